From an optimization exercise on the open Yosys and OpenROAD flow, aimed at small area, a short achievable clock period and few clock cycles; shortcuts taken in it are not production practice. Function was checked by simulation only, so behaviour that the tests miss may differ from the original. Runs are listed by start time; runs that overlapped did not see each other's results, and the first one shown may already differ from the original design. Some runs may be left out. An edit can pass the tests and still lose a function that they never use.

**flow/design.v**
```verilog
module prng_sampler (
    input  wire        clk,
    input  wire        rst,           
    input  wire        cmd_valid,
    output wire        cmd_ready,
    input  wire [2:0]  cmd_op,
    input  wire [1:0]  cmd_gen,
    input  wire [31:0] cmd_a,
    input  wire [31:0] cmd_b,
    output reg         rsp_valid,
    output reg  [31:0] rsp_data,
    output reg  [1:0]  rsp_status
);
    localparam OP_SET = 3'd0, OP_GET = 3'd1, OP_NEXT = 3'd2, OP_UNIFORM = 3'd3;
    localparam G_XS = 2'd0, G_MINSTD = 2'd1, G_MARS = 2'd2, G_SHIFT = 2'd3;
    localparam ST_OK = 2'd0, ST_PARAM = 2'd1, ST_BAD = 2'd2;
    localparam S_IDLE = 2'd0, S_THRESH = 2'd1, S_DRAW = 2'd2, S_MOD = 2'd3;
    localparam [31:0] M31 = 32'h7FFF_FFFF;
    reg [31:0] xs_state, minstd_state, mars_state;
    reg [4:0]  sh_a, sh_b, sh_c;
    reg [1:0]  state;
    reg [1:0]  gen;
    reg [31:0] lower;
    reg [31:0] range;
    reg [31:0] thresh;
    reg [32:0] rem;       
    reg [31:0] quo;       
    reg [5:0]  cnt;
    assign cmd_ready = (state == S_IDLE);
    function [31:0] xs_step(input [31:0] s_in, input [4:0] a, input [4:0] b, input [4:0] c);
        reg [31:0] s;
        begin
            s = s_in;
            s = s ^ (s << a);
            s = s ^ (s >> b);
            s = s ^ (s << c);
            xs_step = s;
        end
    endfunction
    function [31:0] lcg_step(input [31:0] x, input [17:0] mult, input [31:0] add);
        reg [49:0] p;
        reg [31:0] s;
        reg [31:0] t;
        begin
            p = mult * x + add;
            s = {13'd0, p[49:31]} + {1'b0, p[30:0]};
            t = {1'b0, s[30:0]} + {31'd0, s[31]};
            if (t == M31)
                t = 32'd0;
            lcg_step = t;
        end
    endfunction
    wire [31:0] xs_nx     = xs_step(xs_state, sh_a, sh_b, sh_c);
    wire [31:0] minstd_nx = lcg_step(minstd_state, 18'd48271, 32'd0);
    wire [31:0] mars_nx   = lcg_step(mars_state, 18'd69069, 32'd362437);
    wire [1:0]  dsel = (state == S_IDLE) ? cmd_gen : gen;
    reg  [31:0] draw;
    always @(*) begin
        case (dsel)
            G_XS:     draw = xs_nx;
            G_MINSTD: draw = minstd_nx;
            default:  draw = mars_nx;
        endcase
    end
    wire [32:0] rem_sh  = {rem[31:0], quo[31]};
    wire [33:0] rem_sub = {1'b0, rem_sh} - {2'b0, range};
    wire [32:0] rem_nx  = rem_sub[33] ? rem_sh : rem_sub[32:0];
    wire accept = cmd_valid && cmd_ready;
    wire [31:0] cmd_range = cmd_b - cmd_a;
    always @(posedge clk) begin
        if (rst) begin
            xs_state     <= 32'd0;
            minstd_state <= 32'd0;
            mars_state   <= 32'd0;
            sh_a         <= 5'd1;
            sh_b         <= 5'd3;
            sh_c         <= 5'd10;
            state        <= S_IDLE;
            rsp_valid    <= 1'b0;
            rsp_data     <= 32'd0;
            rsp_status   <= ST_OK;
            gen          <= 2'd0;
            lower        <= 32'd0;
            range        <= 32'd0;
            thresh       <= 32'd0;
            rem          <= 33'd0;
            quo          <= 32'd0;
            cnt          <= 6'd0;
        end else begin
            rsp_valid <= 1'b0;
            case (state)
            S_IDLE: if (accept) begin
                rsp_data   <= 32'd0;
                rsp_status <= ST_OK;
                case (cmd_op)
                OP_SET: begin
                    rsp_valid <= 1'b1;
                    case (cmd_gen)
                        G_XS:     xs_state     <= cmd_a;
                        G_MINSTD: minstd_state <= cmd_a;
                        G_MARS:   mars_state   <= cmd_a;
                        default: begin
                            sh_a <= cmd_a[4:0];
                            sh_b <= cmd_a[12:8];
                            sh_c <= cmd_a[20:16];
                        end
                    endcase
                end
                OP_GET: begin
                    rsp_valid <= 1'b1;
                    case (cmd_gen)
                        G_XS:     rsp_data <= xs_state;
                        G_MINSTD: rsp_data <= minstd_state;
                        G_MARS:   rsp_data <= mars_state;
                        default:  rsp_data <= {11'd0, sh_c, 3'd0, sh_b, 3'd0, sh_a};
                    endcase
                end
                OP_NEXT: begin
                    rsp_valid <= 1'b1;
                    if (cmd_gen == G_SHIFT) begin
                        rsp_status <= ST_BAD;
                    end else begin
                        rsp_data <= draw;
                        case (cmd_gen)
                            G_XS:     xs_state     <= xs_nx;
                            G_MINSTD: minstd_state <= minstd_nx;
                            default:  mars_state   <= mars_nx;
                        endcase
                    end
                end
                OP_UNIFORM: begin
                    if (cmd_gen == G_SHIFT) begin
                        rsp_valid  <= 1'b1;
                        rsp_status <= ST_BAD;
                    end else if (cmd_a > cmd_b) begin
                        rsp_valid  <= 1'b1;
                        rsp_status <= ST_PARAM;
                    end else if (cmd_range == 32'd0) begin
                        rsp_valid  <= 1'b1;
                        rsp_data   <= cmd_a;
                    end else begin
                        gen   <= cmd_gen;
                        lower <= cmd_a;
                        range <= cmd_range;
                        rem   <= 33'd0;
                        quo   <= 32'd0 - cmd_range;
                        cnt   <= 6'd0;
                        state <= S_THRESH;
                    end
                end
                default: begin
                    rsp_valid  <= 1'b1;
                    rsp_status <= ST_BAD;
                end
                endcase
            end
            S_THRESH: begin
                rem <= rem_nx;
                quo <= {quo[30:0], 1'b0};
                cnt <= cnt + 6'd1;
                if (cnt == 6'd31) begin
                    thresh <= rem_nx[31:0];
                    state  <= S_DRAW;
                end
            end
            S_DRAW: begin
                case (gen)
                    G_XS:     xs_state     <= xs_nx;
                    G_MINSTD: minstd_state <= minstd_nx;
                    default:  mars_state   <= mars_nx;
                endcase
                if (draw >= thresh) begin
                    rem   <= 33'd0;
                    quo   <= draw;
                    cnt   <= 6'd0;
                    state <= S_MOD;
                end
            end
            S_MOD: begin
                rem <= rem_nx;
                quo <= {quo[30:0], 1'b0};
                cnt <= cnt + 6'd1;
                if (cnt == 6'd31) begin
                    rsp_valid <= 1'b1;
                    rsp_data  <= lower + rem_nx[31:0];
                    state     <= S_IDLE;
                end
            end
            endcase
        end
    end
endmodule
```
**flow/run.sh**
```bash
#!/bin/bash
# synth_recipe.tcl (not shown) runs the flow's synth.tcl, then flattens the netlist and writes it again
# the make line also repeats each setting of config.mk as NAME=value (left out here)
make -C /OpenROAD-flow-scripts/flow DESIGN_CONFIG=/design/flow/config.mk WORK_HOME=/design/flow/orfs CLKGATE_MAP_FILE= SYNTH_SCRIPT=/design/flow/synth_recipe.tcl finish
```
**flow/config.mk**
```make
export PLATFORM = sky130hd
export DESIGN_NAME = prng_sampler
export DESIGN_NICKNAME = prng_sampler
export VERILOG_FILES = /design/flow/design.v
export SDC_FILE = /design/flow/constraint.sdc
export NUM_CORES = 4
export LEC_CHECK = 0
export CAP_MARGIN = 20
export CORE_MARGIN = 2
export CORE_UTILIZATION = 40
export PLACE_DENSITY = 0.6
export SLEW_MARGIN = 20
```
**flow/constraint.sdc**
```tcl
create_clock -name core_clock -period 17.0 [get_ports {clk}]
set_input_delay 3.4000 -clock core_clock [delete_from_list [all_inputs] [get_ports {clk}]]
set_output_delay 3.4000 -clock core_clock [all_outputs]
set_load 0.01 [all_outputs]
```
==> out/results.ini, run 1 <==
[synthesis]
synth_edf_count=0
synth.most_common_cell=inv_1
synth_cell_types=128
netlist.area_leader.share=0.148
synth_area_leaders=fa_1 (15%), ha_1 (14%), dfxtp_1 (11%), inv_1 (5.4%), nand2_1 (4.1%)
synth_largest_area_cell=fa_1
synth_top_cells_by_count=inv_1 (789), ha_1 (601), nand2_1 (597)
postSynthAreaPerCell_um2=7.98
yosys_most_used_dff=dfxtp_1
synth_area_um2=55200
async_flop_share=0
ys_ff_latch=316
syn_inst=6909
synth_nets=7989
ys_seq_area_frac=0.115
ys_warn_count=1

[job]
drv_cap=0

[grt]
antenna_found_initial=21
grt_max_degree=70
grt_pass1_vias=52200
grt_overflow=0
grt_pass1_wl_mm=362
grt.total_usage=0.346

[routing]
drc=0
first_pass_iters=10
antenna_left=0
routed_wl_mm=252
wl_per_cell_um=28.6
viasPerCell=6.41
vias=56500
drt_iter0_markers=7967

[status]
status=no timing/DRC/antenna violations

[timing]
worstMarginPinSlew_ns=1.37
slew_headroom=0.0812
hold_violations=0
fin_crit_sh=0.953
clock_skew_ns=0.0568
finalMaxSlewViolations=0
period_minus_slack_ns=16.20
whs_ns=0.455
fmax_mhz=61.7
setup_viol=0

[worst_setup_path]
crit_type=register to register
critPathMaxFanout=10
required_ns=17.56
crit_top_cell=a21o_1
reg2reg_slack_ns=0.80
critPathCaptureType=register
arrival_ns=16.76
cpPeakStageDelay_ns=0.60
crit_path_top_delay_cell=fa_1
critPathLaunchType=register

[floorplan]
die_w_um=375
rows=136
start_util=0.402
dieHeight_um=375
io_pins=108
core_area_um2=137000
die_area_um2=141000

[cts]
clk_path_buf_depth=3
cts_tree=done
htree_levels=2
cts.clk_slew.worst_paths_ns=0.06
clock-sinks=316
clk_latency_ns=0.65
cts_buffers=42
root_buffer=clkbuf_16

[min_path]
hold_class=register to register

[place]
port_buffers=107
place_congestion=1.10
hpwlAfterDp_mm=201

[final_layout]
finalNetCount=8057
drive_above_1_share=0.0888
area_delta_synth_final_pct=10.2

[worst max-delay path, delay by kind of cell, from the launching register on]
| family | cells | cell delay [ns] |
|---|---|---|
| AO/OA/AOI/OAI | 32 | 5.81 |
| XOR/XNOR | 2 | 0.53 |
| adder cells (fa/ha/maj) | 11 | 4.56 |
| buffers and inverters | 7 | 0.92 |
| flip-flops | 1 | 0.36 |
| multiplexers | 1 | 0.13 |
| AND/OR/NAND/NOR | 15 | 3.76 |
[stage by stage]
step	cells	worst slack, ns	TNS, ns	instance area, um^2	util
final	8817	0.799	0	60800	0.443
after global routing	8802	-0.0395	-0.119	60700	0.443
after CTS	8781	0.0440	0	60300	0.440
after detailed placement	8706	-0.117	-2.27	58900	0.429
after global placement	8706	0.0837	0	58900	0.429
after floorplan	6909	1.07	0	55200	-
[per-layer routing]
| metal | track usage | vias to the layer above | part of all wire |
|---|---|---|---|
| li1 | - | 24900 | - |
| met1 | 0.470 | 27500 | 0.42 |
| met2 | 0.502 | 3349 | 0.41 |
| met3 | 0.0892 | 765 | 0.11 |
| met4 | 0.176 | 16 | 0.063 |
| met5 | 0.0154 | - | 0.0014 |
[registers in the layout, summed over array words and instances (netlist names), 5 cells and up]
name / count
quo: 32
lower: 32
minstd_state: 32
rem: 32
sh_a: 5
rsp_data: 32
mars_state: 32
range: 32
thresh: 32
xs_state: 32
cnt: 6
sh_c: 5
sh_b: 5
[layout make-up]
class,count,area (um^2)
diodes,16,40.0
clock buffers,54,1160
clock inverters,20,302
fillers,13800,76400
inverters,794,2980
multi-input cells,5461,44700
flip-flops and latches,316,6340
well taps,1794,2240
repair buffers,362,3000
[cell usage in the layout (no fill, tap or decap), drive strengths merged, types with 27 or more instances in the layout]
master,Yosys,final
xor2,123,123
xnor2,229,229
ha,601,601
nor2,508,508
o221ai,27,27
nand2,597,597
nand4,58,58
o31ai,29,29
a21oi,439,439
o211ai,91,91
a311oi,27,27
a31oi,115,115
nand2b,78,78
fa,407,407
a211oi,121,121
nor3,151,151
nor2b,37,37
o21a,61,61
and2,61,61
a221oi,52,52
o22ai,42,42
or3,74,74
dfxtp,316,316
mux2,45,45
mux2i,120,120
clkbuf,254,54
or2,50,50
a22oi,42,42
and3,69,69
inv,790,789
a21o,101,101
nand3,149,149
a211o,27,27
mux4,55,55
nor4,63,63
o21ai,332,334
clkdlybuf4s50,0,104
buf,86,258
[timing repair]
action                     in CTS  in global routing
setup endpoints to repair      62                 72
pin swaps                       1                 16
setup buffers                   1                 19
cloned                          0                  2
hold buffers                    0                  0
resized for setup               3                 60
[logic make-up (layout without fill, tap and decap cells)]
family / after synthesis / count (layout) / share of synthesized area
multiplexers: 220 / 220 / 0.0540
XOR/XNOR: 353 / 353 / 0.0566
AND/OR/NAND/NOR: 2042 / 2042 / 0.182
adder cells (fa/ha/maj): 1008 / 1008 / 0.284
flip-flops: 316 / 316 / 0.115
buffers and inverters: 1134 / 1230 / 0.0810
AO/OA/AOI/OAI: 1836 / 1838 / 0.228
other: 0 / 16 / 0
[final timing paths]
path                                   to            start  cells after the start
worst min register to register  range[28]        range[28]                      2
worst max register to register    quo[20]  minstd_state[8]                     68
worst min-delay path            range[28]        range[28]                      2
worst max-delay path              quo[20]  minstd_state[8]                     68
Testbench counts, summed over its fixed seeds: cycles 188,992.
Power of run 1 is not shown: the default activity estimate is doubtful for this run.
==> run 2, diff against run 1 <==
==> flow/design.v (replaced) <==
module prng_sampler (
    input  wire        clk,
    input  wire        rst,           
    input  wire        cmd_valid,
    output wire        cmd_ready,
    input  wire [2:0]  cmd_op,
    input  wire [1:0]  cmd_gen,
    input  wire [31:0] cmd_a,
    input  wire [31:0] cmd_b,
    output reg         rsp_valid,
    output reg  [31:0] rsp_data,
    output reg  [1:0]  rsp_status
);
    localparam K = 2;                       
    localparam OP_SET = 3'd0, OP_GET = 3'd1, OP_NEXT = 3'd2, OP_UNIFORM = 3'd3;
    localparam G_XS = 2'd0, G_MINSTD = 2'd1, G_MARS = 2'd2, G_SHIFT = 2'd3;
    localparam ST_OK = 2'd0, ST_PARAM = 2'd1, ST_BAD = 2'd2;
    localparam M_NONE = 2'd0, M_DIV = 2'd1, M_CHK = 2'd2;
    reg [31:0] xs_state, minstd_state, mars_state;
    reg [4:0]  sh_a, sh_b, sh_c;
    reg        vld_r;
    reg [2:0]  op_r;
    reg [1:0]  gen_r;
    reg [31:0] a_r, b_r;
    reg [1:0]  mode;
    reg        phase_t;      
    reg [1:0]  g;
    reg [31:0] lower;
    reg [31:0] rem;
    reg [31:0] dv;           
    reg [31:0] d0;           
    reg [4:0]  s0;           
    reg [5:0]  rs;           
    reg        qf;           
    reg        pv, padd;
    reg [1:0]  pst;
    wire ex = vld_r && (mode == M_NONE);
    assign cmd_ready = !vld_r || (mode == M_NONE);
    function [31:0] xs_step(input [31:0] s_in, input [4:0] a, input [4:0] b, input [4:0] c);
        reg [31:0] s;
        begin
            s = s_in;
            s = s ^ (s << a);
            s = s ^ (s >> b);
            s = s ^ (s << c);
            xs_step = s;
        end
    endfunction
    function [30:0] rl(input [30:0] x, input integer k);
        rl = (x << k) | (x >> (31 - k));
    endfunction
    function [61:0] csa(input [30:0] a, input [30:0] b, input [30:0] c);
        reg [30:0] s, m;
        begin
            s = a ^ b ^ c;
            m = (a & b) | (a & c) | (b & c);
            csa = {s, m[29:0], m[30]};
        end
    endfunction
    function [30:0] addm(input [30:0] a, input [30:0] b);
        reg [31:0] s0, s1;
        reg [30:0] t;
        begin
            s0 = {1'b0, a} + {1'b0, b};
            s1 = {1'b0, a} + {1'b0, b} + 32'd1;
            t  = s0[31] ? s1[30:0] : s0[30:0];
            addm = (&t) ? 31'd0 : t;
        end
    endfunction
    function [31:0] minstd_step(input [31:0] x);
        reg [30:0] xl, t0, t1, t2, t3, t4, t5, t6;
        reg [61:0] c0, c1, c2, c3, c4;
        begin
            xl = x[30:0];
            t0 = rl(xl, 16);
            t1 = ~rl(xl, 14);
            t2 = ~rl(xl, 10);
            t3 = rl(xl, 7);
            t4 = rl(xl, 4);
            t5 = ~xl;
            t6 = x[31] ? 31'd48271 : 31'd0;
            c0 = csa(t0, t1, t2);
            c1 = csa(t3, t4, t5);
            c2 = csa(c0[61:31], c0[30:0], c1[61:31]);
            c3 = csa(c1[30:0], t6, c2[61:31]);
            c4 = csa(c2[30:0], c3[61:31], c3[30:0]);
            minstd_step = {1'b0, addm(c4[61:31], c4[30:0])};
        end
    endfunction
    function [31:0] mars_step(input [31:0] x);
        reg [30:0] xl, t0, t1, t2, t3, t4, t5, t6, t7;
        reg [61:0] c0, c1, c2, c3, c4, c5;
        begin
            xl = x[30:0];
            t0 = rl(xl, 16);
            t1 = rl(xl, 12);
            t2 = ~rl(xl, 9);
            t3 = ~rl(xl, 6);
            t4 = rl(xl, 4);
            t5 = ~rl(xl, 2);
            t6 = xl;
            t7 = x[31] ? 31'd431506 : 31'd362437;
            c0 = csa(t0, t1, t2);
            c1 = csa(t3, t4, t5);
            c2 = csa(t6, t7, c0[61:31]);
            c3 = csa(c0[30:0], c1[61:31], c1[30:0]);
            c4 = csa(c2[61:31], c2[30:0], c3[61:31]);
            c5 = csa(c3[30:0], c4[61:31], c4[30:0]);
            mars_step = {1'b0, addm(c5[61:31], c5[30:0])};
        end
    endfunction
    wire [31:0] xs_nx     = xs_step(xs_state, sh_a, sh_b, sh_c);
    wire [31:0] minstd_nx = minstd_step(minstd_state);
    wire [31:0] mars_nx   = mars_step(mars_state);
    wire [31:0] shift_word = {11'd0, sh_c, 3'd0, sh_b, 3'd0, sh_a};
    wire [32:0] diff   = {1'b0, b_r} - {1'b0, a_r};
    wire [31:0] range  = diff[31:0];
    wire        a_gt_b = diff[32];
    wire        r_zero = (range == 32'd0);
    wire is_set  = (op_r == OP_SET);
    wire is_get  = (op_r == OP_GET);
    wire is_next = (op_r == OP_NEXT) && (gen_r != G_SHIFT);
    wire is_uni  = (op_r == OP_UNIFORM) && (gen_r != G_SHIFT);
    wire uni_go  = is_uni && !a_gt_b && !r_zero;
    reg [31:0] nrm;
    reg [4:0]  nsh;
    always @(*) begin
        nrm = range;
        nsh = 5'd0;
        if (nrm[31:16] == 16'd0) begin nrm = nrm << 16; nsh[4] = 1'b1; end
        if (nrm[31:24] == 8'd0)  begin nrm = nrm << 8;  nsh[3] = 1'b1; end
        if (nrm[31:28] == 4'd0)  begin nrm = nrm << 4;  nsh[2] = 1'b1; end
        if (nrm[31:30] == 2'd0)  begin nrm = nrm << 2;  nsh[1] = 1'b1; end
        if (nrm[31] == 1'b0)     begin nrm = nrm << 1;  nsh[0] = 1'b1; end
    end
    reg [31:0] rq [0:K];
    reg        sub_any;
    integer i;
    always @(*) begin
        rq[0] = rem;
        sub_any = 1'b0;
        for (i = 0; i < K; i = i + 1) begin
            if ((rs > i) && (rq[i] >= (dv >> i))) begin
                rq[i+1] = rq[i] - (dv >> i);
                sub_any = 1'b1;
            end else begin
                rq[i+1] = rq[i];
            end
        end
    end
    wire div_last = (rs <= K);
    wire qf_nx    = qf | sub_any;
    reg [31:0] g_state, g_nx;
    always @(*) begin
        case (g)
            G_XS:     begin g_state = xs_state;     g_nx = xs_nx;     end
            G_MINSTD: begin g_state = minstd_state; g_nx = minstd_nx; end
            default:  begin g_state = mars_state;   g_nx = mars_nx;   end
        endcase
    end
    reg [31:0] e_state, e_nx;
    always @(*) begin
        case (gen_r)
            G_XS:     begin e_state = xs_state;     e_nx = xs_nx;     end
            G_MINSTD: begin e_state = minstd_state; e_nx = minstd_nx; end
            G_MARS:   begin e_state = mars_state;   e_nx = mars_nx;   end
            default:  begin e_state = shift_word;   e_nx = mars_nx;   end
        endcase
    end
    wire chk_acc = (g_state > rem) || (d0 == 32'h8000_0000);
    wire ex_draw  = ex && (is_next || uni_go);
    wire chk_draw = (mode == M_CHK) && !chk_acc;
    wire draw_xs  = (ex_draw && gen_r == G_XS)     || (chk_draw && g == G_XS);
    wire draw_ms  = (ex_draw && gen_r == G_MINSTD) || (chk_draw && g == G_MINSTD);
    wire draw_mr  = (ex_draw && gen_r == G_MARS)   || (chk_draw && g == G_MARS);
    wire ex_set   = ex && is_set;
    always @(posedge clk) begin
        if (cmd_ready) begin
            op_r  <= cmd_op;
            gen_r <= cmd_gen;
            a_r   <= cmd_a;
            b_r   <= cmd_b;
        end
        rsp_data   <= rem + (padd ? lower : 32'd0);
        rsp_status <= pst;
        if (rst) begin
            xs_state     <= 32'd0;
            minstd_state <= 32'd0;
            mars_state   <= 32'd0;
            sh_a         <= 5'd1;
            sh_b         <= 5'd3;
            sh_c         <= 5'd10;
            vld_r        <= 1'b0;
            mode         <= M_NONE;
            pv           <= 1'b0;
            rsp_valid    <= 1'b0;
        end else begin
            rsp_valid <= pv;
            pv        <= 1'b0;
            if (cmd_ready) vld_r <= cmd_valid;
            if (draw_xs)                               xs_state <= xs_nx;
            else if (ex_set && gen_r == G_XS)          xs_state <= a_r;
            if (draw_ms)                               minstd_state <= minstd_nx;
            else if (ex_set && gen_r == G_MINSTD)      minstd_state <= a_r;
            if (draw_mr)                               mars_state <= mars_nx;
            else if (ex_set && gen_r == G_MARS)        mars_state <= a_r;
            if (ex_set && gen_r == G_SHIFT) begin
                sh_a <= a_r[4:0];
                sh_b <= a_r[12:8];
                sh_c <= a_r[20:16];
            end
            if (ex) begin
                pst  <= ST_OK;
                padd <= 1'b0;
                pv   <= 1'b1;
                rem  <= 32'd0;
                case (op_r)
                OP_SET: ;
                OP_GET:  rem <= e_state;
                OP_NEXT: begin
                    if (gen_r == G_SHIFT) pst <= ST_BAD;
                    else rem <= e_nx;
                end
                OP_UNIFORM: begin
                    if (gen_r == G_SHIFT) pst <= ST_BAD;
                    else if (a_gt_b) pst <= ST_PARAM;
                    else if (r_zero) rem <= a_r;
                    else begin
                        pv      <= 1'b0;
                        rem     <= e_nx;
                        lower   <= a_r;
                        g       <= gen_r;
                        dv      <= nrm;
                        d0      <= nrm;
                        s0      <= nsh;
                        rs      <= {1'b0, nsh} + 6'd1;
                        qf      <= 1'b0;
                        phase_t <= 1'b0;
                        mode    <= M_DIV;
                    end
                end
                default: pst <= ST_BAD;
                endcase
            end else if (mode == M_DIV) begin
                rem <= rq[K];
                dv  <= dv >> K;
                rs  <= rs - K;
                qf  <= qf_nx;
                if (div_last) begin
                    if (phase_t) begin
                        mode <= M_CHK;
                    end else if (qf_nx) begin
                        mode <= M_NONE;
                        pv   <= 1'b1;
                        padd <= 1'b1;
                        pst  <= ST_OK;
                    end else begin
                        rem     <= ~d0;
                        dv      <= d0;
                        rs      <= {1'b0, s0} + 6'd1;
                        phase_t <= 1'b1;
                    end
                end
            end else if (mode == M_CHK) begin
                if (chk_acc) begin
                    rem  <= g_state;
                    mode <= M_NONE;
                    pv   <= 1'b1;
                    padd <= 1'b1;
                    pst  <= ST_OK;
                end else begin
                    rem     <= g_nx;
                    dv      <= d0;
                    rs      <= {1'b0, s0} + 6'd1;
                    qf      <= 1'b0;
                    phase_t <= 1'b0;
                    mode    <= M_DIV;
                end
            end
        end
    end
endmodule
==> run 2 against run 1 <==
- register-to-register slack improved by 5.4 ns
- core utilization fell by 0.31 points
- sequential cell count rose by 49
- count of clock-buffer cells in the layout rose by 3
- non-clock buffer count fell by 130
- critical path depth fell by 32
- cell count fell by 12%
- wire length fell by 6.6%
- critical endpoint is now rem[21]
==> out/results.ini, run 2 <==
[grt]
grt_overflow=0  ; unchanged
grt_pass1_vias=46400  ; -11%
grt_max_degree=72  ; +2.9%
grt_pass1_wl_mm=337  ; -7.0%
grt.total_usage=0.360  ; +0.0145
antenna_found_initial=13  ; -38%

[routing]
first_pass_iters=22  ; +12
vias=50200  ; -11%
viasPerCell=6.50  ; +1.4%
drt_iter0_markers=6742  ; -15%
drc=0  ; unchanged
routed_wl_mm=235  ; -6.6%
wl_per_cell_um=30.5  ; +6.6%
antenna_left=0  ; unchanged

[final_layout]
drive_above_1_share=0.0714  ; -0.0174
n_fill_cell=12300  ; -11%
finalNetCount=6687  ; -17%
final_common_cell=inv_1
final_cell_mix=inv_1 (626), nand2_1 (541), nor2_1 (523)
seq_area_um2=9460  ; +49%
area_delta_synth_final_pct=9.10
multi_input_area_um2=37000  ; -17%

[cts]
cts.clk_slew.worst_paths_ns=0.07  ; about the same
cts_buffers=45  ; +7.1%
cts_tree=done
postCtsSetupBuffers=0  ; -1
clk_latency_ns=0.64  ; about the same
clk_path_buf_depth=3  ; unchanged
ctsHoldBuffers=0  ; unchanged
cts-resized-gates=0  ; -3
root_buffer=clkbuf_16
htree_levels=2  ; unchanged
clock-sinks=365  ; +16%

[timing]
rsz0062_at_grt=no
finalSetupTns_ns=0  ; unchanged
clock_skew_ns=0.0489  ; -0.00790 ns
setup_viol=0  ; unchanged
finalMaxSlewViolations=0  ; unchanged
slew_headroom=0.154  ; +0.0732
worstMarginPinSlew_ns=1.26  ; -0.114 ns
hold_violations=0  ; unchanged
worst_slack_ns=6.20  ; +5.40 ns
fmax_mhz=92.6  ; +50%
period_minus_slack_ns=10.80  ; -5.40 ns
fin_crit_sh=0.635  ; -0.318

[worst_setup_path]
critical_path_buf_inv_count=5  ; -2
path_delay_family=compound AO/OA/AOI/OAI gates
critPathCaptureType=register
cpPeakStageDelay_ns=0.69  ; +0.09 ns
critPathMaxFanout=56  ; +46
crit_top_cell=a21oi_1
arrival_ns=11.10  ; -5.66 ns
crit_path_top_delay_cell=o41ai_1
crit_type=register to register
required_ns=17.30  ; -0.26 ns
critPathLaunchType=register

[place]
port_buffers=107  ; unchanged
dp_slack_ns=6.47  ; +6.59 ns
place_congestion=1.07  ; -2.3%
hpwlAfterDp_mm=185  ; -8.1%

[synthesis]
synth_edf_count=215  ; +215
synth_area_leaders=edfxtp_1 (13%), fa_1 (12%), ha_1 (6.7%), dfxtp_1 (6.0%), inv_1 (4.7%)
synth_area_um2=49900  ; -9.5%
netlist.area_leader.share=0.129  ; -0.0184
synth_compound_area_frac=0.221  ; -0.00644
ys_seq_area_frac=0.189  ; +0.0748
synth_fa_ha_area_frac=0.189  ; -0.0953
synth_mux_area_frac=0.0920  ; +0.0381
ys_ff_latch=365  ; +16%
synth_largest_area_cell=edfxtp_1
synth_nets=6741  ; -16%
postSynthAreaPerCell_um2=8.19  ; +2.6%
ys_warn_count=2  ; +1
synth_cell_types=96  ; -25%
synth_xor_area_frac=0.0493  ; -0.00728
synth_comb_area_leader=compound AO/OA/AOI/OAI gates
synthSimpleGateAreaFrac=0.185  ; +0.00295
syn_inst=6098  ; -12%
async_flop_share=0  ; unchanged
synth_top_cells_by_count=inv_1 (626), nand2_1 (541), nor2_1 (526)
yosys_most_used_dff=edfxtp_1
synth.most_common_cell=inv_1

[min_path]
hold_class=register to register

[floorplan]
die_area_um2=128000  ; -9.4%
core_area_um2=124000  ; -9.7%
dieHeight_um=357  ; -4.8%
rows=129  ; -5.1%
start_util=0.403  ; +0.00115
die_w_um=357  ; -4.8%
io_pins=108  ; unchanged

[status]
status=no timing/DRC/antenna violations

[job]
drv_cap=0  ; unchanged

==> run 2: cell count changes after synthesis, sizes merged, moves of 43 or more <==
cell and change:
xnor2 -43, a31oi -53, edfxtp +215, fa -103, dfxtp -166, mux2i +93, o21ai -45, inv -163
ha -334, nand2 -56, a21oi -58
==> run 2: per-layer routing <==
| layer | wire, um | vias to the layer above | global-route usage |
|---|---|---|---|
| met5 | 38 | - | 0 |
| met4 | 15800 | 6 | 0.205 |
| met3 | 25200 | 592 | 0.0804 |
| met2 | 98300 | 3093 | 0.523 |
| met1 | 96100 | 24600 | 0.493 |
| li1 | - | 21900 | - |
==> run 2: cells by family after synthesis <==
| logic type | after synthesis |
|---|---|
| xor+xnor | 281 |
| simple gates | 1922 |
| fa+ha+maj | 571 |
| mux | 353 |
| buf+inv | 968 |
| flops | 365 |
| compound gates | 1638 |
==> run 2: final cells by class <==
class | count | share of cell area
well taps | 1637 | 0.0376
diodes | 4 | 0.000184
multi-input cells | 4765 | 0.679
flip-flops and latches | 365 | 0.174
inverters | 635 | 0.0438
clock buffers | 57 | 0.0240
repair buffers | 232 | 0.0372
clock inverters | 27 | 0.00492
==> run 2: worst paths after layout <==
check / start / endpoint / slack [ns] / depth (start not counted)
max: rem[0] / rem[21] / 6.20 / 36
min: pst[1] / rsp_status[1] / 0.34 / 0
max reg2reg: rem[0] / rem[21] / 6.20 / 36
min reg2reg: pst[1] / rsp_status[1] / 0.34 / 0
==> run 2: per-stage QoR <==
| step | cell area [um^2] | utilization | std cells | hold WS [ns] |
|---|---|---|---|---|
| after CTS | 54400 | 0.439 | 7717 | 0.345 |
| final | 54500 | 0.440 | 7722 | 0.341 |
| after floorplan | 49900 | - | 6098 | 0.323 |
| after detailed placement | 52800 | 0.427 | 7633 | 0.333 |
| after global routing | 54500 | 0.440 | 7720 | 0.359 |
| after global placement | 52800 | 0.427 | 7633 | 0.328 |
Testbench counts for the RTL of run 2, summed over its fixed seeds: cycles 34,719.
Power of run 2 is not shown: the default activity estimate is doubtful for this run.
==> run 3, diff against run 2 <==
--- a/flow/design.v
+++ b/flow/design.v
@@ -11,7 +11,7 @@
     output reg  [31:0] rsp_data,
     output reg  [1:0]  rsp_status
 );
-    localparam K = 2;                       
+    parameter K = 3;                       
     localparam OP_SET = 3'd0, OP_GET = 3'd1, OP_NEXT = 3'd2, OP_UNIFORM = 3'd3;
     localparam G_XS = 2'd0, G_MINSTD = 2'd1, G_MARS = 2'd2, G_SHIFT = 2'd3;
     localparam ST_OK = 2'd0, ST_PARAM = 2'd1, ST_BAD = 2'd2;
@@ -67,56 +67,40 @@
             addm = (&t) ? 31'd0 : t;
         end
     endfunction
-    function [31:0] minstd_step(input [31:0] x);
-        reg [30:0] xl, t0, t1, t2, t3, t4, t5, t6;
-        reg [61:0] c0, c1, c2, c3, c4;
+    function [31:0] lcg_step(input [31:0] x, input is_m);
+        reg [30:0] xl, t0, t1, t2, t3, t4, t5, t6, t7;
+        reg [61:0] c0, c1, c2, c3, c4, c5;
         begin
             xl = x[30:0];
             t0 = rl(xl, 16);
-            t1 = ~rl(xl, 14);
-            t2 = ~rl(xl, 10);
-            t3 = rl(xl, 7);
-            t4 = rl(xl, 4);
-            t5 = ~xl;
-            t6 = x[31] ? 31'd48271 : 31'd0;
-            c0 = csa(t0, t1, t2);
-            c1 = csa(t3, t4, t5);
-            c2 = csa(c0[61:31], c0[30:0], c1[61:31]);
-            c3 = csa(c1[30:0], t6, c2[61:31]);
-            c4 = csa(c2[30:0], c3[61:31], c3[30:0]);
-            minstd_step = {1'b0, addm(c4[61:31], c4[30:0])};
-        end
-    endfunction
-    function [31:0] mars_step(input [31:0] x);
-        reg [30:0] xl, t0, t1, t2, t3, t4, t5, t6, t7;
-        reg [61:0] c0, c1, c2, c3, c4, c5;
-        begin
-            xl = x[30:0];
-            t0 = rl(xl, 16);
-            t1 = rl(xl, 12);
-            t2 = ~rl(xl, 9);
-            t3 = ~rl(xl, 6);
-            t4 = rl(xl, 4);
-            t5 = ~rl(xl, 2);
-            t6 = xl;
-            t7 = x[31] ? 31'd431506 : 31'd362437;
+            t1 = rl(xl, 4);
+            t2 = xl ^ {31{is_m}};
+            t3 = is_m ? ~rl(xl, 14) : rl(xl, 12);
+            t4 = is_m ? ~rl(xl, 10) : ~rl(xl, 9);
+            t5 = is_m ? rl(xl, 7) : ~rl(xl, 6);
+            t6 = is_m ? 31'd0 : ~rl(xl, 2);
+            t7 = is_m ? (x[31] ? 31'd48271 : 31'd0) : (x[31] ? 31'd431506 : 31'd362437);
             c0 = csa(t0, t1, t2);
             c1 = csa(t3, t4, t5);
             c2 = csa(t6, t7, c0[61:31]);
             c3 = csa(c0[30:0], c1[61:31], c1[30:0]);
             c4 = csa(c2[61:31], c2[30:0], c3[61:31]);
             c5 = csa(c3[30:0], c4[61:31], c4[30:0]);
-            mars_step = {1'b0, addm(c5[61:31], c5[30:0])};
+            lcg_step = {1'b0, addm(c5[61:31], c5[30:0])};
         end
     endfunction
     wire [31:0] xs_nx     = xs_step(xs_state, sh_a, sh_b, sh_c);
-    wire [31:0] minstd_nx = minstd_step(minstd_state);
-    wire [31:0] mars_nx   = mars_step(mars_state);
+    wire [1:0]  dsel   = (mode == M_NONE) ? gen_r : g;
+    wire        sel_m  = (dsel == G_MINSTD);
+    wire [31:0] lcg_x  = sel_m ? minstd_state : mars_state;
+    wire [31:0] lcg_nx = lcg_step(lcg_x, sel_m);
     wire [31:0] shift_word = {11'd0, sh_c, 3'd0, sh_b, 3'd0, sh_a};
     wire [32:0] diff   = {1'b0, b_r} - {1'b0, a_r};
     wire [31:0] range  = diff[31:0];
     wire        a_gt_b = diff[32];
     wire        r_zero = (range == 32'd0);
+    wire [31:0] rm1    = b_r + ~a_r;                  
+    wire        pow2   = ((range & rm1) == 32'd0);    
     wire is_set  = (op_r == OP_SET);
     wire is_get  = (op_r == OP_GET);
     wire is_next = (op_r == OP_NEXT) && (gen_r != G_SHIFT);
@@ -150,29 +134,21 @@
     end
     wire div_last = (rs <= K);
     wire qf_nx    = qf | sub_any;
-    reg [31:0] g_state, g_nx;
+    reg [31:0] d_state;
     always @(*) begin
-        case (g)
-            G_XS:     begin g_state = xs_state;     g_nx = xs_nx;     end
-            G_MINSTD: begin g_state = minstd_state; g_nx = minstd_nx; end
-            default:  begin g_state = mars_state;   g_nx = mars_nx;   end
+        case (dsel)
+            G_XS:     d_state = xs_state;
+            G_MINSTD: d_state = minstd_state;
+            G_MARS:   d_state = mars_state;
+            default:  d_state = shift_word;
         endcase
     end
-    reg [31:0] e_state, e_nx;
-    always @(*) begin
-        case (gen_r)
-            G_XS:     begin e_state = xs_state;     e_nx = xs_nx;     end
-            G_MINSTD: begin e_state = minstd_state; e_nx = minstd_nx; end
-            G_MARS:   begin e_state = mars_state;   e_nx = mars_nx;   end
-            default:  begin e_state = shift_word;   e_nx = mars_nx;   end
-        endcase
-    end
-    wire chk_acc = (g_state > rem) || (d0 == 32'h8000_0000);
-    wire ex_draw  = ex && (is_next || uni_go);
-    wire chk_draw = (mode == M_CHK) && !chk_acc;
-    wire draw_xs  = (ex_draw && gen_r == G_XS)     || (chk_draw && g == G_XS);
-    wire draw_ms  = (ex_draw && gen_r == G_MINSTD) || (chk_draw && g == G_MINSTD);
-    wire draw_mr  = (ex_draw && gen_r == G_MARS)   || (chk_draw && g == G_MARS);
+    wire [31:0] d_nx = (dsel == G_XS) ? xs_nx : lcg_nx;
+    wire chk_acc = (d_state > rem) || (d0 == 32'h8000_0000);
+    wire any_draw = (ex && (is_next || uni_go)) || ((mode == M_CHK) && !chk_acc);
+    wire draw_xs  = any_draw && (dsel == G_XS);
+    wire draw_ms  = any_draw && (dsel == G_MINSTD);
+    wire draw_mr  = any_draw && (dsel == G_MARS);
     wire ex_set   = ex && is_set;
     always @(posedge clk) begin
         if (cmd_ready) begin
@@ -200,9 +176,9 @@
             if (cmd_ready) vld_r <= cmd_valid;
             if (draw_xs)                               xs_state <= xs_nx;
             else if (ex_set && gen_r == G_XS)          xs_state <= a_r;
-            if (draw_ms)                               minstd_state <= minstd_nx;
+            if (draw_ms)                               minstd_state <= lcg_nx;
             else if (ex_set && gen_r == G_MINSTD)      minstd_state <= a_r;
-            if (draw_mr)                               mars_state <= mars_nx;
+            if (draw_mr)                               mars_state <= lcg_nx;
             else if (ex_set && gen_r == G_MARS)        mars_state <= a_r;
             if (ex_set && gen_r == G_SHIFT) begin
                 sh_a <= a_r[4:0];
@@ -216,18 +192,22 @@
                 rem  <= 32'd0;
                 case (op_r)
                 OP_SET: ;
-                OP_GET:  rem <= e_state;
+                OP_GET:  rem <= d_state;
                 OP_NEXT: begin
                     if (gen_r == G_SHIFT) pst <= ST_BAD;
-                    else rem <= e_nx;
+                    else rem <= d_nx;
                 end
                 OP_UNIFORM: begin
                     if (gen_r == G_SHIFT) pst <= ST_BAD;
                     else if (a_gt_b) pst <= ST_PARAM;
                     else if (r_zero) rem <= a_r;
-                    else begin
+                    else if (pow2) begin
+                        rem     <= d_nx & rm1;
+                        lower   <= a_r;
+                        padd    <= 1'b1;
+                    end else begin
                         pv      <= 1'b0;
-                        rem     <= e_nx;
+                        rem     <= d_nx;
                         lower   <= a_r;
                         g       <= gen_r;
                         dv      <= nrm;
@@ -263,13 +243,13 @@
                 end
             end else if (mode == M_CHK) begin
                 if (chk_acc) begin
-                    rem  <= g_state;
+                    rem  <= d_state;
                     mode <= M_NONE;
                     pv   <= 1'b1;
                     padd <= 1'b1;
                     pst  <= ST_OK;
                 end else begin
-                    rem     <= g_nx;
+                    rem     <= d_nx;
                     dv      <= d0;
                     rs      <= {1'b0, s0} + 6'd1;
                     qf      <= 1'b0;
==> run 3 against run 2 <==
- maximum frequency is 15% lower
- setup slack worse by 1.9 ns
- wire length is 0.12% higher
- register-to-register slack worse by 1.9 ns
==> out/results.ini, run 3 <==
[status]
status=no timing/DRC/antenna violations

[synthesis]
synth_cell_types=120  ; +25%
synth_nets=6457  ; -4.2%
synth_edf_count=215  ; unchanged
ys_seq_area_frac=0.198  ; +0.00855
syn_inst=5979  ; -2.0%
synth_top_cells_by_count=nand2_1 (652), nor2_1 (504), a21oi_1 (419)
synth_area_um2=47800  ; -4.3%
synth_area_leaders=edfxtp_1 (14%), ha_1 (6.8%), dfxtp_1 (6.3%), fa_1 (6.1%), nand2_1 (5.1%)
synth.most_common_cell=nand2_1
synth_largest_area_cell=edfxtp_1
ys_warn_count=2  ; unchanged
async_flop_share=0  ; unchanged
netlist.area_leader.share=0.135  ; +0.00584
ys_ff_latch=365  ; unchanged
yosys_most_used_dff=edfxtp_1
postSynthAreaPerCell_um2=7.99  ; -2.4%

[worst_setup_path]
arrival_ns=13.07  ; +1.97 ns
crit_path_top_delay_cell=nand2b_2
timing.critical_path.from=rem[0]
critPathMaxFanout=58  ; +3.6%
cpPeakStageDelay_ns=0.70  ; about the same
crit_type=register to register
timing.rr.end=dv[16]
r2r_start=rem[0]
required_ns=17.38  ; +0.08 ns
crit_top_cell=buf_4
ff2ff_path_depth=46  ; +28%
critPathLaunchType=register
critPathCaptureType=register
reg2reg_slack_ns=4.31  ; -1.89 ns

[min_path]
hp-start=pst[1]
holdPathEnd=rsp_status[1]
whs_path_depth=0  ; unchanged
hold_class=register to register

[cts]
cts_buffers=44  ; -2.2%
cts_tree=done
clk_latency_ns=0.65  ; about the same
clock-sinks=365  ; unchanged
cts.clk_slew.worst_paths_ns=0.06  ; about the same
ctsHoldBuffers=0  ; unchanged
root_buffer=clkbuf_16
postCtsSetupBuffers=0  ; unchanged
cts-resized-gates=0  ; unchanged
clk_path_buf_depth=3  ; unchanged
htree_levels=2  ; unchanged

[routing]
first_pass_iters=8  ; -64%
drc=0  ; unchanged
wl_per_cell_um=31.5  ; +3.4%
routed_wl_mm=236  ; +0.12%
viasPerCell=6.62  ; +1.8%
vias=49400  ; -1.5%
drt_iter0_markers=6564  ; -2.6%
antenna_left=0  ; unchanged

[final_layout]
final_common_cell=nand2_1
final_cell_mix=nand2_1 (650), nor2_1 (501), a21oi_1 (419)
area_delta_synth_final_pct=8.61
n_fill_cell=12000  ; -2.6%
finalNetCount=6372  ; -4.7%
drive_above_1_share=0.0788  ; +0.00738
fin_util=0.439  ; -0.00119
stdcell_area_um2=51900  ; -4.7%

[timing]
hold_violations=0  ; unchanged
whs_ns=0.350  ; +0.00909 ns
worstMarginPinSlew_ns=1.22  ; -0.0442 ns
rsz0062_at_grt=no
period_minus_slack_ns=12.69  ; +1.89 ns
clock_skew_ns=0.0404  ; -0.00849 ns
slew_headroom=0.181  ; +0.0269
fin_crit_sh=0.746  ; +0.111
fmax_mhz=78.8  ; -15%
setup_viol=0  ; unchanged
finalMaxSlewViolations=0  ; unchanged
finalSetupTns_ns=0  ; unchanged

[grt]
met2_usage=0.583  ; +0.0601
grt_max_degree=75  ; +4.2%
grt_overflow=0  ; unchanged
grt_util_met1=0.484  ; -0.00858
antenna_found_initial=15  ; +2
grt.total_usage=0.376  ; +0.0154
grt_pass1_wl_mm=337  ; about the same
grt_pass1_vias=46400  ; +0.034%
top_usage_layer=met2
use_met3=0.0726  ; -0.00775

[floorplan]
rows=126  ; -2.3%
core_area_um2=118000  ; -4.5%
start_util=0.404  ; +0.000727
die_area_um2=122000  ; -4.3%
die_w_um=350  ; -2.2%
dieHeight_um=350  ; -2.2%
io_pins=108  ; unchanged

[place]
place_congestion=1.05  ; -2.0%
hpwlAfterDp_mm=189  ; +2.2%
placed_cell_area_um2=50300  ; -4.8%
port_buffers=107  ; unchanged

[job]
drv_cap=0  ; unchanged

-- run 3: changes by cell type after synthesis, sizes merged, moves of 22 or more --
cell,before,now
inv,627,361
fa,304,145
nand2,541,652
o21ai,287,397
xnor2,186,228
a21oi,381,422
a211oi,146,183
and3,57,93
buf,48,84
o22ai,68,35
a22oi,76,47
a21o,101,129
nor3,150,122
xor2,95,117
-- run 3: metal layers --
metal	share of wire	vias up
li1	-	21800
met1	0.40	24000
met2	0.44	2950
met3	0.094	654
met4	0.072	8
met5	0.00024	-
-- run 3: cell families after synthesis --
group	after synthesis	share of synthesized area
buf+inv	724	0.0599
mux	353	0.0973
flops	365	0.198
simple gates	1991	0.198
fa+ha+maj	409	0.130
compound gates	1792	0.253
xor+xnor	345	0.0638
-- run 3: stage by stage --
step                instances  setup slack, ns
finish                   7474             4.31
global route             7466             3.44
CTS                      7466             4.45
detailed placement       7384             4.49
global placement         7384             4.62
floorplan                5979             6.97
-- run 3: how the worst max path moves through the flow --
stage	endpoint	slack [ns]	depth (start not counted)
global route	dv[16]	3.44	46
detailed placement	dv[16]	4.49	46
CTS	dv[16]	4.45	46
floorplan	rem[2]	6.97	48
global placement	dv[15]	4.62	46
finish	dv[16]	4.31	46
-- run 3: worst max-delay path, delay by kind of cell, from the launching register on --
family	cells	cell delay [ns]
multiplexers	3	0.72
AO/OA/AOI/OAI	23	5.95
adder cells (fa/ha/maj)	5	1.54
buffers and inverters	7	1.95
AND/OR/NAND/NOR	8	1.63
flip-flops	1	0.50
-- run 3: layout make-up --
cell class,instances,area (um^2),share of cell area
Antenna cell,8,20.0,0.000386
Clock buffer,50,1130,0.0219
Clock inverter,32,405,0.00781
Inverter,362,1360,0.0262
Multi-Input combinational cell,4890,35600,0.686
Sequential cell,365,9470,0.182
Tap cell,1536,1920,0.0370
Timing Repair Buffer,231,2000,0.0385
Testbench counts for the RTL of run 3, summed over its fixed seeds: cycles 21,957.
Power of run 3 is not shown: the default activity estimate is doubtful for this run.
==> run 4, diff against run 3 <==
--- a/flow/design.v
+++ b/flow/design.v
@@ -7,11 +7,13 @@
     input  wire [1:0]  cmd_gen,
     input  wire [31:0] cmd_a,
     input  wire [31:0] cmd_b,
-    output reg         rsp_valid,
-    output reg  [31:0] rsp_data,
-    output reg  [1:0]  rsp_status
+    output wire        rsp_valid,
+    output wire [31:0] rsp_data,
+    output wire [1:0]  rsp_status
 );
-    parameter K = 3;                       
+    parameter K  = 3;                       
+    parameter KS = 4;                       
+    localparam NSC = 16 / KS;               
     localparam OP_SET = 3'd0, OP_GET = 3'd1, OP_NEXT = 3'd2, OP_UNIFORM = 3'd3;
     localparam G_XS = 2'd0, G_MINSTD = 2'd1, G_MARS = 2'd2, G_SHIFT = 2'd3;
     localparam ST_OK = 2'd0, ST_PARAM = 2'd1, ST_BAD = 2'd2;
@@ -32,9 +34,16 @@
     reg [4:0]  s0;           
     reg [5:0]  rs;           
     reg        qf;           
+    reg        sm;           
+    reg [7:0]  srem;         
+    reg [7:0]  srng;         
+    reg [9:0]  srng3;        
     reg        pv, padd;
     reg [1:0]  pst;
     wire ex = vld_r && (mode == M_NONE);
+    assign rsp_valid  = pv;
+    assign rsp_status = pst;
+    assign rsp_data   = rem + (padd ? lower : 32'd0);
     assign cmd_ready = !vld_r || (mode == M_NONE);
     function [31:0] xs_step(input [31:0] s_in, input [4:0] a, input [4:0] b, input [4:0] c);
         reg [31:0] s;
@@ -132,8 +141,29 @@
             end
         end
     end
-    wire div_last = (rs <= K);
-    wire qf_nx    = qf | sub_any;
+    reg [9:0]  st [0:KS];
+    reg [7:0]  sr [0:KS];
+    reg [10:0] sd1, sd2, sd3;
+    reg        ssub_any;
+    integer j;
+    always @(*) begin
+        sr[0] = srem;
+        ssub_any = 1'b0;
+        for (j = 0; j < KS; j = j + 1) begin
+            st[j] = {sr[j], rem[31-2*j], rem[30-2*j]};
+            sd1 = {1'b0, st[j]} - {3'b0, srng};
+            sd2 = {1'b0, st[j]} - {2'b0, srng, 1'b0};
+            sd3 = {1'b0, st[j]} - {1'b0, srng3};
+            if (!sd3[10])      sr[j+1] = sd3[7:0];
+            else if (!sd2[10]) sr[j+1] = sd2[7:0];
+            else if (!sd1[10]) sr[j+1] = sd1[7:0];
+            else               sr[j+1] = st[j][7:0];
+            if (!sd1[10]) ssub_any = 1'b1;
+        end
+    end
+    wire small_rng = (range[31:8] == 24'd0);
+    wire div_last = sm ? (rs == 6'd1) : (rs <= K);
+    wire qf_nx    = qf | (sm ? ssub_any : sub_any);
     reg [31:0] d_state;
     always @(*) begin
         case (dsel)
@@ -157,8 +187,6 @@
             a_r   <= cmd_a;
             b_r   <= cmd_b;
         end
-        rsp_data   <= rem + (padd ? lower : 32'd0);
-        rsp_status <= pst;
         if (rst) begin
             xs_state     <= 32'd0;
             minstd_state <= 32'd0;
@@ -169,9 +197,7 @@
             vld_r        <= 1'b0;
             mode         <= M_NONE;
             pv           <= 1'b0;
-            rsp_valid    <= 1'b0;
         end else begin
-            rsp_valid <= pv;
             pv        <= 1'b0;
             if (cmd_ready) vld_r <= cmd_valid;
             if (draw_xs)                               xs_state <= xs_nx;
@@ -213,7 +239,11 @@
                         dv      <= nrm;
                         d0      <= nrm;
                         s0      <= nsh;
-                        rs      <= {1'b0, nsh} + 6'd1;
+                        sm      <= small_rng;
+                        srng    <= range[7:0];
+                        srng3   <= {2'b0, range[7:0]} + {1'b0, range[7:0], 1'b0};
+                        srem    <= 8'd0;
+                        rs      <= small_rng ? NSC : {1'b0, nsh} + 6'd1;
                         qf      <= 1'b0;
                         phase_t <= 1'b0;
                         mode    <= M_DIV;
@@ -222,9 +252,15 @@
                 default: pst <= ST_BAD;
                 endcase
             end else if (mode == M_DIV) begin
-                rem <= rq[K];
-                dv  <= dv >> K;
-                rs  <= rs - K;
+                if (sm) begin
+                    srem <= sr[KS];
+                    rs   <= rs - 6'd1;
+                    rem  <= div_last ? {24'd0, sr[KS]} : (rem << (2*KS));
+                end else begin
+                    rem <= rq[K];
+                    dv  <= dv >> K;
+                    rs  <= rs - K;
+                end
                 qf  <= qf_nx;
                 if (div_last) begin
                     if (phase_t) begin
@@ -235,9 +271,10 @@
                         padd <= 1'b1;
                         pst  <= ST_OK;
                     end else begin
-                        rem     <= ~d0;
+                        rem     <= sm ? 32'hFFFF_FFFF : ~d0;
                         dv      <= d0;
-                        rs      <= {1'b0, s0} + 6'd1;
+                        srem    <= 8'd0;
+                        rs      <= sm ? NSC : {1'b0, s0} + 6'd1;
                         phase_t <= 1'b1;
                     end
                 end
@@ -251,7 +288,8 @@
                 end else begin
                     rem     <= d_nx;
                     dv      <= d0;
-                    rs      <= {1'b0, s0} + 6'd1;
+                    srem    <= 8'd0;
+                    rs      <= sm ? NSC : {1'b0, s0} + 6'd1;
                     qf      <= 1'b0;
                     phase_t <= 1'b0;
                     mode    <= M_DIV;
--- a/flow/config.mk
+++ b/flow/config.mk
@@ -9,4 +9,5 @@
 export CORE_MARGIN = 2
 export CORE_UTILIZATION = 40
 export PLACE_DENSITY = 0.6
+export SETUP_SLACK_MARGIN = 5
 export SLEW_MARGIN = 20
==> run 4 against run 3 <==
- cell count rose by 8.7%
- critical endpoint is now rem[27]
- still clean
- critical path type unchanged
- global-route usage is 2.3 points lower
- hold slack better by 0.13 ns
- area after synthesis rose by 7.7%
- cell area grew 7.5%
- via count is 7.6% higher
==> out/results.ini, run 4 <==
[routing]
first_pass_iters=7  ; -1
viasPerCell=6.55  ; -1.0%
drt_iter0_markers=7230  ; +10%
wl_per_cell_um=29.5  ; -6.3%
antenna_left=0  ; unchanged
vias=53200  ; +7.6%
drc=0  ; unchanged
routed_wl_mm=240  ; +1.8%

[floorplan]
start_util=0.403  ; -0.000675
die_area_um2=131000  ; +7.6%
io_pins=108  ; unchanged
rows=131  ; +4.0%
die_w_um=363  ; +3.7%
dieHeight_um=363  ; +3.7%
core_area_um2=128000  ; +7.9%

[worst_setup_path]
critPathCaptureType=register
crit_path_top_delay_cell=o311ai_0
timing.rr.end=rem[27]
cpPeakStageDelay_ns=0.72  ; +0.02 ns
reg2reg_slack_ns=5.40  ; +1.09 ns
critPathLaunchType=register
arrival_ns=11.95  ; -1.12 ns
ff2ff_path_depth=33  ; -28%
required_ns=17.35  ; -0.03 ns
r2r_start=mode[0]
crit_type=register to register
critPathMaxFanout=41  ; -29%

[grt]
grt.total_usage=0.353  ; -0.0231
grt_overflow=0  ; unchanged
grt_pass1_vias=49700  ; +7.1%
grt_pass1_wl_mm=345  ; +2.4%
grt_max_degree=74  ; -1.3%
antenna_found_initial=7  ; -8

[timing]
period_minus_slack_ns=11.60  ; -1.09 ns
hold_violations=0  ; unchanged
fmax_mhz=86.2  ; +9.4%
clock_skew_ns=0.0439  ; +0.00356 ns
fin_crit_sh=0.682  ; -0.0640
slew_headroom=0.200  ; +0.0185
finalMaxSlewViolations=0  ; unchanged
setup_viol=0  ; unchanged
rsz0062_at_grt=yes
worstMarginPinSlew_ns=1.19  ; -0.0230 ns
finalSetupTns_ns=0  ; unchanged

[final_layout]
area_delta_synth_final_pct=8.47
drive_above_1_share=0.0681  ; -0.0106
final_common_cell=nor2_1
final_cell_mix=nor2_1 (710), a21oi_1 (570), nand2_1 (531)
finalNetCount=7022  ; +10%

[min_path]
whs_path_depth=2  ; +2
hold_class=register to register
hp-start=sh_a[1]
holdPathEnd=sh_a[1]

[synthesis]
synth.most_common_cell=nor2_1
ys_warn_count=4  ; +2
postSynthAreaPerCell_um2=7.87  ; -1.4%
ys_ff_latch=356  ; -2.5%
async_flop_share=0  ; unchanged
ys_seq_area_frac=0.185  ; -0.0125
synth_cell_types=111  ; -7.5%
synth_top_cells_by_count=nor2_1 (717), a21oi_1 (576), nand2_1 (534)
yosys_most_used_dff=edfxtp_1
syn_inst=6531  ; +9.2%
synth_area_leaders=edfxtp_1 (14%), ha_1 (8.9%), fa_1 (6.4%), a21oi_1 (5.6%), nor2_1 (5.2%)
synth_area_um2=51400  ; +7.7%
netlist.area_leader.share=0.141  ; +0.00555
synth_nets=7131  ; +10%
synth_largest_area_cell=edfxtp_1
synth_edf_count=241  ; +12%

[cts]
clock-sinks=356  ; -2.5%
root_buffer=clkbuf_16
cts.clk_slew.worst_paths_ns=0.07  ; about the same
htree_levels=2  ; unchanged
ctsHoldBuffers=0  ; unchanged
clk_path_buf_depth=3  ; unchanged
clk_latency_ns=0.64  ; about the same
cts_buffers=45  ; +2.3%
cts_tree=done

[place]
place_congestion=1.07  ; +1.7%
port_buffers=107  ; unchanged
hpwlAfterDp_mm=190  ; +0.32%

[job]
drv_cap=0  ; unchanged

[status]
status=no timing/DRC/antenna violations

==> run 4: cell types whose count changed in the layout (fill, tap and decap cells not counted), sizes merged, moves of 36 or more <==
cell | before | now
a21oi | 422 | 576
and3 | 93 | 45
ha | 261 | 364
inv | 370 | 414
mux2i | 195 | 241
nand2 | 652 | 534
nor2 | 505 | 717
o21ai | 397 | 433
==> run 4: stage by stage <==
step / std cells / hold WS [ns] / worst slack [ns] / area [um^2] / utilization
floorplan: 6531 / 0.424 / 6.37 / 51400 / -
global placement: 8017 / 0.462 / 4.33 / 53900 / 0.422
detailed placement: 8017 / 0.467 / 3.97 / 53900 / 0.422
CTS: 8104 / 0.484 / 4.99 / 55500 / 0.435
global route: 8122 / 0.498 / 4.86 / 55800 / 0.437
finish: 8124 / 0.481 / 5.40 / 55800 / 0.437
==> run 4: metal layers <==
layer	share of wire	vias to the layer above	global-route usage
met5	0.00014	-	0
met4	0.076	6	0.215
met3	0.10	763	0.0738
met2	0.44	3172	0.549
met1	0.39	25600	0.447
li1	-	23700	-
==> run 4: how the worst max path moves through the flow <==
stage	start	endpoint	slack, ns
floorplan	rem[0]	rem[16]	6.37
global placement	rem[0]	rem[29]	4.33
detailed placement	rem[0]	rem[29]	3.97
CTS	rem[0]	rem[29]	4.99
global route	rem[30]	rem[24]	4.86
finish	mode[0]	rem[27]	5.40
==> run 4: cell type report <==
class | instances | area, um^2
Clock buffer | 52 | 1200
Tap cell | 1662 | 2080
Inverter | 414 | 1560
Sequential cell | 356 | 9540
Multi-Input combinational cell | 5382 | 39100
Timing Repair Buffer | 223 | 1980
Clock inverter | 32 | 335
Antenna cell | 3 | 7.51
Fill cell | 12900 | 71700
==> run 4: critical path, delay by kind of cell (launching register included) <==
| kind | cells | cell delay (ns) |
|---|---|---|
| flip-flops | 1 | 0.42 |
| buffers and inverters | 5 | 1.50 |
| AO/OA/AOI/OAI | 9 | 3.04 |
| adder cells (fa/ha/maj) | 5 | 2.14 |
| AND/OR/NAND/NOR | 11 | 3.05 |
| multiplexers | 2 | 0.67 |
| XOR/XNOR | 1 | 0.48 |
==> run 4: repair_timing <==
action	CTS	global route
endpoints found under the hold margin	0	0
resized for setup	17	31
setup buffers	2	17
setup endpoints to repair	85	100
gates cloned	1	0
pin swaps	1	6
==> run 4: cells by family after synthesis <==
family	count (synthesis)	share of synthesized area
XOR/XNOR	402	0.0690
adder cells (fa/ha/maj)	537	0.154
multiplexers	361	0.0858
AO/OA/AOI/OAI	2068	0.263
AND/OR/NAND/NOR	2013	0.182
buffers and inverters	794	0.0604
flip-flops	356	0.185
Testbench counts for the RTL of run 4, summed over its fixed seeds: cycles 14,988.
Power of run 4 is not shown: the default activity estimate is doubtful for this run.
==> run 5, diff against run 4 <==
==> flow/config.mk (replaced) <==
export PLATFORM = sky130hd
export DESIGN_NAME = prng_sampler
export DESIGN_NICKNAME = prng_sampler
export VERILOG_FILES = /design/flow/design.v
export SDC_FILE = /design/flow/constraint.sdc
export NUM_CORES = 4
export LEC_CHECK = 0
export CAP_MARGIN = 10
export CORE_MARGIN = 2
export CORE_UTILIZATION = 50
export PLACE_DENSITY = 0.6
export SETUP_SLACK_MARGIN = 5
export SLEW_MARGIN = 10
==> run 5 against run 4 <==
- still clean
- sequential cell count stayed put
- via count rose by 0.63%
- clock skew down 0.011 ns
- register-to-register slack improved by 0.08 ns
- maximum frequency grew 0.65%
- core utilization is 10 points higher
- area after synthesis stayed put
- setup slack improved by 0.075 ns
- global-route usage increased by 7.7 points
- wire length down 1.6%
- hold slack gained 0.030 ns
- largest cell class unchanged
==> out/results.ini, run 5 <==
[routing]
wl_per_cell_um=30.2  ; +2.3%
vias=53500  ; +0.63%
routed_wl_mm=236  ; -1.6%
antenna_left=0  ; unchanged
drc=0  ; unchanged
first_pass_iters=11  ; +4
viasPerCell=6.85  ; +4.6%
drt_iter0_markers=7364  ; +1.9%

[worst_setup_path]
critPathCaptureType=register
critPathMaxFanout=76  ; +85%
ff2ff_path_depth=34  ; +3.0%
r2r_start=mode[0]
crit_type=register to register
timing.critical_path.from=mode[0]
cpPeakStageDelay_ns=0.78  ; +0.06 ns
crit_top_cell=fa_1
crit_path_top_delay_cell=or4_1
required_ns=17.35  ; about the same
critPathLaunchType=register
arrival_ns=11.88  ; -0.07 ns

[floorplan]
die_w_um=325  ; -10%
die_area_um2=105000  ; -20%
start_util=0.505  ; +0.101
rows=117  ; -11%
dieHeight_um=325  ; -10%
io_pins=108  ; unchanged
core_area_um2=102000  ; -20%

[grt]
antenna_found_initial=12  ; +5
grt_max_degree=84  ; +14%
grt_pass1_vias=49300  ; -0.88%
grt_overflow=0  ; unchanged
grt_pass1_wl_mm=339  ; -1.6%
grt.total_usage=0.430  ; +0.0769

[cts]
cts_tree=done
root_buffer=clkbuf_16
cts_buffers=42  ; -6.7%
cts.clk_slew.worst_paths_ns=0.07  ; about the same
htree_levels=2  ; unchanged
ctsHoldBuffers=0  ; unchanged
clk_latency_ns=0.63  ; about the same
clk_path_buf_depth=3  ; unchanged
clock-sinks=356  ; unchanged

[status]
status=no timing/DRC/antenna violations

[synthesis]
yosys_most_used_dff=edfxtp_1
synth_area_um2=51400  ; unchanged
synth_area_leaders=edfxtp_1 (14%), ha_1 (8.9%), fa_1 (6.4%), a21oi_1 (5.6%), nor2_1 (5.2%)
synth_cell_types=111  ; unchanged
postSynthAreaPerCell_um2=7.87  ; unchanged
netlist.area_leader.share=0.141  ; unchanged
ys_ff_latch=356  ; unchanged
synth_top_cells_by_count=nor2_1 (717), a21oi_1 (576), nand2_1 (534)
synth_nets=7131  ; unchanged
ys_warn_count=4  ; unchanged
synth.most_common_cell=nor2_1
ys_seq_area_frac=0.185  ; unchanged
async_flop_share=0  ; unchanged
synth_edf_count=241  ; unchanged
synth_largest_area_cell=edfxtp_1
syn_inst=6531  ; unchanged

[timing]
period_minus_slack_ns=11.53  ; -0.0753 ns
clock_skew_ns=0.0333  ; -0.0106 ns
rsz0062_at_grt=no
finalMaxSlewViolations=0  ; unchanged
finalSetupTns_ns=0  ; unchanged
setup_viol=0  ; unchanged
worstMarginPinSlew_ns=1.26  ; +0.0636 ns
hold_violations=0  ; unchanged
slew_headroom=0.150  ; -0.0502
fin_crit_sh=0.678  ; -0.00443
fmax_mhz=86.8  ; +0.65%

[min_path]
hold_class=register to register
hp-start=a_r[22]
whs_path_depth=0  ; -2

[final_layout]
final_cell_mix=nor2_1 (710), a21oi_1 (570), nand2_1 (531)
drive_above_1_share=0.0646  ; -0.00353
area_delta_synth_final_pct=7.26
n_fill_cell=9866  ; -24%
finalNetCount=7007  ; -0.21%
final_common_cell=nor2_1

[place]
port_buffers=107  ; unchanged
place_congestion=1.06  ; -0.73%
hpwlAfterDp_mm=185  ; -2.5%

[job]
drv_cap=0  ; unchanged

run 5: cell counts after synthesis:
No cell type changed its count.
run 5: worst paths after layout:
check | end | slack, ns
worst min-delay path | lower[22] | 0.51
worst max register to register | rem[15] | 5.47
worst max-delay path | rem[15] | 5.47
worst min register to register | lower[22] | 0.51
run 5: repair_timing:
action | 4_1_cts | 5_1_grt
pin swaps | 0 | 4
endpoints found under the setup margin | 72 | 145
setup buffers | 0 | 11
cloned | 0 | 0
resized for setup | 10 | 43
run 5: final cells by class:
type	instances	area (um^2)	area share
Antenna cell	7	17.5	0.000318
Clock buffer	50	1100	0.0200
Multi-Input combinational cell	5381	39000	0.708
Timing Repair Buffer	212	1910	0.0347
Tap cell	1368	1710	0.0310
Inverter	414	1560	0.0283
Clock inverter	27	269	0.00488
Sequential cell	356	9540	0.173
run 5: metrics by stage:
stage / worst slack (ns) / instances / instance area [um^2] / util / hold slack [ns]
finish: 5.47 / 7815 / 55200 / 0.541 / 0.511
global route: 5.03 / 7809 / 55100 / 0.541 / 0.538
CTS: 4.99 / 7796 / 54900 / 0.539 / 0.510
detailed placement: 4.36 / 7719 / 53500 / 0.525 / 0.530
global placement: 4.48 / 7719 / 53500 / 0.525 / 0.548
floorplan: 6.37 / 6531 / 51400 / - / 0.424
run 5: metal layers:
layer  vias up  global-route usage  part of all wire
met3       867               0.107              0.11
met4         8               0.279             0.083
met5         -                   0           0.00020
met1     25500               0.541              0.38
li1      23700                   -                 -
met2      3518               0.655              0.43
run 5: critical path: cells and delay by family (launching register included):
kind	cells	cell delay, ns
AOI/OAI and AO/OA	8	1.95
xor gates and xnor gates	2	0.44
adders and majority gates	6	2.79
buffers and inverters	6	1.48
DFF	1	0.41
muxes	1	0.26
and+or+nand+nor	11	3.87
run 5: cells by family after synthesis:
kind of cell	synth area share
AO/OA/AOI/OAI	0.263
XOR/XNOR	0.0690
adder cells (fa/ha/maj)	0.154
AND/OR/NAND/NOR	0.182
flip-flops	0.185
multiplexers	0.0858
buffers and inverters	0.0604
Power of run 5 is not shown: the default activity estimate is doubtful for this run.
==> run 6, diff against run 5 <==
--- a/flow/design.v
+++ b/flow/design.v
@@ -67,12 +67,11 @@
         end
     endfunction
     function [30:0] addm(input [30:0] a, input [30:0] b);
-        reg [31:0] s0, s1;
+        reg [31:0] s0;
         reg [30:0] t;
         begin
             s0 = {1'b0, a} + {1'b0, b};
-            s1 = {1'b0, a} + {1'b0, b} + 32'd1;
-            t  = s0[31] ? s1[30:0] : s0[30:0];
+            t  = s0[30:0] + {30'd0, s0[31]};
             addm = (&t) ? 31'd0 : t;
         end
     endfunction
@@ -108,8 +107,12 @@
     wire [31:0] range  = diff[31:0];
     wire        a_gt_b = diff[32];
     wire        r_zero = (range == 32'd0);
-    wire [31:0] rm1    = b_r + ~a_r;                  
-    wire        pow2   = ((range & rm1) == 32'd0);    
+    wire [31:0] sm1 = range | (range >> 1);
+    wire [31:0] sm2 = sm1 | (sm1 >> 2);
+    wire [31:0] sm3 = sm2 | (sm2 >> 4);
+    wire [31:0] sm4 = sm3 | (sm3 >> 8);
+    wire [31:0] rm1 = (sm4 | (sm4 >> 16)) >> 1;
+    wire        pow2 = ((range & rm1) == 32'd0);      
     wire is_set  = (op_r == OP_SET);
     wire is_get  = (op_r == OP_GET);
     wire is_next = (op_r == OP_NEXT) && (gen_r != G_SHIFT);
==> flow/config.mk (replaced) <==
export PLATFORM = sky130hd
export DESIGN_NAME = prng_sampler
export DESIGN_NICKNAME = prng_sampler
export VERILOG_FILES = /design/flow/design.v
export SDC_FILE = /design/flow/constraint.sdc
export NUM_CORES = 4
export LEC_CHECK = 0
export CAP_MARGIN = 20
export CORE_MARGIN = 2
export CORE_UTILIZATION = 40
export PLACE_DENSITY = 0.6
export SETUP_SLACK_MARGIN = 5
export SLEW_MARGIN = 20
==> run 6 against run 5 <==
- via count is 0.35% lower
- first-iteration DRC count is 1.7% higher
- setup slack worse by 0.16 ns
- count of clock-buffer cells in the layout is 8 higher
- highest routed layer unchanged
- clock skew is 0.055 ns higher
- critical path type unchanged
- synthesized cell count is 2.6% lower
- hold slack better by 0.015 ns
- sequential share of layout area is 0.26 points lower
- register-to-register slack worse by 0.16 ns
- wire length is 1.4% higher
- die area is 24% higher
==> out/results.ini, run 6 <==
[status]
status=no timing/DRC/antenna violations

[worst_setup_path]
cpPeakStageDelay_ns=0.75  ; -0.03 ns
crit_type=register to register
critical_path_buf_inv_count=6  ; unchanged
critPathMaxFanout=55  ; -28%
r2r_start=mode[0]
path_delay_family=simple AND/OR/NAND/NOR gates
critPathLaunchType=register
crit_path_top_delay_cell=xor2_1
required_ns=17.36  ; about the same
ff2ff_path_depth=42  ; +24%
arrival_ns=12.04  ; +0.16 ns
reg2reg_slack_ns=5.32  ; -0.16 ns
critPathCaptureType=register
crit_top_cell=nand2_1
timing.rr.end=rem[14]

[final_layout]
fin_util=0.440  ; -0.101
final_common_cell=nand2_1
final_cell_mix=nand2_1 (671), nor2_1 (553), inv_1 (420)
n_fill_cell=12800  ; +30%
finalNetCount=6922  ; -1.2%
final_cells=8011  ; +2.5%
area_delta_synth_final_pct=9.44
drive_above_1_share=0.0813  ; +0.0167

[timing]
setup_viol=0  ; unchanged
finalSetupTns_ns=0  ; unchanged
worstMarginPinSlew_ns=1.21  ; -0.0411 ns
hold_violations=0  ; unchanged
clock_skew_ns=0.0881  ; +0.0548 ns
rsz0062_at_grt=yes
slew_headroom=0.185  ; +0.0351
fmax_mhz=85.6  ; -1.3%
finalMaxSlewViolations=0  ; unchanged
fin_crit_sh=0.687  ; +0.00921
period_minus_slack_ns=11.68  ; +0.157 ns

[synthesis]
synth_compound_area_frac=0.257  ; -0.00574
async_flop_share=0  ; unchanged
synth_area_leaders=edfxtp_1 (14%), ha_1 (8.7%), fa_1 (7.2%), nand2_1 (4.9%), dfxtp_1 (4.5%)
synth_comb_area_leader=compound AO/OA/AOI/OAI gates
ys_warn_count=4  ; unchanged
ys_seq_area_frac=0.186  ; +0.000921
ys_ff_latch=356  ; unchanged
synth.most_common_cell=nand2_1
synth_largest_area_cell=edfxtp_1
yosys_most_used_dff=edfxtp_1
synth_mux_area_frac=0.0880  ; +0.00219
netlist.area_leader.share=0.141  ; +0.000698
syn_inst=6360  ; -2.6%
synth_nets=6971  ; -2.2%
synth_xor_area_frac=0.0543  ; -0.0147
synth_area_um2=51200  ; -0.49%
synth_top_cells_by_count=nand2_1 (674), nor2_1 (560), inv_1 (423)
postSynthAreaPerCell_um2=8.05  ; +2.2%
synthSimpleGateAreaFrac=0.197  ; +0.0147
synth_cell_types=119  ; +7.2%
synth_edf_count=241  ; unchanged
synth_fa_ha_area_frac=0.159  ; +0.00448

[cts]
htree_levels=2  ; unchanged
root_buffer=clkbuf_16
clk_path_buf_depth=3  ; unchanged
clk_latency_ns=0.68  ; +0.05 ns
clock-sinks=356  ; unchanged
cts_tree=done
cts.clk_slew.worst_paths_ns=0.06  ; about the same
cts_buffers=47  ; +12%

[min_path]
hp-start=minstd_state[26]
whs_path_depth=2  ; +2
holdPathEnd=minstd_state[26]
hold_class=register to register

[place]
place_congestion=1.06  ; about the same
port_buffers=107  ; unchanged
place_inst=7911  ; +2.5%
hpwlAfterDp_mm=189  ; +2.2%

[job]
drv_cap=0  ; unchanged

[routing]
viasPerCell=6.66  ; -2.8%
routed_wl_mm=239  ; +1.4%
first_pass_iters=9  ; -2
antenna_left=0  ; unchanged
drc=0  ; unchanged
wl_per_cell_um=29.9  ; -1.1%
drt_iter0_markers=7489  ; +1.7%
vias=53400  ; -0.35%

[grt]
grt_pass1_wl_mm=343  ; +1.0%
grt_overflow=0  ; unchanged
grt_max_degree=85  ; +1.2%
grt.total_usage=0.352  ; -0.0781
grt_pass1_vias=49900  ; +1.2%
antenna_found_initial=7  ; -5

[floorplan]
dieHeight_um=362  ; +11%
io_pins=108  ; unchanged
core_area_um2=127000  ; +25%
rows=131  ; +12%
start_util=0.402  ; -0.102
die_w_um=362  ; +11%
die_area_um2=131000  ; +24%

==> run 6: area by class of cell <==
class	count	area (um^2)	area share
timing repair buffer	236	2150	0.0385
antenna	3	7.51	0.000134
sequential	356	9550	0.170
clock buffer	58	1310	0.0233
multi-input combinational	5241	39000	0.696
tap	1662	2080	0.0371
inverter	429	1620	0.0290
clock inverter	26	332	0.00592
==> run 6: layer usage <==
layer / part of all wire / wire length [um] / global-route usage
met5: 0.00027 / 65 / 0
met4: 0.070 / 16800 / 0.196
met3: 0.11 / 26200 / 0.0741
met2: 0.43 / 104000 / 0.544
met1: 0.39 / 92300 / 0.456
==> run 6: worst register-to-register path, delay by kind of cell, from the launching register on <==
kind | cells | cell delay [ns]
multiplexers | 1 | 0.24
AND/OR/NAND/NOR | 16 | 3.10
AO/OA/AOI/OAI | 12 | 2.92
flip-flops | 1 | 0.47
buffers and inverters | 6 | 1.21
XOR/XNOR | 1 | 0.75
adder cells (fa/ha/maj) | 6 | 2.65
==> run 6: logic make-up after synthesis <==
group,Yosys count
flip-flops,356
buffers and inverters,764
AO/OA/AOI/OAI,1920
AND/OR/NAND/NOR,2111
multiplexers,356
adder cells (fa/ha/maj),539
XOR/XNOR,314
==> run 6: how the worst max path moves through the flow <==
| stage | startpoint | end | slack [ns] | cells after the start |
|---|---|---|---|---|
| 2_1_floorplan | mode[1] | rem[6] | 5.72 | 45 |
| 3_3_place_gp | mode[1] | rem[11] | 3.84 | 42 |
| 3_5_place_dp | mode[1] | rem[11] | 3.71 | 40 |
| 4_1_cts | mode[0] | rem[11] | 5.02 | 41 |
| 5_1_grt | rem[30] | rem[2] | 4.94 | 46 |
| 6_report | mode[0] | rem[14] | 5.32 | 42 |
==> run 6: per-stage QoR <==
stage                     setup WS (ns)  hold slack [ns]  area [um^2]
after detailed placement           3.71            0.496        54000
after global placement             3.84            0.491        53900
after global routing               4.94            0.556        56000
after floorplan                    5.72            0.424        51200
after CTS                          5.02            0.512        55700
final                              5.32            0.526        56000
==> run 6: timing repair <==
item,in CTS,in global routing
endpoints found under the setup margin,121,120
pin swaps,1,3
resized for setup,18,47
gates cloned,1,1
hold buffers,0,0
setup buffers,2,8
Testbench counts for the RTL of run 6, summed over its fixed seeds: cycles 14,988.
Power of run 6 is not shown: the default activity estimate is doubtful for this run.
==> run 7, diff against run 6 <==
==> flow/config.mk (replaced) <==
export PLATFORM = sky130hd
export DESIGN_NAME = prng_sampler
export DESIGN_NICKNAME = prng_sampler
export VERILOG_FILES = /design/flow/design.v
export SDC_FILE = /design/flow/constraint.sdc
export NUM_CORES = 4
export LEC_CHECK = 0
export CAP_MARGIN = 10
export CORE_MARGIN = 2
export CORE_UTILIZATION = 50
export PLACE_DENSITY = 0.6
export SETUP_SLACK_MARGIN = 5
export SLEW_MARGIN = 10
==> run 7 against run 6 <==
- the layout now fails its checks (max-capacitance violations, max-slew violations)
- critical path depth is 1 lower
- synthesized cell count stayed put
- core utilization is 11 points higher
- cell area is 0.77% lower
- sequential share of layout area is 0.13 points higher
- clock skew is 0.057 ns lower
- sequential cell count stayed put
- first-iteration DRC count is 0.25% higher
- setup slack better by 0.039 ns
- count of clock-buffer cells in the layout is 2 higher
- critical path type unchanged
- critical endpoint is now rem[2]
==> out/results.ini, run 7 <==
[grt]
grt_pass1_wl_mm=334  ; -2.6%
antenna_found_initial=12  ; +5
grt_max_degree=69  ; -19%
grt_pass1_vias=49300  ; -1.2%
grt.total_usage=0.431  ; +0.0791
grt_overflow=0  ; unchanged

[floorplan]
die_area_um2=105000  ; -20%
rows=117  ; -11%
start_util=0.504  ; +0.101
core_area_um2=102000  ; -20%
dieHeight_um=324  ; -10%
die_w_um=324  ; -10%
io_pins=108  ; unchanged

[worst_setup_path]
reg2reg_slack_ns=5.36  ; +0.04 ns
ff2ff_path_depth=41  ; -2.4%
arrival_ns=11.99  ; -0.05 ns
crit_path_top_delay_cell=fa_1
r2r_start=mode[0]
crit_type=register to register
critPathMaxFanout=44  ; -20%
cpPeakStageDelay_ns=0.58  ; -0.17 ns
timing.rr.end=rem[2]
critPathLaunchType=register
required_ns=17.35  ; about the same
critPathCaptureType=register

[status]
layout.failed_checks=max-capacitance violations, max-slew violations
status=failed layout checks

[cts]
cts.clk_slew.worst_paths_ns=0.06  ; about the same
clk_path_buf_depth=3  ; unchanged
clk_latency_ns=0.63  ; -0.05 ns
cts_tree=done
cts_buffers=43  ; -8.5%
htree_levels=2  ; unchanged
clock-sinks=356  ; unchanged
root_buffer=clkbuf_16

[timing]
fmax_mhz=85.9  ; +0.33%
fin_crit_sh=0.685  ; -0.00227
worstMarginPinSlew_ns=1.49  ; +0.275 ns
hold_violations=0  ; unchanged
worst_slack_ns=5.36  ; +0.0386 ns
finalSetupTns_ns=0  ; unchanged
clock_skew_ns=0.0314  ; -0.0567 ns
finalMaxSlewViolations=1  ; +1
period_minus_slack_ns=11.64  ; -0.0386 ns
setup_viol=0  ; unchanged
rsz0062_at_grt=no
slew_headroom=-0.00387  ; -0.189

[final_layout]
final_cell_mix=nand2_1 (671), nor2_1 (555), inv_1 (420)
multi_input_area_um2=39000  ; +0.21%
drive_above_1_share=0.0801  ; -0.00125
n_fill_cell=9784  ; -24%
seq_area_um2=9550  ; unchanged
area_delta_synth_final_pct=8.60
finalNetCount=6922  ; unchanged
final_common_cell=nand2_1
stdcell_area_um2=55600  ; -0.77%

[place]
placed_cell_area_um2=53500  ; -0.81%
hpwlAfterDp_mm=184  ; -2.7%
dp_slack_ns=3.69  ; -0.0268 ns
port_buffers=107  ; unchanged
place_congestion=1.04  ; -2.3%

[routing]
routed_wl_mm=233  ; -2.7%
drc=0  ; unchanged
first_pass_iters=7  ; -2
viasPerCell=6.88  ; +3.3%
drt_iter0_markers=7508  ; +0.25%
wl_per_cell_um=30.2  ; +1.1%
vias=53100  ; -0.56%
antenna_left=0  ; unchanged

[synthesis]
netlist.area_leader.share=0.141  ; unchanged
yosys_most_used_dff=edfxtp_1
synth_edf_count=241  ; unchanged
syn_inst=6360  ; unchanged
synth_largest_area_cell=edfxtp_1
ys_warn_count=4  ; unchanged
synth_cell_types=119  ; unchanged
synth.most_common_cell=nand2_1
synth_area_leaders=edfxtp_1 (14%), ha_1 (8.7%), fa_1 (7.2%), nand2_1 (4.9%), dfxtp_1 (4.5%)
synth_top_cells_by_count=nand2_1 (674), nor2_1 (560), inv_1 (423)
async_flop_share=0  ; unchanged
ys_ff_latch=356  ; unchanged
ys_seq_area_frac=0.186  ; unchanged
synth_nets=6971  ; unchanged
postSynthAreaPerCell_um2=8.05  ; unchanged
synth_area_um2=51200  ; unchanged

[min_path]
hp-start=minstd_state[26]
hold_class=register to register
whs_path_depth=2  ; unchanged
holdPathEnd=minstd_state[26]

[job]
drv_cap=1  ; +1

## run 7: cell counts after synthesis
No cell type changed its count.
## run 7: metrics by stage
step	hold slack, ns	std cells	utilization
after detailed placement	0.501	7609	0.527
after global routing	0.548	7713	0.547
after global placement	0.493	7609	0.527
after CTS	0.511	7693	0.543
final	0.518	7715	0.547
after floorplan	0.424	6360	-
## run 7: layout make-up
type / count / area share
flip-flops and latches: 356 / 0.172
repair buffers: 236 / 0.0385
inverters: 429 / 0.0290
diodes: 2 / 0.0000900
multi-input cells: 5245 / 0.702
well taps: 1368 / 0.0308
clock inverters: 19 / 0.00547
clock buffers: 60 / 0.0219
## run 7: logic make-up (layout without fill, tap and decap cells)
group,after synthesis,after routing,share of synthesized area
AOI/OAI and AO/OA,1920,1920,0.257
xor gates and xnor gates,314,314,0.0543
adders and majority gates,539,539,0.159
buffers and inverters,764,744,0.0586
DFF,356,356,0.186
muxes,356,359,0.0880
other,0,2,0
and+or+nand+nor,2111,2113,0.197
## run 7: timing repair
action	CTS	global route
cloned	3	4
endpoints found under the setup margin	126	123
setup buffers	2	15
pin swaps	2	6
hold buffers	0	0
gates resized for setup	21	48
## run 7: how the worst max path moves through the flow
stage            start      to  slack [ns]  cells after the start
2_1_floorplan  mode[1]  rem[6]        5.72                     45
3_3_place_gp   mode[1]  rem[9]        3.70                     39
3_5_place_dp   mode[1]  rem[9]        3.69                     39
4_1_cts        mode[0]  rem[6]        5.03                     40
5_1_grt        mode[1]  rem[6]        4.96                     42
6_report       mode[0]  rem[2]        5.36                     41
## run 7: worst max-delay path: cells and delay by family (launching register included)
family / cells / cell delay, ns
adders and majority gates: 7 / 2.85
DFF: 1 / 0.38
muxes: 1 / 0.45
xor gates and xnor gates: 1 / 0.41
AOI/OAI and AO/OA: 12 / 3.00
and+or+nand+nor: 15 / 3.27
buffers and inverters: 5 / 0.96
## run 7: per-layer routing
layer / track usage / vias up / share of wire
met3: 0.0957 / 884 / 0.11
met2: 0.665 / 3364 / 0.43
met1: 0.537 / 25400 / 0.37
met4: 0.294 / 14 / 0.083
li1: - / 23400 / -
met5: 0 / - / 0.00055
Power of run 7 is not shown: the default activity estimate is doubtful for this run.
==> run 8, diff against run 7 <==
--- a/flow/design.v
+++ b/flow/design.v
@@ -177,7 +177,7 @@
         endcase
     end
     wire [31:0] d_nx = (dsel == G_XS) ? xs_nx : lcg_nx;
-    wire chk_acc = (d_state > rem) || (d0 == 32'h8000_0000);
+    wire chk_acc = !(rem >= dv);
     wire any_draw = (ex && (is_next || uni_go)) || ((mode == M_CHK) && !chk_acc);
     wire draw_xs  = any_draw && (dsel == G_XS);
     wire draw_ms  = any_draw && (dsel == G_MINSTD);
@@ -267,6 +267,7 @@
                 qf  <= qf_nx;
                 if (div_last) begin
                     if (phase_t) begin
+                        dv   <= d_state;
                         mode <= M_CHK;
                     end else if (qf_nx) begin
                         mode <= M_NONE;
==> run 8 against run 7 <==
- now clean on timing, DRC and antenna
- via count is 6.9% higher
- critical path depth increased by 8
- global-route usage up 1.6 points
- critical endpoint is now rem[15]
==> out/results.ini, run 8 <==
[status]
status=no timing/DRC/antenna violations

[worst_setup_path]
critPathLaunchType=register
r2r_start=rem[0]
ff2ff_path_depth=49  ; +20%
crit_type=register to register
cpPeakStageDelay_ns=0.50  ; -0.08 ns
crit_path_top_delay_cell=a2111oi_1
critPathCaptureType=register
arrival_ns=11.93  ; -0.06 ns
timing.rr.end=rem[15]
required_ns=17.43  ; +0.08 ns
reg2reg_slack_ns=5.51  ; +0.15 ns
crit_top_cell=o21bai_1
critPathMaxFanout=56  ; +27%

[min_path]
holdPathEnd=mode[0]
hp-start=mode[0]
whs_path_depth=2  ; unchanged
hold_class=register to register

[final_layout]
finalNetCount=7224  ; +4.4%
final_cell_mix=nand2_1 (730), nor2_1 (555), a21oi_1 (512)
area_delta_synth_final_pct=8.82
drive_above_1_share=0.0840  ; +0.00392
final_common_cell=nand2_1

[cts]
clock-sinks=356  ; unchanged
cts.clk_slew.worst_paths_ns=0.06  ; about the same
root_buffer=clkbuf_16
cts_buffers=47  ; +9.3%
clk_latency_ns=0.65  ; +0.02 ns
clk_path_buf_depth=3  ; unchanged
htree_levels=2  ; unchanged
cts_tree=done

[grt]
grt_pass1_vias=52400  ; +6.4%
antenna_found_initial=18  ; +6
grt_max_degree=79  ; +14%
grt_pass1_wl_mm=357  ; +7.2%
top_usage_layer=met2
grt_overflow=0  ; unchanged
met2_usage=0.678  ; +0.0131
use_met3=0.122  ; +0.0267
grt_util_met1=0.547  ; +0.0106
grt.total_usage=0.447  ; +0.0161

[routing]
drc=0  ; unchanged
routed_wl_mm=249  ; +7.0%
antenna_left=0  ; unchanged
drt_iter0_markers=8568  ; +14%
vias=56700  ; +6.9%
first_pass_iters=10  ; +3
wl_per_cell_um=31.0  ; +2.5%
viasPerCell=7.04  ; +2.4%

[timing]
fin_crit_sh=0.676  ; -0.00887
rsz0062_at_grt=no
fmax_mhz=87.0  ; +1.3%
setup_viol=0  ; unchanged
slew_headroom=0.0612  ; +0.0651
finalSetupTns_ns=0  ; unchanged
finalMaxSlewViolations=0  ; -1
period_minus_slack_ns=11.49  ; -0.151 ns
worstMarginPinSlew_ns=1.41  ; -0.0819 ns
clock_skew_ns=0.0230  ; -0.00841 ns
hold_violations=0  ; unchanged

[synthesis]
yosys_most_used_dff=edfxtp_1
ys_seq_area_frac=0.181  ; -0.00503
postSynthAreaPerCell_um2=7.85  ; -2.5%
synth_edf_count=241  ; unchanged
ys_ff_latch=356  ; unchanged
synth_area_um2=52600  ; +2.8%
ys_warn_count=4  ; unchanged
syn_inst=6702  ; +5.4%
synth_area_leaders=edfxtp_1 (14%), ha_1 (8.1%), fa_1 (7.0%), nand2_1 (5.2%), a21oi_1 (4.9%)
async_flop_share=0  ; unchanged
synth_cell_types=127  ; +6.7%
netlist.area_leader.share=0.138  ; -0.00381
synth.most_common_cell=nand2_1
synth_top_cells_by_count=nand2_1 (735), nor2_1 (562), a21oi_1 (517)
synth_largest_area_cell=edfxtp_1
synth_nets=7297  ; +4.7%

[place]
port_buffers=107  ; unchanged
place_congestion=1.07  ; +2.8%
hpwlAfterDp_mm=194  ; +5.5%

[floorplan]
start_util=0.506  ; +0.00229
dieHeight_um=328  ; +1.4%
core_area_um2=104000  ; +2.3%
io_pins=108  ; unchanged
rows=118  ; +0.85%
die_area_um2=108000  ; +2.7%
die_w_um=328  ; +1.4%

[job]
drv_cap=0  ; -1

run 8: changes by cell type after synthesis, sizes merged, moves of 21 or more:
| cell | delta |
|---|---|
| a21oi | +109 |
| a211oi | -68 |
| nand2 | +63 |
| o22ai | +33 |
| clkbuf | +32 |
| o211ai | +31 |
| o31ai | +27 |
| a311oi | +25 |
| a31oi | +25 |
| or2 | +24 |
| nand3 | +21 |
| xnor2 | -21 |
run 8: logic make-up after synthesis:
logic type	share of synthesized area
flops	0.181
fa+ha+maj	0.151
simple gates	0.201
mux	0.0737
compound gates	0.279
buf+inv	0.0620
xor+xnor	0.0521
run 8: critical path, delay by kind of cell, from the launching register on:
family / cells / cell delay [ns]
AO/OA/AOI/OAI: 25 / 5.52
adder cells (fa/ha/maj): 6 / 1.82
buffers and inverters: 8 / 1.41
flip-flops: 1 / 0.48
multiplexers: 1 / 0.30
AND/OR/NAND/NOR: 9 / 1.69
run 8: per-stage QoR:
| step | area, um^2 | hold slack [ns] | util | setup slack (ns) | std cells |
|---|---|---|---|---|---|
| floorplan | 52600 | 0.424 | - | 6.03 | 6702 |
| global placement | 54900 | 0.538 | 0.528 | 2.64 | 7933 |
| detailed placement | 54900 | 0.536 | 0.528 | 2.56 | 7933 |
| CTS | 56800 | 0.554 | 0.547 | 5.00 | 8030 |
| global route | 57200 | 0.586 | 0.550 | 4.95 | 8048 |
| finish | 57200 | 0.564 | 0.551 | 5.51 | 8057 |
run 8: timing repair:
action / CTS / global route
resized for setup: 47 / 60
gates cloned: 1 / 0
hold buffers: 0 / 0
pin swaps: 2 / 5
setup buffers: 8 / 17
endpoints found under the setup margin: 147 / 137
run 8: layout make-up:
type / count / area [um^2]
clock inverter: 29 / 364
timing repair buffer: 264 / 2310
clock buffer: 59 / 1260
tap: 1380 / 1730
sequential: 356 / 9550
antenna: 9 / 22.5
inverter: 438 / 1650
fill: 10000 / 46700
multi-input combinational: 5522 / 40300
run 8: worst max path at each step:
stage            start  endpoint  slack [ns]  cells after the start
2_1_floorplan  srng[1]     dv[2]        6.03                     49
3_3_place_gp   mode[1]   rem[15]        2.64                     42
3_5_place_dp   mode[1]   rem[15]        2.56                     42
4_1_cts        rem[30]   rem[19]        5.00                     47
5_1_grt        rem[30]     rs[2]        4.95                     51
6_report        rem[0]   rem[15]        5.51                     49
run 8: metal layers:
metal  routed length, um  vias to the layer above  share of wire
met5                 224                        -        0.00090
met4               22000                       22          0.088
met3               29300                     1078           0.12
met2              106000                     3911           0.43
met1               91400                    27000           0.37
li1                    -                    24700              -
Testbench counts for the RTL of run 8, summed over its fixed seeds: cycles 14,988.
Power of run 8 is not shown: the default activity estimate is doubtful for this run.
==> run 9, diff against run 8 <==
--- a/flow/config.mk
+++ b/flow/config.mk
@@ -5,9 +5,9 @@
 export SDC_FILE = /design/flow/constraint.sdc
 export NUM_CORES = 4
 export LEC_CHECK = 0
-export CAP_MARGIN = 10
+export CAP_MARGIN = 20
 export CORE_MARGIN = 2
 export CORE_UTILIZATION = 50
 export PLACE_DENSITY = 0.6
 export SETUP_SLACK_MARGIN = 5
-export SLEW_MARGIN = 10
+export SLEW_MARGIN = 20
==> run 9 against run 8 <==
- still clean
- die area did not move
- setup slack got worse by 0.034 ns
- cell count barely moved
- critical path type unchanged
==> out/results.ini, run 9 <==
[grt]
grt.total_usage=0.447  ; about the same
grt_max_degree=79  ; unchanged
grt_pass1_vias=52200  ; -0.45%
grt_pass1_wl_mm=357  ; about the same
grt_overflow=0  ; unchanged
antenna_found_initial=17  ; -1

[timing]
period_minus_slack_ns=11.53  ; +0.0340 ns
clock_skew_ns=0.0431  ; +0.0201 ns
worstMarginPinSlew_ns=1.27  ; -0.135 ns
hold_violations=0  ; unchanged
slew_headroom=0.151  ; +0.0901
finalSetupTns_ns=0  ; unchanged
fin_crit_sh=0.678  ; +0.00200
finalMaxSlewViolations=0  ; unchanged
setup_viol=0  ; unchanged
fmax_mhz=86.8  ; -0.30%
rsz0062_at_grt=yes

[worst_setup_path]
critPathMaxFanout=15  ; -73%
crit_top_cell=a21oi_1
critPathLaunchType=register
required_ns=17.50  ; +0.07 ns
critPathCaptureType=register
path_delay_family=compound AO/OA/AOI/OAI gates
crit_type=register to register
cpPeakStageDelay_ns=0.68  ; +0.18 ns
arrival_ns=12.03  ; +0.10 ns
critical_path_buf_inv_count=4  ; -4
reg2reg_slack_ns=5.47  ; -0.03 ns
crit_path_top_delay_cell=o31ai_1

[cts]
ctsHoldBuffers=0  ; unchanged
root_buffer=clkbuf_16
cts.clk_slew.worst_paths_ns=0.06  ; about the same
clk_path_buf_depth=3  ; unchanged
htree_levels=2  ; unchanged
clk_latency_ns=0.68  ; +0.03 ns
cts_tree=done
clock-sinks=356  ; unchanged
cts_buffers=47  ; unchanged

[synthesis]
synth_edf_count=241  ; unchanged
synth_top_cells_by_count=nand2_1 (735), nor2_1 (562), a21oi_1 (517)
synth.most_common_cell=nand2_1
synth_area_leaders=edfxtp_1 (14%), ha_1 (8.1%), fa_1 (7.0%), nand2_1 (5.2%), a21oi_1 (4.9%)
yosys_most_used_dff=edfxtp_1
synth_cell_types=127  ; unchanged
syn_inst=6702  ; unchanged
ys_ff_latch=356  ; unchanged
postSynthAreaPerCell_um2=7.85  ; unchanged
ys_seq_area_frac=0.181  ; unchanged
netlist.area_leader.share=0.138  ; unchanged
async_flop_share=0  ; unchanged
synth_largest_area_cell=edfxtp_1
synth_nets=7297  ; unchanged
synth_area_um2=52600  ; unchanged
ys_warn_count=4  ; unchanged

[final_layout]
final_cells=8061  ; +0.050%
drive_above_1_share=0.0833  ; -0.000650
n_fill_cell=9953  ; -0.62%
final_cell_mix=nand2_1 (730), nor2_1 (556), a21oi_1 (512)
final_common_cell=nand2_1
finalNetCount=7229  ; +0.069%
area_delta_synth_final_pct=8.62

[routing]
viasPerCell=7.02  ; -0.31%
routed_wl_mm=249  ; about the same
drc=0  ; unchanged
first_pass_iters=7  ; -3
antenna_left=0  ; unchanged
vias=56600  ; -0.26%
wl_per_cell_um=30.9  ; about the same
drt_iter0_markers=8471  ; -1.1%

[floorplan]
dieHeight_um=328  ; unchanged
core_area_um2=104000  ; unchanged
io_pins=108  ; unchanged
die_area_um2=108000  ; unchanged
die_w_um=328  ; unchanged
rows=118  ; unchanged
start_util=0.506  ; unchanged

[job]
drv_cap=0  ; unchanged

[place]
place_inst=7933  ; unchanged
port_buffers=107  ; unchanged
place_congestion=1.07  ; unchanged
hpwlAfterDp_mm=194  ; about the same

[min_path]
hold_class=register to register

[status]
status=no timing/DRC/antenna violations

[run 9: layer usage]
layer	vias up	GRT usage	part of all wire
met1	26900	0.549	0.37
li1	24700	-	-
met5	-	0.00444	0.00043
met2	3867	0.678	0.43
met3	1061	0.123	0.12
met4	16	0.312	0.089
[run 9: worst register-to-register path, delay by kind of cell, from the launching register on]
family,cells,cell delay [ns]
compound gates,27,6.85
fa+ha+maj,5,1.46
simple gates,7,1.11
mux,3,0.93
buf+inv,4,0.63
flops,1,0.41
[run 9: path summary, 6_finish.rpt]
| path | cells past startpoint | start | to |
|---|---|---|---|
| worst max-delay path | 46 | rem[30] | rem[1] |
| worst min-delay path | 2 | mode[0] | mode[0] |
| worst max register to register | 46 | rem[30] | rem[1] |
| worst min register to register | 2 | mode[0] | mode[0] |
[run 9: cell type report]
| cell class | instances | area (um^2) | area share |
|---|---|---|---|
| inverter | 438 | 1660 | 0.0290 |
| timing repair buffer | 269 | 2360 | 0.0413 |
| sequential | 356 | 9550 | 0.167 |
| clock buffer | 56 | 1230 | 0.0215 |
| tap | 1380 | 1730 | 0.0302 |
| antenna | 9 | 22.5 | 0.000394 |
| clock inverter | 31 | 285 | 0.00499 |
| multi-input combinational | 5522 | 40300 | 0.705 |
[run 9: through the flow]
stage | setup WS, ns | hold slack [ns] | utilization | instance area, um^2
3_3_place_gp | 2.64 | 0.538 | 0.528 | 54900
3_5_place_dp | 2.70 | 0.534 | 0.528 | 54900
4_1_cts | 5.00 | 0.552 | 0.545 | 56700
2_1_floorplan | 6.03 | 0.424 | - | 52600
5_1_grt | 4.92 | 0.583 | 0.549 | 57100
6_report | 5.47 | 0.569 | 0.550 | 57100
[run 9: cells by family (layout without fill, tap and decap cells)]
kind of cell | Yosys count | in the layout | share of synthesized area
buffers and inverters | 825 | 794 | 0.0620
flip-flops | 356 | 356 | 0.181
XOR/XNOR | 312 | 312 | 0.0521
other | 0 | 9 | 0
adder cells (fa/ha/maj) | 523 | 523 | 0.151
AND/OR/NAND/NOR | 2222 | 2222 | 0.201
AO/OA/AOI/OAI | 2146 | 2146 | 0.279
multiplexers | 318 | 319 | 0.0737
[run 9: what timing repair did]
| item | 4_1_cts | 5_1_grt |
|---|---|---|
| pin swaps | 3 | 6 |
| cloned | 1 | 1 |
| setup buffers | 6 | 20 |
| gates resized for setup | 45 | 54 |
| setup endpoints to repair | 146 | 145 |
| endpoints found under the hold margin | 0 | 0 |
Power of run 9 is not shown: the default activity estimate is doubtful for this run.
==> run 10, diff against run 9 <==
--- a/flow/config.mk
+++ b/flow/config.mk
@@ -7,7 +7,7 @@
 export LEC_CHECK = 0
 export CAP_MARGIN = 20
 export CORE_MARGIN = 2
-export CORE_UTILIZATION = 50
+export CORE_UTILIZATION = 40
 export PLACE_DENSITY = 0.6
 export SETUP_SLACK_MARGIN = 5
 export SLEW_MARGIN = 20
==> run 10 against run 9 <==
- critical path depth shrank 2
- clock skew shrank 0.0034 ns
- first-iteration DRC count shrank 8.7%
- sequential share of layout area shrank 0.15 points
- cell area grew 0.88%
- area after synthesis is the same
- setup slack lost 0.056 ns
- count of clock-buffer cells in the layout grew 5
- via count shrank 1.2%
- die area grew 25%
- global-route usage shrank 8.4 points
- register-to-register slack lost 0.06 ns
- critical path type unchanged
==> out/results.ini, run 10 <==
[final_layout]
final_common_cell=nand2_1
drive_above_1_share=0.0826  ; -0.000687
final_cell_mix=nand2_1 (731), nor2_1 (553), a21oi_1 (511)
seq_area_um2=9550  ; unchanged
n_fill_cell=13300  ; +34%
multi_input_area_um2=40200  ; -0.14%
area_delta_synth_final_pct=9.58
finalNetCount=7222  ; -0.097%

[timing]
fin_crit_sh=0.681  ; +0.00327
hold_violations=0  ; unchanged
worstMarginPinSlew_ns=1.29  ; +0.0122 ns
period_minus_slack_ns=11.58  ; +0.0556 ns
slew_headroom=0.134  ; -0.0172
finalSetupTns_ns=0  ; unchanged
fmax_mhz=86.3  ; -0.48%
rsz0062_at_grt=yes
finalMaxSlewViolations=0  ; unchanged
clock_skew_ns=0.0397  ; -0.00344 ns
setup_viol=0  ; unchanged

[synthesis]
postSynthAreaPerCell_um2=7.85  ; unchanged
synth_area_leaders=edfxtp_1 (14%), ha_1 (8.1%), fa_1 (7.0%), nand2_1 (5.2%), a21oi_1 (4.9%)
synth_area_um2=52600  ; unchanged
synth_edf_count=241  ; unchanged
synth_largest_area_cell=edfxtp_1
async_flop_share=0  ; unchanged
ys_ff_latch=356  ; unchanged
ys_warn_count=4  ; unchanged
yosys_most_used_dff=edfxtp_1
netlist.area_leader.share=0.138  ; unchanged
synth_top_cells_by_count=nand2_1 (735), nor2_1 (562), a21oi_1 (517)
synth_nets=7297  ; unchanged
synth_cell_types=127  ; unchanged
synth.most_common_cell=nand2_1
syn_inst=6702  ; unchanged
ys_seq_area_frac=0.181  ; unchanged

[floorplan]
start_util=0.402  ; -0.104
io_pins=108  ; unchanged
rows=133  ; +13%
die_area_um2=134000  ; +25%
die_w_um=367  ; +12%
dieHeight_um=367  ; +12%
core_area_um2=131000  ; +26%

[worst_setup_path]
arrival_ns=11.97  ; -0.06 ns
critPathLaunchType=register
critPathMaxFanout=55  ; +40
cpPeakStageDelay_ns=0.69  ; about the same
required_ns=17.39  ; -0.11 ns
crit_type=register to register
critPathCaptureType=register
crit_path_top_delay_cell=edfxtp_1

[routing]
drc=0  ; unchanged
routed_wl_mm=254  ; +1.9%
wl_per_cell_um=30.2  ; -2.5%
first_pass_iters=8  ; +1
viasPerCell=6.64  ; -5.5%
antenna_left=0  ; unchanged
drt_iter0_markers=7730  ; -8.7%
vias=55900  ; -1.2%

[grt]
antenna_found_initial=11  ; -6
grt_max_degree=76  ; -3.8%
grt.total_usage=0.363  ; -0.0842
grt_pass1_wl_mm=364  ; +1.8%
grt_overflow=0  ; unchanged
grt_pass1_vias=52100  ; -0.12%

[cts]
cts.clk_slew.worst_paths_ns=0.06  ; about the same
cts_buffers=48  ; +2.1%
ctsHoldBuffers=0  ; unchanged
root_buffer=clkbuf_16
clk_latency_ns=0.67  ; about the same
htree_levels=2  ; unchanged
clk_path_buf_depth=3  ; unchanged
clock-sinks=356  ; unchanged
cts_tree=done

[status]
status=no timing/DRC/antenna violations

[place]
place_congestion=1.04  ; -2.3%
hpwlAfterDp_mm=199  ; +2.7%
port_buffers=107  ; unchanged

[job]
drv_cap=0  ; unchanged

[min_path]
hold_class=register to register

-- run 10: cell types whose count changed in the layout (fill, tap and decap cells not counted), sizes merged --
cell	change
buf	-8
clkinv	-7
diode	-5
bufinv	+3
clkbuf	+3
clkinvlp	+3
mux2	-1
nor2	+1
o21a	+1
-- run 10: repair_timing --
| item | 4_1_cts | 5_1_grt |
|---|---|---|
| pin swaps | 1 | 9 |
| setup buffers | 3 | 20 |
| resized for setup | 36 | 60 |
| gates cloned | 1 | 2 |
| setup endpoints to repair | 134 | 147 |
-- run 10: metrics by stage --
| step | hold WS (ns) | setup slack (ns) | instances | utilization | instance area, um^2 |
|---|---|---|---|---|---|
| 3_5_place_dp | 0.552 | 3.39 | 8306 | 0.423 | 55400 |
| 6_report | 0.575 | 5.42 | 8426 | 0.440 | 57600 |
| 5_1_grt | 0.605 | 4.87 | 8422 | 0.440 | 57600 |
| 4_1_cts | 0.562 | 4.88 | 8400 | 0.437 | 57200 |
| 2_1_floorplan | 0.424 | 6.03 | 6702 | - | 52600 |
| 3_3_place_gp | 0.547 | 3.61 | 8304 | 0.423 | 55400 |
-- run 10: routing by layer --
layer / routed length, um / vias to the layer above / GRT usage / share of wire
met1: 96400 / 26800 / 0.457 / 0.38
met5: 50 / - / 0 / 0.00020
met4: 20800 / 8 / 0.246 / 0.082
li1: - / 24700 / - / -
met3: 27800 / 830 / 0.0776 / 0.11
met2: 109000 / 3606 / 0.555 / 0.43
-- run 10: cell type report --
| cell class | instances | share of cell area |
|---|---|---|
| flip-flops and latches | 356 | 0.166 |
| clock buffers | 61 | 0.0231 |
| clock inverters | 29 | 0.00636 |
| repair buffers | 259 | 0.0393 |
| well taps | 1755 | 0.0381 |
| repair inverters | 1 | 0.000152 |
| inverters | 438 | 0.0288 |
| diodes | 4 | 0.000174 |
| multi-input cells | 5523 | 0.698 |
-- run 10: critical path: cells and delay by family (launching register included) --
kind / cells / cell delay (ns)
DFF: 1 / 0.69
adders and majority gates: 4 / 1.57
muxes: 1 / 0.24
AOI/OAI and AO/OA: 22 / 5.12
and+or+nand+nor: 11 / 1.94
buffers and inverters: 6 / 1.60
-- run 10: final timing paths --
kind,end,cells after the start,startpoint,slack [ns]
setup / recovery,rem[27],44,rem[13],5.42
hold / removal,minstd_state[5],2,minstd_state[5],0.57
setup reg to reg,rem[27],44,rem[13],5.42
hold reg to reg,minstd_state[5],2,minstd_state[5],0.57
-- run 10: cell families after synthesis --
family	after synthesis	share of synthesized area
compound gates	2146	0.279
flops	356	0.181
xor+xnor	312	0.0521
buf+inv	825	0.0620
simple gates	2222	0.201
mux	318	0.0737
fa+ha+maj	523	0.151
Power of run 10 is not shown: the default activity estimate is doubtful for this run.
==> run 11, diff against run 10 <==
--- a/flow/design.v
+++ b/flow/design.v
@@ -67,11 +67,12 @@
         end
     endfunction
     function [30:0] addm(input [30:0] a, input [30:0] b);
-        reg [31:0] s0;
+        reg [31:0] s0, s1;
         reg [30:0] t;
         begin
             s0 = {1'b0, a} + {1'b0, b};
-            t  = s0[30:0] + {30'd0, s0[31]};
+            s1 = {1'b0, a} + {1'b0, b} + 32'd1;
+            t  = s0[31] ? s1[30:0] : s0[30:0];
             addm = (&t) ? 31'd0 : t;
         end
     endfunction
==> run 11 against run 10 <==
- sequential cell count stayed put
- sequential share of layout area is 0.40 points higher
- critical path depth down 10
- register-to-register slack lost 0.05 ns
- count of clock-buffer cells in the layout increased by 1
- maximum frequency is 0.43% lower
- first-iteration DRC count is 5.1% lower
- non-clock buffer count is 7 higher
- cell count decreased by 4.0%
==> out/results.ini, run 11 <==
[synthesis]
synth_largest_area_cell=edfxtp_1
synth.most_common_cell=nand2_1
async_flop_share=0  ; unchanged
ys_ff_latch=356  ; unchanged
synth_nets=7017  ; -3.8%
ys_seq_area_frac=0.185  ; +0.00390
synth_area_um2=51500  ; -2.1%
synth_area_leaders=edfxtp_1 (14%), ha_1 (8.2%), fa_1 (6.4%), nand2_1 (5.1%), a21oi_1 (4.5%)
synth_cell_types=125  ; -1.6%
ys_warn_count=4  ; unchanged
synth_top_cells_by_count=nand2_1 (701), nor2_1 (509), a21oi_1 (467)
synth_edf_count=241  ; unchanged
postSynthAreaPerCell_um2=7.99  ; +1.8%
yosys_most_used_dff=edfxtp_1
netlist.area_leader.share=0.141  ; +0.00296
syn_inst=6442  ; -3.9%

[floorplan]
core_area_um2=128000  ; -2.5%
die_w_um=363  ; -1.0%
start_util=0.403  ; +0.00166
rows=131  ; -1.5%
io_pins=108  ; unchanged
die_area_um2=132000  ; -2.1%
dieHeight_um=363  ; -1.0%

[cts]
htree_levels=2  ; unchanged
clock-sinks=356  ; unchanged
root_buffer=clkbuf_16
clk_latency_ns=0.66  ; about the same
cts_tree=done
clk_path_buf_depth=3  ; unchanged
cts_buffers=46  ; -4.2%
cts.clk_slew.worst_paths_ns=0.06  ; about the same

[timing]
finalSetupTns_ns=0  ; unchanged
fin_crit_sh=0.684  ; +0.00296
fmax_mhz=86.0  ; -0.43%
slew_headroom=0.140  ; +0.00565
setup_viol=0  ; unchanged
hold_violations=0  ; unchanged
finalMaxSlewViolations=0  ; unchanged
rsz0062_at_grt=no
worstMarginPinSlew_ns=1.28  ; -0.00838 ns
clock_skew_ns=0.0402  ; +0.000484 ns
period_minus_slack_ns=11.63  ; +0.0503 ns

[worst_setup_path]
critPathCaptureType=register
r2r_start=mode[1]
required_ns=17.36  ; -0.03 ns
critPathLaunchType=register
timing.rr.end=rem[26]
ff2ff_path_depth=34  ; -23%
crit_type=register to register
reg2reg_slack_ns=5.37  ; -0.05 ns
critPathMaxFanout=77  ; +40%
crit_path_top_delay_cell=or4b_2
arrival_ns=12.00  ; +0.03 ns
cpPeakStageDelay_ns=0.68  ; about the same

[routing]
vias=53900  ; -3.6%
viasPerCell=6.66  ; +0.42%
antenna_left=0  ; unchanged
routed_wl_mm=252  ; -0.98%
first_pass_iters=9  ; +1
wl_per_cell_um=31.1  ; +3.2%
drc=0  ; unchanged
drt_iter0_markers=7332  ; -5.1%

[grt]
grt_pass1_vias=50100  ; -3.8%
grt_overflow=0  ; unchanged
grt_pass1_wl_mm=357  ; -1.7%
grt.total_usage=0.368  ; +0.00551
grt_max_degree=78  ; +2.6%
antenna_found_initial=8  ; -3

[min_path]
whs_path_depth=2  ; unchanged
hp-start=sh_a[1]
hold_class=register to register
holdPathEnd=sh_a[1]

[final_layout]
final_common_cell=nand2_1
area_delta_synth_final_pct=9.34
finalNetCount=6962  ; -3.6%
final_cell_mix=nand2_1 (697), nor2_1 (506), a21oi_1 (461)
drive_above_1_share=0.0842  ; +0.00160
n_fill_cell=12900  ; -3.2%
final_cells=8087  ; -4.0%

[place]
hpwlAfterDp_mm=196  ; -1.7%
port_buffers=107  ; unchanged
place_inst=7981  ; -3.9%
place_congestion=1.03  ; -1.5%

[status]
status=no timing/DRC/antenna violations

[job]
drv_cap=0  ; unchanged

-- run 11: how the worst max path moves through the flow --
| stage | slack [ns] | startpoint | cells past startpoint | to |
|---|---|---|---|---|
| 2_1_floorplan | 6.23 | rem[0] | 46 | rem[15] |
| 3_3_place_gp | 4.05 | rem[0] | 46 | rem[9] |
| 3_5_place_dp | 3.99 | rem[0] | 45 | rem[15] |
| 4_1_cts | 5.03 | rem[30] | 48 | rs[5] |
| 5_1_grt | 4.83 | rem[0] | 46 | rem[15] |
| 6_report | 5.37 | mode[1] | 34 | rem[26] |
-- run 11: timing repair --
item	CTS	global route
pin swaps	3	3
cloned	0	0
gates resized for setup	26	50
hold buffers	0	0
endpoints found under the setup margin	75	84
setup buffers	3	17
-- run 11: metrics by stage --
| step | utilization | hold WS (ns) | area [um^2] | setup slack [ns] |
|---|---|---|---|---|
| floorplan | - | 0.424 | 51500 | 6.23 |
| global placement | 0.425 | 0.498 | 54300 | 4.05 |
| detailed placement | 0.425 | 0.502 | 54300 | 3.99 |
| CTS | 0.438 | 0.512 | 56000 | 5.03 |
| global route | 0.441 | 0.529 | 56300 | 4.83 |
| finish | 0.441 | 0.514 | 56300 | 5.37 |
-- run 11: kinds of logic after synthesis --
| group | share of synthesized area |
|---|---|
| mux | 0.0894 |
| fa+ha+maj | 0.148 |
| xor+xnor | 0.0617 |
| simple gates | 0.184 |
| compound gates | 0.272 |
| buf+inv | 0.0604 |
| flops | 0.185 |
-- run 11: area by class of cell --
| cell class | count | area (um^2) | share of cell area |
|---|---|---|---|
| antenna | 3 | 7.51 | 0.000133 |
| clock buffer | 62 | 1330 | 0.0236 |
| clock inverter | 21 | 245 | 0.00436 |
| inverter | 409 | 1550 | 0.0275 |
| multi-input combinational | 5308 | 39200 | 0.697 |
| sequential | 356 | 9550 | 0.170 |
| tap | 1662 | 2080 | 0.0369 |
| timing repair buffer | 266 | 2300 | 0.0408 |
-- run 11: routing by layer --
layer,part of all wire,global-route usage
met1,0.39,0.473
met2,0.43,0.564
met3,0.11,0.0831
met4,0.072,0.216
met5,0.00047,0
-- run 11: critical path: cells and delay by family (launching register included) --
kind,cells,cell delay (ns)
buf+inv,7,1.66
mux,1,0.27
simple gates,13,4.20
fa+ha+maj,6,2.68
flops,1,0.58
compound gates,7,1.79
Testbench counts for the RTL of run 11, summed over its fixed seeds: cycles 14,988.
Power of run 11 is not shown: the default activity estimate is doubtful for this run.
==> run 12, diff against run 11 <==
--- a/flow/design.v
+++ b/flow/design.v
@@ -108,12 +108,8 @@
     wire [31:0] range  = diff[31:0];
     wire        a_gt_b = diff[32];
     wire        r_zero = (range == 32'd0);
-    wire [31:0] sm1 = range | (range >> 1);
-    wire [31:0] sm2 = sm1 | (sm1 >> 2);
-    wire [31:0] sm3 = sm2 | (sm2 >> 4);
-    wire [31:0] sm4 = sm3 | (sm3 >> 8);
-    wire [31:0] rm1 = (sm4 | (sm4 >> 16)) >> 1;
-    wire        pow2 = ((range & rm1) == 32'd0);      
+    wire [31:0] rm1    = b_r + ~a_r;                  
+    wire        pow2   = ((range & rm1) == 32'd0);    
     wire is_set  = (op_r == OP_SET);
     wire is_get  = (op_r == OP_GET);
     wire is_next = (op_r == OP_NEXT) && (gen_r != G_SHIFT);
==> run 12 against run 11 <==
- non-clock buffer count down 29
- hold slack improved by 0.048 ns
- maximum frequency up 0.66%
- cell count up 1.6%
- via count shrank 0.50%
- clock skew grew 0.031 ns
- register-to-register slack gained 0.08 ns
- core utilization down 0.32 points
- setup slack improved by 0.076 ns
- count of clock-buffer cells in the layout increased by 1
- critical path type unchanged
==> out/results.ini, run 12 <==
[grt]
grt_pass1_wl_mm=352  ; -1.5%
grt_overflow=0  ; unchanged
antenna_found_initial=8  ; unchanged
grt_pass1_vias=50300  ; +0.37%
grt.total_usage=0.360  ; -0.00807
grt_max_degree=68  ; -13%

[floorplan]
start_util=0.401  ; -0.00177
rows=132  ; +0.76%
dieHeight_um=364  ; +0.35%
core_area_um2=129000  ; +1.2%
io_pins=108  ; unchanged
die_w_um=364  ; +0.35%
die_area_um2=133000  ; +0.70%

[final_layout]
final_cell_mix=nand2_1 (692), a21oi_1 (509), nor2_1 (496)
final_common_cell=nand2_1
area_delta_synth_final_pct=9.02
n_fill_cell=13200  ; +2.9%
drive_above_1_share=0.0851  ; +0.000819
finalNetCount=7004  ; +0.60%

[synthesis]
synth_xor_area_frac=0.0644  ; +0.00268
synth_comb_area_leader=compound AO/OA/AOI/OAI gates
netlist.area_leader.share=0.140  ; -0.000987
synth_compound_area_frac=0.265  ; -0.00673
ys_warn_count=4  ; unchanged
synth_fa_ha_area_frac=0.146  ; -0.00133
synth_area_leaders=edfxtp_1 (14%), ha_1 (8.1%), fa_1 (6.4%), nand2_1 (5.0%), a21oi_1 (5.0%)
ys_ff_latch=356  ; unchanged
synth_largest_area_cell=edfxtp_1
postSynthAreaPerCell_um2=7.96  ; -0.41%
synth_mux_area_frac=0.0965  ; +0.00712
syn_inst=6514  ; +1.1%
ys_seq_area_frac=0.184  ; -0.00130
synthSimpleGateAreaFrac=0.185  ; +0.00115
yosys_most_used_dff=edfxtp_1
synth_edf_count=241  ; unchanged
synth_nets=7088  ; +1.0%
synth_cell_types=113  ; -9.6%
synth_top_cells_by_count=nand2_1 (697), a21oi_1 (514), nor2_1 (507)
synth.most_common_cell=nand2_1
async_flop_share=0  ; unchanged
synth_area_um2=51900  ; +0.71%

[cts]
htree_levels=2  ; unchanged
clock-sinks=356  ; unchanged
clk_latency_ns=0.68  ; +0.02 ns
cts_tree=done
cts_buffers=45  ; -2.2%
ctsHoldBuffers=0  ; unchanged
clk_path_buf_depth=3  ; unchanged
cts.clk_slew.worst_paths_ns=0.06  ; about the same
root_buffer=clkbuf_16

[worst_setup_path]
critPathLaunchType=register
crit_path_top_delay_cell=buf_4
cpPeakStageDelay_ns=0.65  ; -0.03 ns
crit_type=register to register
critPathMaxFanout=63  ; -18%
arrival_ns=11.93  ; -0.07 ns
crit_top_cell=fa_1
critPathCaptureType=register
required_ns=17.37  ; about the same

[timing]
clock_skew_ns=0.0712  ; +0.0311 ns
setup_viol=0  ; unchanged
slew_headroom=0.185  ; +0.0449
fmax_mhz=86.5  ; +0.66%
hold_violations=0  ; unchanged
fin_crit_sh=0.680  ; -0.00446
rsz0062_at_grt=no
worstMarginPinSlew_ns=1.21  ; -0.0626 ns
finalMaxSlewViolations=0  ; unchanged
finalSetupTns_ns=0  ; unchanged
period_minus_slack_ns=11.56  ; -0.0757 ns

[place]
hpwlAfterDp_mm=194  ; -0.90%
port_buffers=107  ; unchanged
place_congestion=1.05  ; +1.7%

[status]
status=no timing/DRC/antenna violations

[routing]
drt_iter0_markers=6929  ; -5.5%
first_pass_iters=8  ; -1
routed_wl_mm=247  ; -1.8%
wl_per_cell_um=30.1  ; -3.3%
vias=53600  ; -0.50%
viasPerCell=6.53  ; -2.1%
antenna_left=0  ; unchanged
drc=0  ; unchanged

[min_path]
hold_class=register to register

[job]
drv_cap=0  ; unchanged

## run 12: cell types whose count changed after synthesis, moves of 20 or more
cell	delta
a21oi_1	+47
a22oi_1	-21
and3_1	+27
clkbuf_1	+22
mux2_2	+33
nor3_1	-32
o21ai_0	+49
xor2_1	+20
## run 12: logic make-up (layout without fill, tap and decap cells)
logic type / after synthesis / after routing
and+or+nand+nor: 2028 / 2028
adders and majority gates: 508 / 508
other: 0 / 8
DFF: 356 / 356
xor gates and xnor gates: 381 / 381
AOI/OAI and AO/OA: 2058 / 2058
muxes: 403 / 403
buffers and inverters: 780 / 732
## run 12: routing by layer
metal / track usage / part of all wire / wire (um) / up-vias
met4: 0.227 / 0.076 / 18800 / 8
met2: 0.562 / 0.44 / 109000 / 3036
met1: 0.452 / 0.39 / 95500 / 25900
met3: 0.0767 / 0.096 / 23800 / 758
met5: 0 / 0.00023 / 56 / -
li1: - / - / - / 23900
## run 12: path summary, 6_finish.rpt
| path | slack, ns | endpoint | startpoint | depth (start not counted) |
|---|---|---|---|---|
| worst min register to register | 0.56 | mars_state[13] | mars_state[13] | 2 |
| worst max-delay path | 5.44 | rem[0] | mode[0] | 32 |
| worst min-delay path | 0.56 | mars_state[13] | mars_state[13] | 2 |
| worst max register to register | 5.44 | rem[0] | mode[0] | 32 |
## run 12: cell type report
cell class	count	area, um^2	area share
multi-input cells	5378	39600	0.701
flip-flops and latches	356	9540	0.169
well taps	1742	2180	0.0386
repair buffers	237	2120	0.0375
inverters	412	1550	0.0274
clock buffers	63	1300	0.0230
clock inverters	20	186	0.00330
diodes	8	20.0	0.000354
## run 12: stage by stage
| step | instance area (um^2) | cells | hold slack (ns) | util | worst slack [ns] |
|---|---|---|---|---|---|
| 2_1_floorplan | 51900 | 6514 | 0.424 | - | 6.33 |
| 3_3_place_gp | 54600 | 8105 | 0.532 | 0.423 | 4.09 |
| 3_5_place_dp | 54600 | 8107 | 0.537 | 0.423 | 3.95 |
| 4_1_cts | 56200 | 8192 | 0.546 | 0.435 | 5.00 |
| 5_1_grt | 56500 | 8208 | 0.562 | 0.438 | 4.96 |
| 6_report | 56500 | 8216 | 0.562 | 0.438 | 5.44 |
## run 12: repair_timing
action,in CTS,in global routing
pin swaps,1,8
gates resized for setup,18,53
gates cloned,0,1
endpoints found under the setup margin,84,120
setup buffers,2,15
## run 12: critical path: cells and delay by family, from the launching register on
| family | cells | cell delay (ns) |
|---|---|---|
| xor+xnor | 1 | 0.37 |
| buf+inv | 5 | 1.21 |
| compound gates | 9 | 2.37 |
| simple gates | 10 | 3.68 |
| fa+ha+maj | 6 | 2.77 |
| mux | 1 | 0.40 |
| flops | 1 | 0.40 |
Testbench counts for the RTL of run 12, summed over its fixed seeds: cycles 14,988.
Power of run 12 is not shown: the default activity estimate is doubtful for this run.

[port drivers added, routing unchanged]
In the flow no input, the clock included, has a driving cell. The finished layouts below were timed again as built, in two steps. Step 1 (the two cells are an assumption about what drives the block):
set clk [get_ports {clk}]
set_driving_cell -lib_cell sky130_fd_sc_hd__clkbuf_16 $clk
set_driving_cell -lib_cell sky130_fd_sc_hd__buf_2 [delete_from_list [all_inputs] $clk]
Step 2 moves the port delays by t, midway between the first and last clock arrival at a register: inputs arrive t later, outputs are due t later. That takes back most of the time a late clock gives input paths. a / b / c = no drivers / after step 1 / after step 2; a / b = the first two.
run	t (ns)	slack for setup (ns)	slew at the worst register clock pin (ns)
run 1	0.712	0.799 / 0.799 / 0.799	0.06 / 0.06
run 2	0.681	6.200 / 6.200 / 6.200	0.07 / 0.07
run 3	0.712	4.312 / 4.312 / 4.312	0.08 / 0.08
run 4	0.706	5.400 / 5.400 / 5.400	0.07 / 0.07
run 5	0.697	5.475 / 5.475 / 5.475	0.08 / 0.08
run 6	0.722	5.318 / 5.318 / 5.318	0.07 / 0.07
run 7	0.689	5.357 / 5.357 / 5.357	0.07 / 0.07
run 8	0.708	5.508 / 5.508 / 5.508	0.07 / 0.07
run 9	0.742	5.474 / 5.474 / 5.474	0.07 / 0.07
run 10	0.720	5.418 / 5.418 / 5.418	0.07 / 0.07
run 11	0.721	5.368 / 5.368 / 5.368	0.08 / 0.08
run 12	0.719	5.444 / 5.444 / 5.444	0.07 / 0.07
